This design comes from an exercise in tuning for small area, a short achievable clock period and few clock cycles per item on the open sky130 flow, not from production work.
In this exercise RTL edits were held to simulation tests only and were not proved equivalent to the original.
Order is by start time. A run may have started before the one above it ended, and the first run may already hold edits.
Not every run is shown, and edits may drop behaviour that the tests do not exercise.
No activity file was given, so power comes from the tool's default toggle rates.

$ cat flow/config.mk
export PLATFORM = sky130hd
export DESIGN_NAME = grids_core
export DESIGN_NICKNAME = grids_core
export VERILOG_FILES = /design/flow/design.v
export SDC_FILE = /design/flow/constraint.sdc
export NUM_CORES = 4
export LEC_CHECK = 0
export CAP_MARGIN = 35
export CORE_MARGIN = 2
export CORE_UTILIZATION = 25
export PLACE_DENSITY = 0.35
export SLEW_MARGIN = 35
export SYNTH_MEMORY_MAX_BITS = 65536
$ cat flow/constraint.sdc
create_clock -name core_clock -period 30.0 [get_ports {clk}]
set_input_delay 6.0000 -clock core_clock [delete_from_list [all_inputs] [get_ports {clk}]]
set_output_delay 6.0000 -clock core_clock [all_outputs]
set_load 0.01 [all_outputs]
$ cat flow/design.v
module grids_core (
    input  wire        clk,
    input  wire        rst,         
    input  wire        cmd_valid,
    output wire        cmd_ready,
    input  wire [31:0] cmd,
    output reg  [31:0] resp,
    output wire [7:0]  pattern,
    output reg         fault,
    output reg  [7:0]  cause,
    output reg  [31:0] fault_cmd
);
    localparam [15:0] RND_SEED_RESET = 16'hACE1;
    localparam [15:0] CLK_INIT_BPM   = 16'd120;
    localparam [1:0]  CLK_INIT_RES   = 2'd2;
    localparam [15:0] CLK_BPM_MIN    = 16'd30;
    localparam [15:0] CLK_BPM_MAX    = 16'd480;
    localparam [7:0]  PGR0 = 8'h40, PGR1 = 8'h80, PGR2 = 8'h20;
    localparam [7:0]  PGR3 = 8'hA0, PGR4 = 8'h80, PGR5 = 8'h60;
    localparam [7:0]  PGR6 = 8'h4A;
    localparam [7:0] C_ILLEGAL_OPCODE = 8'd1;
    localparam [7:0] C_RESERVED_FIELD = 8'd2;
    localparam [7:0] C_BAD_REGISTER   = 8'd3;
    localparam [7:0] C_SEED_ZERO      = 8'd4;
    localparam [7:0] C_BAD_RESOLUTION = 8'd5;
    localparam [7:0] C_BPM_RANGE      = 8'd6;
    localparam [7:0] C_BAD_SWING      = 8'd7;
    localparam [7:0] C_BAD_INDEX      = 8'd8;
    function [31:0] clock_increment;
        input [15:0] bpm;
        input [1:0]  res;
        reg   [4:0]  ppqn;
        begin
            case (res)
                2'd0:    ppqn = 5'd4;
                2'd1:    ppqn = 5'd8;
                default: ppqn = 5'd24;
            endcase
            clock_increment = ({16'd0, bpm} * {27'd0, ppqn}) << 12;
        end
    endfunction
    function [7:0] norm_options;
        input [7:0] v;
        begin
            norm_options = {v[7:3], (v[2:0] > 3'd2) ? 3'd2 : v[2:0]};
        end
    endfunction
    function [15:0] galois_step;
        input [15:0] s;
        begin
            galois_step = s[0] ? ((s >> 1) ^ 16'hB400) : (s >> 1);
        end
    endfunction
    function [7:0] u8mix;
        input [7:0] a;
        input [7:0] b;
        input [7:0] w;
        reg   [16:0] t;
        begin
            t = a * (8'd255 - w) + b * w;
            u8mix = t[15:8];
        end
    endfunction
    reg [7:0]  drum_map   [0:2399];
    initial begin
        $readmemh("drum_map.hex", drum_map);
    end
    reg [15:0] rnd_state;
    reg [31:0] clk_phase;
    reg [31:0] clk_inc;
    reg [15:0] clk_bpm;
    reg [7:0]  clk_falling;
    reg        clk_locked;
    reg [7:0]  pg_opt [0:2];
    reg [7:0]  pg_density [0:2];
    reg [7:0]  pg_options;           
    reg [7:0]  pg_state;
    reg [4:0]  pg_step;
    reg [7:0]  pg_pulse;
    reg [7:0]  pg_estep [0:2];
    reg [7:0]  pg_perturb [0:2];
    assign pattern = pg_state;
    localparam [2:0] S_IDLE = 3'd0, S_EXEC = 3'd1, S_DRUM = 3'd2,
                     S_EUC  = 3'd3, S_ADV  = 3'd4;
    reg [2:0]  fsm;
    reg [31:0] cmd_r;
    reg [1:0]  part;         
    reg [1:0]  sub;          
    reg [8:0]  total;        
    reg [7:0]  ma, mb, mc;   
    reg [2:0]  trig, acc, rstb;
    assign cmd_ready = (fsm == S_IDLE);
    wire [7:0] opc = cmd_r[31:24];
    wire [7:0] fb  = cmd_r[23:16];
    wire [15:0] fh = cmd_r[15:0];
    reg [7:0] dec_cause;
    always @(*) begin
        dec_cause = 8'd0;
        case (opc)
            8'h01: begin
                if (fh != 16'd0) dec_cause = C_RESERVED_FIELD;
                else if (!((fb == 8'h10) || (fb >= 8'h20 && fb <= 8'h24) ||
                           (fb >= 8'h30 && fb <= 8'h3F)))
                    dec_cause = C_BAD_REGISTER;
            end
            8'h10, 8'h12, 8'h13,
            8'h20, 8'h22, 8'h24, 8'h25, 8'h26, 8'h27, 8'h28, 8'h29,
            8'h30, 8'h31, 8'h34, 8'h35: begin
                if (cmd_r[23:0] != 24'd0) dec_cause = C_RESERVED_FIELD;
            end
            8'h11: begin
                if (fb != 8'd0) dec_cause = C_RESERVED_FIELD;
                else if (fh == 16'd0) dec_cause = C_SEED_ZERO;
            end
            8'h21: begin
                if (fb > 8'd2) dec_cause = C_BAD_RESOLUTION;
                else if (fh < CLK_BPM_MIN || fh > CLK_BPM_MAX) dec_cause = C_BPM_RANGE;
            end
            8'h23: begin
                if (fh != 16'd0) dec_cause = C_RESERVED_FIELD;
                else if (fb == 8'h80) dec_cause = C_BAD_SWING;
            end
            8'h32: begin
                if (fh != 16'd0) dec_cause = C_RESERVED_FIELD;
            end
            8'h33: begin
                if (fh[15:8] != 8'd0) dec_cause = C_RESERVED_FIELD;
                else if (fb > 8'd6) dec_cause = C_BAD_INDEX;
            end
            default: dec_cause = C_ILLEGAL_OPCODE;
        endcase
    end
    reg [31:0] reg_val;
    always @(*) begin
        case (fb)
            8'h10: reg_val = {16'd0, rnd_state};
            8'h20: reg_val = clk_phase;
            8'h21: reg_val = clk_inc;
            8'h22: reg_val = {16'd0, clk_bpm};
            8'h23: reg_val = {24'd0, clk_falling};
            8'h24: reg_val = {31'd0, clk_locked};
            8'h30: reg_val = {24'd0, pg_opt[0]};
            8'h31: reg_val = {24'd0, pg_opt[1]};
            8'h32: reg_val = {24'd0, pg_opt[2]};
            8'h33: reg_val = {24'd0, pg_density[0]};
            8'h34: reg_val = {24'd0, pg_density[1]};
            8'h35: reg_val = {24'd0, pg_density[2]};
            8'h36: reg_val = {24'd0, pg_options};
            8'h37: reg_val = {24'd0, pg_state};
            8'h38: reg_val = {27'd0, pg_step};
            8'h39: reg_val = {24'd0, pg_pulse};
            8'h3A: reg_val = {24'd0, pg_estep[0]};
            8'h3B: reg_val = {24'd0, pg_estep[1]};
            8'h3C: reg_val = {24'd0, pg_estep[2]};
            8'h3D: reg_val = {24'd0, pg_perturb[0]};
            8'h3E: reg_val = {24'd0, pg_perturb[1]};
            8'h3F: reg_val = {24'd0, pg_perturb[2]};
            default: reg_val = 32'd0;
        endcase
    end
    wire [7:0]  swing_top = 8'd128 + fb;               
    wire [31:0] wrap_point = {swing_top, 24'd0};
    wire [7:0] dx = pg_opt[0];
    wire [7:0] dy = pg_opt[1];
    wire [2:0] di = {1'b0, dx[7:6]} + {2'b0, sub[0]};
    wire [2:0] dj = {1'b0, dy[7:6]} + {2'b0, sub[1]};
    wire [4:0] dmap = di * 3'd5 + dj;
    wire [6:0] doff = {part, pg_step};
    wire [11:0] daddr = dmap * 7'd96 + doff;
    wire [7:0] drom = drum_map[daddr];
    wire [7:0] xw = {dx[5:0], 2'b00};
    wire [7:0] yw = {dy[5:0], 2'b00};
    wire [7:0] dlevel = u8mix(u8mix(ma, mb, xw), u8mix(mc, drom, xw), yw);
    wire [8:0] dsum = {1'b0, dlevel} + {1'b0, pg_perturb[part]};
    wire [7:0] dlev_sat = dsum[8] ? 8'd255 : dsum[7:0];
    wire [7:0] dthresh = 8'd255 - pg_density[part];
    wire       dtrig = dlev_sat > dthresh;
    wire       dacc  = dtrig && (dlev_sat > 8'd192);
    wire [5:0]  elen = {1'b0, pg_opt[part][7:3]} + 6'd1;
    wire [4:0]  edens = pg_density[part][7:3];
    wire [7:0]  ek = pg_estep[part] % {2'b0, elen};
    wire [9:0]  eprod = ek[4:0] * edens;
    wire [9:0]  erem = eprod % {4'd0, elen};
    wire        etrig = erem < {5'd0, edens};
    wire [15:0] rnd_next = galois_step(rnd_state);
    wire [7:0]  perturb_draw = ({8'd0, rnd_next[15:8]} * {8'd0, 2'b00, pg_opt[2][7:2]}) >> 8;
    integer i;
    always @(posedge clk) begin
        if (rst) begin
            fsm         <= S_IDLE;
            fault       <= 1'b0;
            cause       <= 8'd0;
            fault_cmd   <= 32'd0;
            resp        <= 32'd0;
            rnd_state   <= RND_SEED_RESET;
            clk_bpm     <= CLK_INIT_BPM;
            clk_inc     <= clock_increment(CLK_INIT_BPM, CLK_INIT_RES);
            clk_phase   <= 32'd0;
            clk_falling <= 8'h40;
            clk_locked  <= 1'b0;
            pg_opt[0] <= PGR0; pg_opt[1] <= PGR1; pg_opt[2] <= PGR2;
            pg_density[0] <= PGR3; pg_density[1] <= PGR4; pg_density[2] <= PGR5;
            pg_options  <= norm_options(PGR6);
            pg_step     <= 5'd0;
            pg_pulse    <= 8'd0;
            pg_state    <= 8'd0;
            for (i = 0; i < 3; i = i + 1) begin
                pg_estep[i]   <= 8'd0;
                pg_perturb[i] <= 8'd0;
            end
        end else begin
            case (fsm)
                S_IDLE: begin
                    if (cmd_valid) begin
                        cmd_r <= cmd;
                        fsm   <= S_EXEC;
                    end
                end
                S_EXEC: begin
                    fsm <= S_IDLE;
                    if (fault) begin
                    end else if (dec_cause != 8'd0) begin
                        fault     <= 1'b1;
                        cause     <= dec_cause;
                        fault_cmd <= cmd_r;
                    end else begin
                        case (opc)
                            8'h01: resp <= reg_val;
                            8'h10: rnd_state <= rnd_next;
                            8'h11: rnd_state <= fh;
                            8'h12: resp <= {16'd0, rnd_state};
                            8'h13: resp <= {24'd0, rnd_state[15:8]};
                            8'h20: begin
                                clk_bpm     <= CLK_INIT_BPM;
                                clk_inc     <= clock_increment(CLK_INIT_BPM, CLK_INIT_RES);
                                clk_phase   <= 32'd0;
                                clk_falling <= 8'h40;
                                clk_locked  <= 1'b0;
                            end
                            8'h21: begin
                                clk_bpm <= fh;
                                clk_inc <= clock_increment(fh, fb[1:0]);
                            end
                            8'h22: clk_phase <= clk_phase + clk_inc;
                            8'h23: begin
                                if (fb == 8'd0) begin
                                    clk_phase[31] <= 1'b0;
                                    clk_falling   <= 8'h40;
                                end else begin
                                    if (clk_phase >= wrap_point)
                                        clk_phase <= clk_phase - wrap_point;
                                    clk_falling <= {1'b0, swing_top[7:1]};
                                end
                            end
                            8'h24: clk_phase <= 32'd0;
                            8'h25: clk_locked <= 1'b1;
                            8'h26: clk_locked <= 1'b0;
                            8'h27: resp <= {31'd0, clk_phase < clk_inc};
                            8'h28: resp <= {31'd0, clk_phase[31:24] >= clk_falling};
                            8'h29: resp <= {31'd0, clk_locked};
                            8'h30: begin
                                pg_opt[0] <= PGR0; pg_opt[1] <= PGR1; pg_opt[2] <= PGR2;
                                pg_density[0] <= PGR3; pg_density[1] <= PGR4;
                                pg_density[2] <= PGR5;
                                pg_options <= norm_options(PGR6);
                                pg_step    <= 5'd0;
                                pg_pulse   <= 8'd0;
                                pg_state   <= 8'd0;
                                for (i = 0; i < 3; i = i + 1) begin
                                    pg_estep[i]   <= 8'd0;
                                    pg_perturb[i] <= 8'd0;
                                end
                            end
                            8'h31: begin
                                pg_step  <= 5'd0;
                                pg_pulse <= 8'd0;
                                for (i = 0; i < 3; i = i + 1)
                                    pg_estep[i] <= 8'd0;
                            end
                            8'h32: begin
                                rnd_state   <= rnd_next;
                                pg_state[6] <= ~pg_state[6];
                                pg_state[7] <= rnd_next[15];
                                total <= {1'b0, pg_pulse} + {1'b0, fb};
                                part  <= 2'd0;
                                sub   <= 2'd0;
                                if (pg_pulse != 8'd0) begin
                                    fsm <= S_ADV;
                                end else if (pg_options[6]) begin
                                    if (pg_step == 5'd0)
                                        for (i = 0; i < 3; i = i + 1)
                                            pg_perturb[i] <= perturb_draw;
                                    fsm <= S_DRUM;
                                end else if (!pg_step[0]) begin
                                    fsm <= S_EUC;
                                end else begin
                                    fsm <= S_ADV;
                                end
                            end
                            8'h33: begin
                                if (fb <= 8'd2)      pg_opt[fb[1:0]] <= fh[7:0];
                                else if (fb <= 8'd5) pg_density[fb[1:0] - 2'd3] <= fh[7:0];
                                else                 pg_options <= norm_options(fh[7:0]);
                            end
                            8'h34: resp <= {24'd0, pg_state};
                            8'h35: resp <= {27'd0, pg_step};
                            default: ;
                        endcase
                    end
                end
                S_DRUM: begin
                    case (sub)
                        2'd0: ma <= drom;
                        2'd1: mb <= drom;
                        2'd2: mc <= drom;
                        default: begin
                            trig[part] <= dtrig;
                            acc[part]  <= dacc;
                        end
                    endcase
                    sub <= sub + 2'd1;
                    if (sub == 2'd3) begin
                        part <= part + 2'd1;
                        if (part == 2'd2) begin
                            pg_state[2:0] <= {dtrig, trig[1:0]};
                            if (!pg_options[5]) begin
                                pg_state[5:3] <= {dacc, acc[1:0]};
                            end else begin
                                pg_state[3] <= dacc | (|acc[1:0]);
                                pg_state[4] <= 1'b0;
                                pg_state[5] <= (pg_step == 5'd0);
                            end
                            fsm <= S_ADV;
                        end
                    end
                end
                S_EUC: begin
                    pg_estep[part] <= ek;
                    trig[part] <= etrig;
                    rstb[part] <= (ek == 8'd0);
                    part <= part + 2'd1;
                    if (part == 2'd2) begin
                        pg_state[2:0] <= {etrig, trig[1:0]};
                        if (!pg_options[5]) begin
                            pg_state[5:3] <= {ek == 8'd0, rstb[1:0]};
                        end else begin
                            pg_state[3] <= 1'b0;
                            pg_state[4] <= 1'b0;
                            pg_state[5] <= (ek == 8'd0) && (rstb[1:0] == 2'b11);
                        end
                        fsm <= S_ADV;
                    end
                end
                S_ADV: begin
                    if (total >= 9'd3) begin
                        total <= total - 9'd3;
                        if (!pg_step[0])
                            for (i = 0; i < 3; i = i + 1)
                                pg_estep[i] <= pg_estep[i] + 8'd1;
                        pg_step <= pg_step + 5'd1;
                    end else begin
                        pg_pulse <= total[7:0];
                        fsm <= S_IDLE;
                    end
                end
                default: fsm <= S_IDLE;
            endcase
        end
    end
endmodule
$ cat flow/drum_map.hex
f4
2e
60
43
9e
3f
5e
20
f2
3c
90
5b
8c
42
5f
5a
f1
2d
62
35
a1
5a
6d
48
ea
4e
58
43
9f
1f
70
55
89
4b
46
17
99
27
5d
5d
dd
4b
b5
2f
6c
2b
8c
68
86
27
a9
36
6d
8c
82
44
d3
70
41
4a
7a
71
ab
7c
d5
69
5f
6d
a5
ab
ab
5e
ea
79
83
6b
6f
13
25
76
50
43
23
c1
e0
21
20
b3
bc
96
52
70
c9
43
a1
bb
e1
28
62
3f
bc
52
6b
43
f7
46
91
31
b9
36
5f
46
dc
38
54
57
bd
4a
76
28
cf
3e
54
36
91
5a
7d
29
f5
26
4c
55
78
39
3b
14
a1
3b
88
1e
a1
46
b2
7d
e1
2d
51
5a
5a
84
3c
2d
89
75
8e
4d
8a
84
8d
5a
a8
2a
6e
bf
db
67
86
85
be
49
c0
43
bd
44
3d
1f
b2
54
c9
54
87
b5
57
be
c6
34
89
2e
9a
48
86
c9
ff
5a
6c
31
c4
46
85
3c
e9
38
92
39
a4
33
7e
3b
e3
4a
71
56
9e
5b
60
35
ed
44
55
22
bc
3e
5c
3d
ee
2e
6c
1a
95
8b
81
51
ec
37
68
8c
bf
6f
62
7f
9d
7e
59
53
bb
3a
84
4c
de
64
6f
5d
79
64
61
14
cf
88
b9
86
92
7f
af
80
df
84
63
43
cb
86
d7
35
6b
6e
92
90
c0
22
56
23
80
0c
2f
28
dc
bb
c8
6a
ce
1f
8f
43
96
56
5f
55
cb
2c
66
5c
b0
34
6f
43
c7
3d
8a
5c
a5
48
5d
38
c6
3c
6b
31
c2
44
80
5b
f7
16
4b
3a
b4
91
92
2a
c3
72
79
4c
8a
1c
82
84
c1
4d
65
76
d5
23
3d
34
d4
71
87
4e
8b
86
89
3e
91
51
b1
41
2d
1e
3b
6e
93
b8
62
28
3e
c7
4a
19
3f
21
72
75
6e
94
b1
7f
ae
6a
3b
1d
75
0a
7a
7e
d2
50
5d
1e
96
3d
6b
56
df
3b
5e
44
bf
33
63
28
ca
2c
71
52
b3
49
5f
3c
db
3e
69
4b
c6
27
5b
4d
95
14
8c
8a
99
3f
54
31
aa
21
60
32
c6
40
74
1e
cf
50
9a
16
6a
31
4d
79
ef
50
7a
73
84
5c
6a
6d
b4
93
90
6d
d4
b4
80
6d
a2
75
32
70
3c
34
aa
a7
f6
79
a1
80
b8
79
80
71
96
1c
21
8b
8a
62
34
61
cd
48
68
2d
a4
33
5b
4c
e7
41
8d
5b
b2
2a
8c
34
ee
30
78
23
ac
5a
58
4a
f0
25
60
5c
aa
21
5d
5c
cb
5a
53
5e
88
8a
a9
7b
a5
78
40
93
b7
4f
9d
63
cb
38
9c
87
c0
5a
96
2e
b4
34
6c
21
a8
5c
67
33
7e
1c
8a
c8
ab
ae
96
9a
4f
c7
cb
1c
6c
3c
50
7f
54
46
95
6f
84
7f
56
16
fe
31
d9
70
c2
32
8b
32
c0
20
83
5a
a4
34
61
3f
e5
56
85
4c
ac
52
5d
30
f6
23
71
39
b1
34
7a
2c
c5
4b
63
4d
8f
2b
7b
54
9e
1c
45
89
c5
65
76
1d
b6
2a
3e
43
a2
3d
61
65
bb
3c
8d
1e
99
91
7d
69
a7
52
82
2b
bc
79
66
25
b4
bb
d6
50
da
ba
52
53
62
7c
22
66
75
0d
8f
7d
9f
94
84
c1
39
95
cc
4c
6d
37
57
49
c2
28
95
10
ec
32
7e
4f
b6
39
6f
39
db
55
58
40
8e
25
87
28
e3
20
6f
3e
a4
51
77
2d
dd
4a
84
48
98
40
64
3e
92
8f
85
60
94
44
9f
29
e4
6c
7d
14
c9
7f
a4
39
a0
8e
93
2f
bb
4b
66
3c
cb
5d
60
65
82
27
49
57
9e
7c
29
43
46
c7
49
77
e0
a3
ad
4e
ba
55
7f
c1
60
34
a3
72
3c
a8
37
72
68
7c
53
95
31
32
29
16
d6
58
6d
35
be
3c
76
45
ca
58
57
21
bb
1e
7d
25
f8
40
83
5b
a7
2b
81
57
f9
3c
54
37
a6
5a
8c
24
aa
67
37
35
b9
1b
88
34
b1
72
a1
5d
71
87
4a
74
81
63
51
8d
69
7a
b5
3d
a5
8b
a8
24
bf
5b
76
5d
41
6e
3a
61
d5
c2
52
64
4f
0a
62
52
e4
42
b4
a7
5a
31
68
c1
33
a6
ac
a6
f6
8c
41
52
35
3e
9c
66
fd
2d
61
37
9d
37
6a
2c
f5
39
55
59
94
37
70
31
f5
5d
7e
3c
9c
3c
8a
32
dd
3a
66
45
9c
32
65
4f
ea
58
80
5f
79
5f
94
52
a2
70
4e
70
5f
4b
b6
28
e0
6f
6c
8d
67
14
4e
7f
b9
8e
80
3b
b8
87
4f
4b
62
1f
7e
64
ad
9a
43
37
f6
7f
37
2f
96
82
47
4f
93
19
cb
ae
84
7e
82
44
9c
b8
59
bd
73
3a
44
5b
e5
4b
6c
3f
b4
24
7b
39
de
52
63
53
bc
2a
53
56
de
52
74
48
a5
3e
83
4b
c9
20
8c
5b
9b
43
5f
4b
d8
16
83
30
96
83
a9
18
ba
19
a9
21
d6
3f
4d
6a
c1
65
87
81
79
8c
95
15
8a
1a
8b
7f
b0
21
39
36
48
9e
6b
0d
34
3b
b1
0d
9a
0f
62
64
39
42
8b
95
53
3c
80
b4
d5
1d
4e
2c
e0
8c
cf
15
93
13
77
14
cf
4a
61
37
a7
3d
5d
35
c7
3c
54
38
94
30
56
5d
f5
38
77
2c
a4
2c
60
2a
c0
46
57
23
c6
46
6f
21
f6
54
64
7c
d6
7b
a9
18
fe
22
55
45
99
55
74
4e
aa
7b
46
40
63
56
6d
15
9c
65
6e
44
6a
1d
98
30
ba
b8
39
9a
91
55
b3
c7
c2
88
59
af
31
31
98
18
5e
28
7d
92
cc
31
a8
7c
49
57
5b
58
38
79
4d
6f
fe
46
90
48
97
3d
80
2b
f1
53
7a
32
bf
43
6e
52
fa
29
57
50
bb
3e
91
59
c4
47
5a
47
be
36
84
5a
c8
47
48
18
7c
3b
79
67
f1
3f
77
2f
6e
83
8d
68
9c
62
4e
1c
69
66
3b
91
f5
21
4c
5c
ac
6d
4f
4e
fc
bb
1c
47
a8
16
20
41
b3
b9
52
0d
e5
3d
43
76
bc
28
38
c7
cf
a9
a4
91
5c
66
b1
83
8a
98
58
0a
f3
59
8d
5d
a6
5c
58
24
df
2f
67
2b
9e
1e
8b
3e
f1
40
68
20
8c
30
8a
23
d7
3d
67
32
a6
4d
53
42
d3
22
52
57
cc
37
7d
19
99
24
b2
34
98
3c
7d
4d
9e
51
41
69
d0
31
63
1e
96
83
49
1e
b9
86
44
23
54
34
4a
54
e1
2b
4c
1a
73
30
83
7e
7b
55
22
4d
b1
8e
a8
4f
84
b2
da
8a
60
47
89
55
6f
5f
71
83
f0
5b
68
20
b6
56
55
2b
d3
2b
6c
4e
94
3b
5f
2b
db
57
7a
43
b9
3b
7b
51
fa
42
8f
4c
a0
44
8b
22
9b
1b
a6
8e
89
64
99
42
f7
84
aa
27
5b
74
a7
8f
b2
7a
46
7c
5a
2a
49
51
86
3f
8a
5b
d5
5d
59
45
4a
34
3a
7d
e1
82
4d
6f
c9
ba
62
3e
d8
64
cb
7c
45
25
83
6a
52
3a
5d
84
5a
4a
d7
4c
4d
7c
6e
78
f7
28
75
3b
a9
24
6a
49
cf
21
5c
43
c3
54
5d
22
fb
46
61
26
a4
58
57
2e
f0
30
66
42
8d
56
60
43
a3
64
69
90
79
35
b0
76
92
14
84
5c
7b
1f
71
43
dc
92
7e
28
cd
45
51
3c
c7
88
b2
6a
c4
65
73
47
e3
45
21
82
4e
49
ba
9f
fa
65
25
8b
e2
5b
95
5e
fc
bc
be
16
9e
b0
86
9d
50
bb
53
25
8a
1c
23
c7
cb
5a
86
57
a1
3f
89
48
d5
2b
89
36
8c
22
76
2f
d2
29
6e
31
b0
43
91
44
fb
21
7b
3b
8f
3c
83
31
f0
32
3e
32
60
1e
a8
49
eb
87
62
29
bd
32
3d
7d
a1
4d
8f
42
6b
76
5f
74
de
93
65
1c
cb
93
77
3d
a5
b8
35
21
4e
2e
aa
c7
4d
41
c2
65
40
26
d5
15
9c
62
cf
8f
4e
81
69
34
48
68
b2
60
ca
af
29
0d
ed
4a
6b
1f
c0
23
64
34
e6
23
84
51
92
1f
5c
5b
e2
59
74
4f
bd
35
59
5b
dd
2e
63
22
89
31
67
34
85
38
4a
47
80
93
63
4f
89
93
6b
5f
63
1f
70
51
85
5f
9d
1d
7a
32
56
8e
ce
14
48
47
ac
59
46
3b
55
5b
ae
97
87
20
b0
45
47
9a
2f
48
d8
74
a1
7c
ae
23
2e
15
88
5b
9d
27
4a
61
aa
b9
b6
a1
53
aa
df
52
77
3d
a8
49
6d
54
c6
22
60
3c
b6
47
82
2f
ed
31
83
2a
ae
29
62
40
d8
32
6e
22
9d
2f
7e
58
e7
2b
af
24
9e
88
46
1c
ee
6a
40
54
b2
5c
6f
53
8b
7b
4a
8e
bd
6b
9b
1c
9c
3f
7d
3f
ac
2d
47
55
ba
3a
40
21
a0
0d
a5
b8
ee
3e
22
b3
d0
73
90
31
74
4f
8e
a5
33
2d
38
93
5a
31
70
2e
b2
a1
78
7b
e4
4c
7d
5a
bb
2c
56
34
f5
44
6e
23
9b
52
59
37
f6
4a
6f
2c
a6
57
5e
3b
ed
47
6f
24
ac
2f
78
26
9a
3f
94
1c
7e
72
b5
44
9f
41
87
5c
6f
5d
9c
17
b8
56
3c
68
78
17
92
33
cb
47
ab
57
90
82
5d
1f
5a
a4
a1
bf
3e
a1
5e
be
c9
3c
d1
a3
8d
11
77
15
b7
73
a7
7c
73
a4
8f
16
7e
28
3b
bf
65
9d
6f
5e
fc
53
8e
21
9b
44
91
1e
f6
21
81
2f
a2
3a
54
3c
fe
3e
89
3e
c5
3a
7e
56
e0
47
77
52
99
2c
89
27
a1
28
9a
83
65
44
94
5b
9f
4b
64
4a
5c
14
5b
31
90
23
97
80
6f
29
9f
67
e0
61
73
64
9b
4c
6b
2c
bc
67
88
ae
87
4c
70
73
9d
22
32
97
76
bc
2c
43
bb
1c
af
1b
30
2e
ba
4f
bc
94
42
a8
34
83
ce
70
ec
40
7c
3c
ab
4c
8f
5b
ca
54
6b
4a
ae
3a
64
47
c7
28
63
4b
af
4d
76
5c
f1
4c
59
57
c5
1f
63
27
81
19
67
2e
95
72
47
74
f3
3d
79
72
bf
77
92
34
96
18
7d
29
66
16
a6
4d
df
40
7c
39
90
7f
56
92
63
91
2a
6d
60
7c
b2
b8
71
3d
bc
4e
31
22
46
19
87
5b
1b
bd
8e
3a
8d
9b
5a
43
ba
68
87
40
a9
10
f3
2e
59
55
8b
3f
84
36
f5
37
7e
1e
a0
4c
7c
24
d4
21
8f
3d
c4
48
77
56
e3
30
67
5b
93
43
77
2e
be
47
9e
71
d4
71
b1
25
9e
4b
6c
29
5b
78
a3
36
ce
67
95
38
a1
50
8b
77
cb
1a
67
2a
b5
90
83
64
d8
b1
7e
78
31
5e
39
28
4a
1c
62
43
e3
70
99
77
e2
bb
a2
a2
75
b5
9f
59
df
41
59
7c
41
84
97
1d
d5
36
77
55
9e
55
61
38
f7
24
8b
56
9b
29
8d
5b
e6
43
5f
3d
a8
27
73
4f
f7
4d
72
4a
a5
52
77
48
db
66
64
1f
65
33
38
81
a5
29
60
42
74
8d
74
4a
be
44
80
80
64
4d
b1
7a
a9
21
5a
8c
cd
71
54
35
a0
54
3a
8e
60
a0
5d
63
ee
0c
1d
37
b3
15
3d
ba
51
0a
39
46
4a
0d
c6
66
d1
1f
d4
a3
8a
7b
6f
b3
d3
32
69
27
87
4a
57
2b
d3
35
65
5b
c0
4c
89
38
bf
29
65
36
bc
23
5b
50
f1
3c
8e
4d
9c
45
56
3d
dc
2a
5b
8c
8c
2e
3e
1c
8c
8a
7a
92
ce
2a
67
84
e8
65
64
55
73
80
7e
6a
fc
8a
78
33
9c
18
ad
1b
81
88
53
6e
91
70
32
c7
e4
5c
23
a6
c6
7f
87
40
58
19
97
2a
73
71
d7
21
f5
29
23
9b
48
14
c6
72
$ cat flow/run.sh
#!/bin/bash
# synth_recipe.tcl (not shown) runs the flow's synth.tcl, then flattens the netlist and writes it again
# the make line also repeats each setting of config.mk as NAME=value (left out here)
make -C /OpenROAD-flow-scripts/flow DESIGN_CONFIG=/design/flow/config.mk WORK_HOME=/design/flow/orfs CLKGATE_MAP_FILE= SYNTH_SCRIPT=/design/flow/synth_recipe.tcl finish
==> results of run 1 <==
-- worst max-delay path: cells and delay by family (launching register included) --
family / cells / cell delay, ps
adder cells (fa/ha/maj): 22 / 7180
buffers and inverters: 16 / 1960
AND/OR/NAND/NOR: 33 / 4900
AO/OA/AOI/OAI: 68 / 10840
multiplexers: 7 / 2500
flip-flops: 1 / 370
-- synthesized netlist by cell type (98+ instances only) --
cell	number
sky130_fd_sc_hd__fa_1	279
sky130_fd_sc_hd__nand2b_1	114
sky130_fd_sc_hd__clkbuf_1	409
sky130_fd_sc_hd__nand2_1	872
sky130_fd_sc_hd__dfxtp_1	185
sky130_fd_sc_hd__and2_1	125
sky130_fd_sc_hd__a31oi_1	106
sky130_fd_sc_hd__o211ai_1	98
sky130_fd_sc_hd__nor3_1	254
sky130_fd_sc_hd__o21ai_0	481
sky130_fd_sc_hd__nand3_1	155
sky130_fd_sc_hd__a21oi_1	519
sky130_fd_sc_hd__edfxtp_1	168
sky130_fd_sc_hd__xnor2_1	126
sky130_fd_sc_hd__inv_1	544
sky130_fd_sc_hd__nor2b_1	101
sky130_fd_sc_hd__ha_1	463
sky130_fd_sc_hd__nor2_1	776
-- final cells by class --
class                      count  area, sq um  share of cell area [%]
timing repair buffer         631         5260                    8.15
inverter                     547         2070                    3.20
tap                         2854         3570                    5.53
multi-input combinational   5857        42900                    66.5
clock inverter                30          418                   0.648
antenna                      107          268                   0.415
sequential                   353         8760                    13.6
clock buffer                  58         1290                    2.00
-- state kept, by name, indices dropped and copies added (netlist names), 9 cells and up, named ones only --
signal      flops
resp           32
pg_opt         29
fault_cmd      32
pg_estep       32
clk_bpm        16
clk_phase      18
rnd_state      16
cmd_r          32
pg_density     32
total           9
clk_inc        18
-- metal layers --
metal  share of wire [%]  track usage [%]  up-vias
met3                  12             18.8     1696
li1                    -                -    26539
met2                  40             58.2     5243
met5                0.12            0.800        -
met4                 9.6             33.5       56
met1                  39             50.0    34000
-- metrics by stage --
step | setup TNS, ps | instance area, sq um | std cells | hold WS (ps)
3_3_place_gp | 0 | 61400 | 10195 | 440
4_1_cts | 0 | 63500 | 10289 | 453
5_1_grt | -93.9 | 64300 | 10350 | 478
6_report | 0 | 64500 | 10437 | 462
3_5_place_dp | -0.941 | 61800 | 10201 | 444
2_1_floorplan | 0 | 54600 | 7275 | 429
-- worst paths after layout --
kind	from	endpoint	slack, ps	cells past startpoint
worst max-delay path	register	trig[1]	2050	146
worst min register to register	fault_cmd[3]	fault_cmd[3]	460	2
worst max register to register	register	trig[1]	2050	146
worst min-delay path	fault_cmd[3]	fault_cmd[3]	460	2
-- kinds of logic (layout without fill, tap and decap cells) --
logic type | Yosys count | count (layout) | synth area share (%)
muxes | 169 | 169 | 5.30
DFF | 353 | 353 | 16.1
adders and majority gates | 742 | 742 | 20.9
xor gates and xnor gates | 177 | 177 | 2.84
buffers and inverters | 1067 | 1266 | 7.50
and+or+nand+nor | 2616 | 2616 | 21.8
other | 1 | 124 | 0.00688
AOI/OAI and AO/OA | 2134 | 2136 | 25.6
-- repair_timing --
| action | in CTS | in global routing |
|---|---|---|
| pin swaps | 0 | 34 |
| hold buffers | 0 | 0 |
| resized for setup | 3 | 86 |
| setup endpoints to repair | 3 | 3 |
| setup buffers | 0 | 29 |
| gates cloned | 0 | 2 |
==> impl_metrics.prom, run 1 <==
# TYPE chip_impl_metric gauge
chip_impl_metric{name="dr.pass1.iters",unit=""} 9
chip_impl_metric{name="postSynth.asyncResetShare",unit="%"} 0
chip_impl_metric{name="share_of_final_layout_standard_cells_stronger_than_drive_strength_1",unit="%"} 13.9
chip_impl_info{name="outcome",value="no timing/DRC/antenna violations"} 1
chip_impl_info{name="synth.top_cells.by_area",value="sky130_fd_sc_hd__ha_1 11%, sky130_fd_sc_hd__fa_1 10%, sky130_fd_sc_hd__edfxtp_1 9.3%, sky130_fd_sc_hd__dfxtp_1 6.8%, sky130_fd_sc_hd__nand2_1 6.0%"} 1
chip_impl_info{name="mostFrequentLayoutCells",value="853 x sky130_fd_sc_hd__nand2_1, 707 x sky130_fd_sc_hd__nor2_1, 541 x sky130_fd_sc_hd__inv_1"} 1
chip_impl_metric{name="fillCellCount",unit=""} 23928
chip_impl_metric{name="timing.final.setup_violations",unit=""} 0
chip_impl_metric{name="floorplan.initialDensity",unit="%"} 25.1
chip_impl_info{name="final_common_cell",value="sky130_fd_sc_hd__nand2_1"} 1
chip_impl_metric{name="crit_fanout",unit=""} 8
chip_impl_metric{name="yosys_register_bits",unit=""} 353
chip_impl_metric{name="hold_violations",unit=""} 0
chip_impl_metric{name="crit_arrival",unit="ps"} 28500
chip_impl_metric{name="final.min_clock_period",unit="ps"} 27950
chip_impl_metric{name="grt_remaining_overflow",unit=""} 0
chip_impl_metric{name="synth_edf_count",unit=""} 168
chip_impl_metric{name="detail_route.wirelength",unit="um"} 482000
chip_impl_metric{name="synth.yosys.seq_area_share",unit="%"} 16.1
chip_impl_metric{name="detail_routed_via_count_per_cell",unit=""} 6.47
chip_impl_metric{name="clock-sinks",unit=""} 353
chip_impl_metric{name="vias",unit=""} 67534
chip_impl_metric{name="path_clk_slew",unit="ps"} 60
chip_impl_metric{name="insertion_delay",unit="ps"} 700
chip_impl_metric{name="initial_antenna_violation_count",unit=""} 123
chip_impl_metric{name="remaining_drcs",unit=""} 0
chip_impl_metric{name="grt_first_pass_wirelength",unit="um"} 627000
chip_impl_info{name="crit_path_frequent_cell",value="sky130_fd_sc_hd__ha_1"} 1
chip_impl_metric{name="worst_slew_margin_rel",unit="%"} 19.3
chip_impl_metric{name="worst_ep_required_time",unit="ps"} 30540
chip_impl_metric{name="areaGrowthSynthToFinish",unit="%"} 18.4
chip_impl_metric{name="post-synth-top-area-fraction",unit="%"} 10.6
chip_impl_metric{name="clock_skew",unit="ps"} 98.7
chip_impl_metric{name="place.gp.congestion",unit=""} 1.17
chip_impl_metric{name="netlist_instances",unit=""} 7259
chip_impl_metric{name="die-width",unit="um"} 471
chip_impl_info{name="synth_area_leader_cell",value="sky130_fd_sc_hd__ha_1"} 1
chip_impl_metric{name="synth.lib_cells_used.distinct",unit=""} 120
chip_impl_metric{name="utilization",unit="%"} 29.7
chip_impl_metric{name="fmaxAchievable",unit="GHz"} 0.0358
chip_impl_metric{name="layout_setup_ws",unit="ps"} 2050
chip_impl_metric{name="io-pin-count",unit=""} 117
chip_impl_metric{name="crit_path_max_incr_delay",unit="ps"} 600
chip_impl_metric{name="design.die.area",unit="sq um"} 222000
chip_impl_metric{name="core.rowCount",unit=""} 171
chip_impl_metric{name="post_synth.cell_area_avg",unit="sq um"} 7.51
chip_impl_metric{name="placeable_core_region",unit="sq um"} 217000
chip_impl_info{name="synth_flop_cell",value="sky130_fd_sc_hd__dfxtp_1"} 1
chip_impl_metric{name="final_nets",unit=""} 8214
chip_impl_metric{name="ant_nets",unit=""} 0
chip_impl_metric{name="post-dp-hpwl",unit="um"} 365000
chip_impl_metric{name="max_cap_viol_count",unit=""} 0
chip_impl_metric{name="preCtsSetupSlack",unit="ps"} -0.941
chip_impl_info{name="worst_hold_path_type",value="reg2reg"} 1
chip_impl_info{name="tritoncts",value="done"} 1
chip_impl_metric{name="final.period_utilization",unit="%"} 93.2
chip_impl_metric{name="initial_drc_count",unit=""} 10379
chip_impl_metric{name="overall_die_height",unit="um"} 471
chip_impl_metric{name="synth_area",unit="sq um"} 54500
chip_impl_metric{name="htreeDepth",unit=""} 2
chip_impl_info{name="endpoint_type_of_the_worst_setup_path",value="register"} 1
chip_impl_info{name="clockRootBuffer",value="sky130_fd_sc_hd__clkbuf_16"} 1
chip_impl_metric{name="timing_max_transition_violations_final",unit=""} 0
chip_impl_metric{name="timing_worst_slew_pin_value",unit="ps"} 1210
chip_impl_metric{name="global_route.usage.total",unit="%"} 42.1
chip_impl_info{name="crit_type",value="reg2reg"} 1
chip_impl_metric{name="io_buffer_count",unit=""} 112
chip_impl_metric{name="cts-buffers-inserted",unit=""} 47
chip_impl_metric{name="synth.yosys.warnings",unit=""} 2
chip_impl_info{name="slowest_stage",value="sky130_fd_sc_hd__fa_1"} 1
chip_impl_metric{name="wl_per_cell",unit="um"} 46.1
chip_impl_info{name="crit_path_launch_type",value="register"} 1
chip_impl_metric{name="grt_max_degree",unit=""} 130
chip_impl_metric{name="grt_pass1_vias",unit=""} 62855
chip_impl_metric{name="cts-root-to-sink-buffers",unit=""} 3
Testbench counts, summed over its fixed seeds: cycles 29,063, commands 12,000.
Power of run 1 is left out: the tool's default activity adds up to more than one toggle a clock period on the data nets, which glitch-free logic cannot reach.
==> run 2, diff against run 1 <==
==> flow/design.v (replaced) <==
module grids_core (
    input  wire        clk,
    input  wire        rst,         
    input  wire        cmd_valid,
    output wire        cmd_ready,
    input  wire [31:0] cmd,
    output reg  [31:0] resp,
    output wire [7:0]  pattern,
    output wire        fault,
    output wire [7:0]  cause,
    output reg  [31:0] fault_cmd
);
    reg [7:0] drum_map [0:2399];
    initial begin
        $readmemh("drum_map.hex", drum_map);
    end
    function [15:0] u8mix;
        input [7:0] a;
        input [7:0] b;
        input [5:0] w6;
        reg [8:0]  dl;          
        reg [13:0] p;
        reg [17:0] t;
        begin
            dl = {1'b0, b} - {1'b0, a};
            p  = dl[7:0] * w6;
            t  = {2'b00, a, 8'd0} - {10'd0, a} + {2'b00, p, 2'b00} -
                 (dl[8] ? {2'b00, w6, 10'd0} : 18'd0);
            u8mix = t[15:0];
        end
    endfunction
    function [7:0] inc8;
        input [7:0] x;
        begin
            inc8 = x ^ {&x[6:0], &x[5:0], &x[4:0], &x[3:0], &x[2:0], &x[1:0], x[0], 1'b1};
        end
    endfunction
    function [5:0] csub;
        input [5:0] x;
        input [5:0] L;
        reg   [6:0] t;
        begin
            t = {1'b0, x} - {1'b0, L};
            csub = t[6] ? x : t[5:0];
        end
    endfunction
    function [9:0] estep_bit;
        input [4:0] k;
        input [4:0] r;
        input       b;
        input       dbl;
        input [5:0] L;
        input [4:0] d;
        input       big;
        reg [5:0] kk, rr, rs;
        begin
            kk = csub(dbl ? {k, b} : {1'b0, k} + 6'd1, L);
            rr = dbl ? csub({r, 1'b0}, L) : {1'b0, r};
            rs = csub(rr + ((b && !big) ? {1'b0, d} : 6'd0), L);
            estep_bit = {kk[4:0], rs[4:0]};
        end
    endfunction
    reg [15:0] rnd;
    reg [31:0] phase;
    reg [8:0]  bpm;             
    reg [1:0]  res;             
    reg [6:0]  falling;         
    reg        locked;
    reg [7:0]  opt0, opt1, opt2;
    reg [7:0]  den0, den1, den2;
    reg [7:3]  opth;            
    reg [1:0]  ores;            
    reg [7:0]  st;              
    reg [4:0]  step;
    reg [1:0]  pulse;
    reg [7:0]  es0, es1, es2;   
    reg [5:0]  pert;            
    reg        flt;
    reg [3:0]  cse;
    assign pattern = st;
    assign fault   = flt;
    assign cause   = {4'd0, cse};
    wire [10:0] bpm3 = {2'b00, bpm} + {1'b0, bpm, 1'b0};
    wire [31:0] inc = (res == 2'd0) ? {9'd0, bpm, 14'd0} :
                      (res == 2'd1) ? {8'd0, bpm, 15'd0} :
                                      {6'd0, bpm3, 15'd0};
    wire [7:0]  opc = cmd[31:24];
    wire [7:0]  fb  = cmd[23:16];
    wire [15:0] fh  = cmd[15:0];
    wire zB  = (fb == 8'd0);
    wire zH  = (fh == 16'd0);
    wire zHh = (fh[15:8] == 8'd0);
    wire zN  = zB && zH;
    wire reg_ok = (fb == 8'h10) || (fb[7:3] == 5'b00100 && fb[2:0] <= 3'd4) ||
                  (fb[7:4] == 4'h3);
    wire bpm_ok = (fh >= 16'd30) && (fh <= 16'd480);
    wire l_read  = (opc == 8'h01) && zH && reg_ok;
    wire l_rupd  = (opc == 8'h10) && zN;
    wire l_rseed = (opc == 8'h11) && zB && !zH;
    wire l_rst   = (opc == 8'h12) && zN;
    wire l_rbyte = (opc == 8'h13) && zN;
    wire l_cinit = (opc == 8'h20) && zN;
    wire l_cupd  = (opc == 8'h21) && (fb <= 8'd2) && bpm_ok;
    wire l_ctick = (opc == 8'h22) && zN;
    wire l_cwrap = (opc == 8'h23) && zH && (fb != 8'h80);
    wire l_creset = (opc == 8'h24) && zN;
    wire l_clock = (opc == 8'h25) && zN;
    wire l_cunl  = (opc == 8'h26) && zN;
    wire l_crise = (opc == 8'h27) && zN;
    wire l_cfall = (opc == 8'h28) && zN;
    wire l_clkd  = (opc == 8'h29) && zN;
    wire l_pinit = (opc == 8'h30) && zN;
    wire l_preset = (opc == 8'h31) && zN;
    wire l_ptick = (opc == 8'h32) && zH;
    wire l_pset  = (opc == 8'h33) && zHh && (fb <= 8'd6);
    wire l_pstate = (opc == 8'h34) && zN;
    wire l_pstep = (opc == 8'h35) && zN;
    wire l_any = l_read | l_rupd | l_rseed | l_rst | l_rbyte | l_cinit | l_cupd |
                 l_ctick | l_cwrap | l_creset | l_clock | l_cunl | l_crise |
                 l_cfall | l_clkd | l_pinit | l_preset | l_ptick | l_pset |
                 l_pstate | l_pstep;
    reg [3:0] dc;
    always @(*) begin
        case (opc)
            8'h01:   dc = !zH ? 4'd2 : 4'd3;
            8'h10, 8'h12, 8'h13,
            8'h20, 8'h22, 8'h24, 8'h25, 8'h26, 8'h27, 8'h28, 8'h29,
            8'h30, 8'h31, 8'h34, 8'h35: dc = 4'd2;
            8'h11:   dc = !zB ? 4'd2 : 4'd4;
            8'h21:   dc = (fb > 8'd2) ? 4'd5 : 4'd6;
            8'h23:   dc = !zH ? 4'd2 : 4'd7;
            8'h32:   dc = 4'd2;
            8'h33:   dc = !zHh ? 4'd2 : 4'd8;
            default: dc = 4'd1;
        endcase
    end
    reg        busy;            
    reg        tdone;           
    reg [7:0]  pn;              
    assign cmd_ready = ~busy;
    wire live  = cmd_valid & ~busy & ~flt;
    wire raise = live & ~l_any;
    reg [31:0] reg_val;
    always @(*) begin
        case (fb)
            8'h10: reg_val = {16'd0, rnd};
            8'h20: reg_val = phase;
            8'h21: reg_val = inc;
            8'h22: reg_val = {23'd0, bpm};
            8'h23: reg_val = {25'd0, falling};
            8'h24: reg_val = {31'd0, locked};
            8'h30: reg_val = {24'd0, opt0};
            8'h31: reg_val = {24'd0, opt1};
            8'h32: reg_val = {24'd0, opt2};
            8'h33: reg_val = {24'd0, den0};
            8'h34: reg_val = {24'd0, den1};
            8'h35: reg_val = {24'd0, den2};
            8'h36: reg_val = {24'd0, opth, 1'b0, ores};
            8'h37: reg_val = {24'd0, st};
            8'h38: reg_val = {27'd0, step};
            8'h39: reg_val = {30'd0, pulse};
            8'h3A: reg_val = {24'd0, es0};
            8'h3B: reg_val = {24'd0, es1};
            8'h3C: reg_val = {24'd0, es2};
            default: reg_val = {26'd0, pert};    
        endcase
    end
    wire [15:0] rnd_next = rnd[0] ? ((rnd >> 1) ^ 16'hB400) : (rnd >> 1);
    wire [7:0] swing_top = {~fb[7], fb[6:0]};
    wire [8:0] wrap_dif  = {1'b0, phase[31:24]} - {1'b0, swing_top};
    wire       wrap_ge   = !wrap_dif[8];
    reg [3:0]  dcnt;
    reg        drun, dvalid, ddirty;
    reg [4:0]  lstep;
    reg [7:0]  rq, ma, m1, m2;
    reg [7:0]  lv0, lv1, lv2;
    wire [4:0] tgt_step = (pulse == 2'd0) ? step : step + 5'd1;
    wire       drestart = ddirty || (lstep != tgt_step);
    wire [2:0]  di = {1'b0, opt0[7:6]} + {2'b0, dcnt[0]};
    wire [2:0]  dj = {1'b0, opt1[7:6]} + {2'b0, dcnt[1]};
    wire [4:0]  dmap = di * 3'd5 + dj;
    wire [11:0] daddr = dmap * 7'd96 + {dcnt[3:2], lstep};
    wire [7:0]  drom = drum_map[daddr];
    wire       ymix = (dcnt[1:0] == 2'd1) && (dcnt[3:2] != 2'd0);
    wire [7:0] mx_a = !drun ? 8'd0 : ymix ? m1 : ma;
    wire [7:0] mx_b = !drun ? rnd_next[15:8] : ymix ? m2 : rq;
    wire [5:0] mx_w = !drun ? opt2[7:2] : ymix ? opt1[5:0] : opt0[5:0];
    wire [15:0] mxt = u8mix(mx_a, mx_b, mx_w);
    wire [7:0] mx   = mxt[15:8];
    reg  [5:0] drawr;
    reg        drawv;
    reg [2:0]  ebit;
    reg [1:0]  epart;
    reg        eact;            
    reg        ehr;             
    reg [2:0]  ev, ep;
    reg [4:0]  k0, k1, k2, r0, r1, r2;
    wire       evalid = &ev;
    wire [5:0] L0 = {1'b0, opt0[7:3]} + 6'd1;
    wire [5:0] L1 = {1'b0, opt1[7:3]} + 6'd1;
    wire [5:0] L2 = {1'b0, opt2[7:3]} + 6'd1;
    wire [4:0] d0 = den0[7:3], d1 = den1[7:3], d2 = den2[7:3];
    wire       big0 = {1'b0, d0} >= L0;
    wire       big1 = {1'b0, d1} >= L1;
    wire       big2 = {1'b0, d2} >= L2;
    wire [1:0] ipart = ep[0] ? 2'd0 : ep[1] ? 2'd1 : 2'd2;    
    wire       e_inc = !eact && (ep != 3'b000);
    wire [1:0] esel = eact ? epart : ipart;
    wire [2:0] ebi  = 3'd7 - ebit;
    wire [7:0] e_es = (esel == 2'd0) ? es0 : (esel == 2'd1) ? es1 : es2;
    wire       e_b  = e_inc || e_es[ebi];
    wire [5:0] e_L  = (esel == 2'd0) ? L0 : (esel == 2'd1) ? L1 : L2;
    wire [4:0] e_d  = (esel == 2'd0) ? d0 : (esel == 2'd1) ? d1 : d2;
    wire       e_bg = (esel == 2'd0) ? big0 : (esel == 2'd1) ? big1 : big2;
    wire       e_z  = eact && (ebit == 3'd0);
    wire [4:0] e_k  = e_z ? 5'd0 : (esel == 2'd0) ? k0 : (esel == 2'd1) ? k1 : k2;
    wire [4:0] e_r  = e_z ? 5'd0 : (esel == 2'd0) ? r0 : (esel == 2'd1) ? r1 : r2;
    wire [9:0] en   = estep_bit(e_k, e_r, e_b, !e_inc, e_L, e_d, e_bg);
    wire drums   = opth[6];
    wire oclk    = opth[5];
    wire evaln   = (pulse == 2'd0) && (drums || !step[0]);
    wire step0   = (step == 5'd0);
    wire dready  = dvalid && (lstep == step) && (!step0 || drawv);
    wire erdy    = drums ? dready : evalid;
    wire eval_ok = !evaln || erdy;
    wire ok_tick   = live && l_ptick;
    wire fast_n    = (fb[7:2] == 6'd0);
    wire tick_now  = ok_tick && fast_n && eval_ok;
    wire tick_hold = ok_tick && !(fast_n && eval_ok);
    wire tick_first = tick_now || (busy && !tdone && eval_ok);    
    wire tick_go   = tick_now || (busy && (tdone || eval_ok));    
    wire pn_big    = (pn[7:2] != 6'd0);
    wire [1:0] chunk = busy ? (pn_big ? 2'd3 : pn[1:0]) : fb[1:0];
    reg        adv;
    reg  [1:0] npulse;
    always @(*) begin
        case ({pulse, chunk})
            4'b00_00: {adv, npulse} = 3'b0_00;
            4'b00_01: {adv, npulse} = 3'b0_01;
            4'b00_10: {adv, npulse} = 3'b0_10;
            4'b00_11: {adv, npulse} = 3'b1_00;
            4'b01_00: {adv, npulse} = 3'b0_01;
            4'b01_01: {adv, npulse} = 3'b0_10;
            4'b01_10: {adv, npulse} = 3'b1_00;
            4'b01_11: {adv, npulse} = 3'b1_01;
            4'b10_00: {adv, npulse} = 3'b0_10;
            4'b10_01: {adv, npulse} = 3'b1_00;
            4'b10_10: {adv, npulse} = 3'b1_01;
            4'b10_11: {adv, npulse} = 3'b1_10;
            default:  {adv, npulse} = 3'b0_00;    
        endcase
    end
    wire       einc = adv && !step[0];
    wire [5:0]  pe     = step0 ? drawr : pert;
    wire [8:0]  s0 = {1'b0, lv0} + {3'd0, pe};
    wire [8:0]  s1 = {1'b0, lv1} + {3'd0, pe};
    wire [8:0]  s2 = {1'b0, lv2} + {3'd0, pe};
    wire [7:0]  l0 = s0[8] ? 8'd255 : s0[7:0];
    wire [7:0]  l1 = s1[8] ? 8'd255 : s1[7:0];
    wire [7:0]  l2 = s2[8] ? 8'd255 : s2[7:0];
    wire [8:0]  c0 = {1'b0, l0} + {1'b0, den0};
    wire [8:0]  c1 = {1'b0, l1} + {1'b0, den1};
    wire [8:0]  c2 = {1'b0, l2} + {1'b0, den2};
    wire [2:0]  dtrig = {c2[8], c1[8], c0[8]};
    wire [2:0]  dacc  = dtrig & {l2 > 8'd192, l1 > 8'd192, l0 > 8'd192};
    wire [5:0]  dst   = oclk ? {step0, 1'b0, |dacc, dtrig} : {dacc, dtrig};
    wire [2:0]  etrig = {big2 || (r2 < d2), big1 || (r1 < d1), big0 || (r0 < d0)};
    wire [2:0]  erst  = {k2 == 5'd0, k1 == 5'd0, k0 == 5'd0};
    wire [5:0]  est   = oclk ? {&erst, 2'b00, etrig} : {erst, etrig};
    wire do_drum = tick_first && evaln && drums;
    wire do_euc  = tick_first && evaln && !drums;
    wire [7:0] es0i = inc8(es0), es1i = inc8(es1), es2i = inc8(es2);
    wire [7:0] k0i = inc8({3'd0, k0}), k1i = inc8({3'd0, k1}), k2i = inc8({3'd0, k2});
    wire [7:0] es0n = do_euc ? (einc ? k0i : {3'd0, k0}) : (einc ? es0i : es0);
    wire [7:0] es1n = do_euc ? (einc ? k1i : {3'd0, k1}) : (einc ? es1i : es1);
    wire [7:0] es2n = do_euc ? (einc ? k2i : {3'd0, k2}) : (einc ? es2i : es2);
    wire [7:0] step_i8 = inc8({3'd0, step});
    wire [4:0] step_i = step_i8[4:0];
    wire ok_pset  = live && l_pset;
    wire ok_pinit = live && l_pinit;
    wire d_void = ok_pinit || (ok_pset && (fb == 8'd0 || fb == 8'd1));
    wire e_void = ok_pinit || (live && l_preset);
    wire e_step = tick_go && einc;     
    wire [2:0] e_vset = {ok_pset && (fb == 8'd2 || fb == 8'd5),
                         ok_pset && (fb == 8'd1 || fb == 8'd4),
                         ok_pset && (fb == 8'd0 || fb == 8'd3)};
    wire [2:0] e_vmask = e_void ? 3'b111 : e_vset;
    wire       e_hit = eact && (e_vmask[epart] || e_step);
    always @(posedge clk) begin
        if (rst) begin
            flt       <= 1'b0;
            cse       <= 4'd0;
            fault_cmd <= 32'd0;
        end else if (raise) begin
            flt       <= 1'b1;
            cse       <= dc;
            fault_cmd <= cmd;
        end
    end
    reg [31:0] resp_d;
    always @(*) begin
        case (opc[3:0])
            4'h1:    resp_d = reg_val;                                
            4'h2:    resp_d = {16'd0, rnd};                           
            4'h3:    resp_d = {24'd0, rnd[15:8]};                     
            4'h7:    resp_d = {31'd0, phase < inc};                   
            4'h8:    resp_d = {31'd0, phase[31:24] >= {1'b0, falling}};   
            4'h9:    resp_d = {31'd0, locked};                        
            4'h4:    resp_d = {24'd0, st};                            
            default: resp_d = {27'd0, step};                          
        endcase
    end
    wire resp_en = live && (l_read | l_rst | l_rbyte | l_crise | l_cfall | l_clkd |
                            l_pstate | l_pstep);
    always @(posedge clk) begin
        if (rst) resp <= 32'd0;
        else if (resp_en) resp <= resp_d;
    end
    always @(posedge clk) begin
        if (rst) rnd <= 16'hACE1;
        else if (live && l_rseed) rnd <= fh;
        else if ((live && l_rupd) || tick_first) rnd <= rnd_next;
    end
    always @(posedge clk) begin
        if (rst || (live && (l_cinit || l_creset))) phase <= 32'd0;
        else if (live && l_ctick) phase <= phase + inc;
        else if (live && l_cwrap) begin
            if (zB) phase[31] <= 1'b0;
            else if (wrap_ge) phase[31:24] <= wrap_dif[7:0];
        end
    end
    always @(posedge clk) begin
        if (rst || (live && l_cinit)) begin
            bpm <= 9'd120;
            res <= 2'd2;
        end else if (live && l_cupd) begin
            bpm <= fh[8:0];
            res <= fb[1:0];
        end
    end
    always @(posedge clk) begin
        if (rst || (live && l_cinit)) falling <= 7'h40;
        else if (live && l_cwrap) falling <= zB ? 7'h40 : swing_top[7:1];
    end
    always @(posedge clk) begin
        if (rst || (live && (l_cinit || l_cunl))) locked <= 1'b0;
        else if (live && l_clock) locked <= 1'b1;
    end
    always @(posedge clk) begin
        if (rst || ok_pinit) begin
            opt0 <= 8'h40; opt1 <= 8'h80; opt2 <= 8'h20;
            den0 <= 8'hA0; den1 <= 8'h80; den2 <= 8'h60;
            opth <= 5'b01001; ores <= 2'd2;
        end else if (ok_pset) begin
            case (fb[2:0])
                3'd0: opt0 <= fh[7:0];
                3'd1: opt1 <= fh[7:0];
                3'd2: opt2 <= fh[7:0];
                3'd3: den0 <= fh[7:0];
                3'd4: den1 <= fh[7:0];
                3'd5: den2 <= fh[7:0];
                default: begin
                    opth <= fh[7:3];
                    ores <= (fh[2:0] > 3'd2) ? 2'd2 : fh[1:0];
                end
            endcase
        end
    end
    always @(posedge clk) begin
        if (rst || ok_pinit) begin
            st   <= 8'd0;
            pert <= 6'd0;
        end else if (tick_first) begin
            st[6]  <= ~st[6];
            st[7]  <= rnd_next[15];
            if (do_drum) begin
                if (step0) pert <= drawr;
                st[5:0] <= dst;
            end else if (do_euc) begin
                st[5:0] <= est;
            end
        end
    end
    always @(posedge clk) begin
        if (rst || ok_pinit || (live && l_preset)) begin
            step  <= 5'd0;
            pulse <= 2'd0;
            es0 <= 8'd0; es1 <= 8'd0; es2 <= 8'd0;
        end else if (tick_go) begin
            es0   <= es0n;
            es1   <= es1n;
            es2   <= es2n;
            if (adv) step <= step_i;
            pulse <= npulse;
        end
    end
    always @(posedge clk) begin
        if (!drun) drawr <= mxt[15:10];
    end
    always @(posedge clk) begin
        if (rst) drawv <= 1'b0;
        else drawv <= !drun && !(live && (l_rupd || l_rseed || ok_pinit ||
                                          (ok_pset && fb == 8'd2))) && !tick_first;
    end
    always @(posedge clk) begin
        if (rst) begin
            busy <= 1'b0;
        end else if (tick_hold) begin
            busy  <= 1'b1;
            tdone <= 1'b0;
            pn    <= fb;
        end else if (busy && tick_go) begin
            tdone <= 1'b1;
            pn    <= pn - {6'd0, chunk};
            if (!pn_big) busy <= 1'b0;
        end
    end
    always @(posedge clk) begin
        if (rst) begin
            dvalid <= 1'b0;
            ddirty <= 1'b1;
            drun   <= 1'b0;
        end else begin
            if (drestart) begin
                drun  <= 1'b1;
                dcnt  <= 4'd0;
                lstep <= tgt_step;
            end else if (drun) begin
                dcnt <= dcnt + 4'd1;
                rq   <= drom;
                if (dcnt[0]) ma <= rq;
                if (dcnt[1:0] == 2'd2) m1 <= mx;
                if (dcnt[1:0] == 2'd0 && dcnt[3:2] != 2'd0) m2 <= mx;
                if (ymix) begin
                    case (dcnt[3:2])
                        2'd1: lv0 <= mx;
                        2'd2: lv1 <= mx;
                        default: lv2 <= mx;
                    endcase
                end
                if (dcnt == 4'd13) drun <= 1'b0;
            end
            if (d_void) begin
                dvalid <= 1'b0;
                ddirty <= 1'b1;
            end else if (drestart) begin
                dvalid <= 1'b0;
                ddirty <= 1'b0;
            end else if (drun && dcnt == 4'd13) begin
                dvalid <= 1'b1;
            end
        end
    end
    wire       e_done = eact && !e_hit && !ehr && (ebit == 3'd7);
    wire [2:0] e_fin  = e_done ? (3'b001 << epart) : 3'b000;       
    wire [2:0] e_app  = e_inc ? (3'b001 << ipart) : 3'b000;        
    wire [2:0] e_now  = ev | e_fin | e_app;           
    wire [2:0] e_one  = ep & ~e_app;                  
    always @(posedge clk) begin
        if (rst) begin
            ev   <= 3'b000;
            ep   <= 3'b000;
            eact <= 1'b0;
            ehr  <= 1'b0;
        end else begin
            ehr <= e_hit;
            if (eact || e_inc) begin
                case (esel)
                    2'd0: {k0, r0} <= en;
                    2'd1: {k1, r1} <= en;
                    default: {k2, r2} <= en;
                endcase
            end
            if (eact) begin
                ebit <= ehr ? 3'd0 : ebit + 3'd1;
                if (!ehr && ebit == 3'd7) eact <= 1'b0;
            end else if (ep == 3'b000 && (ev | ep) != 3'b111) begin
                eact  <= 1'b1;
                ebit  <= 3'd0;
                epart <= !ev[0] ? 2'd0 : !ev[1] ? 2'd1 : 2'd2;
            end
            ev <= (e_step ? 3'b000 : e_now) & ~e_vmask;
            ep <= (e_step ? e_now : e_one) & ~e_vmask;
        end
    end
endmodule
==> flow/flow/run.sh (new file) <==
#!/bin/bash
# The standard layout (standard.sh), except that ABC's area script
# (ABC_AREA is 1 in config.mk) runs a deeper area optimization (&deepsyn)
# before mapping. Everything else, including the synthesis script and the
# registers it makes, is the standard flow's.
set -euo pipefail
rm -rf scripts_abc
cp -r "$FLOW_HOME/scripts" scripts_abc
cp flow/abc_area.script scripts_abc/abc_area.script
status=0
bash standard.sh SCRIPTS_DIR="$PWD/scripts_abc" finish > flow_make.log 2>&1 || status=$?
tail -n 40 flow_make.log
exit $status
==> flow/flow/abc_area.script (new file) <==
strash
&get -n
&deepsyn -T 240
&put
dch -f
map -a
topo
stime -c
buffer -c
upsize -c
dnsize -c
==> flow/standard.sh (new file) <==
#!/bin/bash
# synth_recipe.tcl (not shown) runs the flow's synth.tcl, then flattens the netlist and writes it again
# the make line also repeats each setting of config.mk as NAME=value (left out here)
make -C /OpenROAD-flow-scripts/flow DESIGN_CONFIG=/design/flow/config.mk WORK_HOME=/design/flow/orfs CLKGATE_MAP_FILE= SYNTH_SCRIPT=/design/flow/synth_recipe.tcl "${@:-finish}"
--- a/flow/config.mk
+++ b/flow/config.mk
@@ -5,6 +5,7 @@
 export SDC_FILE = /design/flow/constraint.sdc
 export NUM_CORES = 4
 export LEC_CHECK = 0
+export ABC_AREA = 1
 export CAP_MARGIN = 35
 export CORE_MARGIN = 2
 export CORE_UTILIZATION = 25
removed: flow/run.sh
==> impl_metrics.prom, run 2 <==
# TYPE chip_impl_metric gauge
chip_impl_metric{name="grt_first_pass_wirelength",unit="um"} 784000
chip_impl_metric{name="post_synth.cell_area_avg",unit="sq um"} 6.47
chip_impl_metric{name="yosys_register_bits",unit=""} 350
chip_impl_metric{name="floorplan.initialDensity",unit="%"} 25.1
chip_impl_metric{name="grt_remaining_overflow",unit=""} 599
chip_impl_metric{name="cts-root-to-sink-buffers",unit=""} 3
chip_impl_metric{name="post-synth-top-area-fraction",unit="%"} 12.2
chip_impl_metric{name="overall_die_height",unit="um"} 396
chip_impl_info{name="synth.top_cells.by_area",value="sky130_fd_sc_hd__dfxtp_1 12%, sky130_fd_sc_hd__nor2_1 9.8%, sky130_fd_sc_hd__ha_1 9.0%, sky130_fd_sc_hd__edfxtp_1 9.0%, sky130_fd_sc_hd__inv_1 8.9%"} 1
chip_impl_metric{name="synth.lib_cells_used.distinct",unit=""} 75
chip_impl_metric{name="synth.yosys.seq_area_share",unit="%"} 21.2
chip_impl_info{name="yosysMostFrequentCell",value="sky130_fd_sc_hd__nor2_1"} 1
chip_impl_metric{name="netlist_instances",unit=""} 5953
chip_impl_metric{name="postSynth.asyncResetShare",unit="%"} 0
chip_impl_metric{name="place.gp.congestion",unit=""} 1.41
chip_impl_metric{name="die-width",unit="um"} 396
chip_impl_info{name="synth_flop_cell",value="sky130_fd_sc_hd__dfxtp_1"} 1
chip_impl_info{name="failing_step",value="global routing (5_1_grt)"} 1
chip_impl_metric{name="synth_edf_count",unit=""} 115
chip_impl_info{name="synth_top_cells_by_count",value="1008 x sky130_fd_sc_hd__nor2_1, 911 x sky130_fd_sc_hd__inv_1, 673 x sky130_fd_sc_hd__nand2_1"} 1
chip_impl_metric{name="cts_setup_buffers",unit=""} 0
chip_impl_info{name="outcome",value="aborted with a tool error"} 1
chip_impl_metric{name="global_route.usage.total",unit="%"} 73.4
chip_impl_info{name="toolErrorMsg",value="[ERROR GRT-0116] Global routing finished with congestion. Check the congestion regions in the DRC Viewer."} 1
chip_impl_metric{name="cts-buffers-inserted",unit=""} 36
chip_impl_metric{name="clock-sinks",unit=""} 350
chip_impl_info{name="synth_area_leader_cell",value="sky130_fd_sc_hd__dfxtp_1"} 1
chip_impl_info{name="clockRootBuffer",value="sky130_fd_sc_hd__clkbuf_16"} 1
chip_impl_metric{name="grt_pass1_vias",unit=""} 66850
chip_impl_metric{name="post-dp-hpwl",unit="um"} 376000
chip_impl_metric{name="io-pin-count",unit=""} 117
chip_impl_metric{name="htreeDepth",unit=""} 2
chip_impl_metric{name="io_buffer_count",unit=""} 112
chip_impl_metric{name="cts-hold-fix-buffers",unit=""} 0
chip_impl_metric{name="synth_area",unit="sq um"} 38500
chip_impl_metric{name="cts.repair.resized",unit=""} 0
chip_impl_metric{name="grt_max_degree",unit=""} 81
chip_impl_metric{name="synth.yosys.warnings",unit=""} 1
chip_impl_metric{name="core.rowCount",unit=""} 144
## run 2: cell types whose count changed after synthesis, sizes merged, moves of 106 or more
cell	previous run	this run
a21oi	523	417
and2	128	2
clkbuf	410	169
fa	279	47
ha	463	278
inv	547	929
nand2	873	676
nand2b	114	0
nor2	779	1016
nor3	254	123
## run 2: worst min path at each step
stage               cells after the start  slack, ps      from       end
CTS                                     2        460   ores[0]   ores[0]
detailed placement                      2        450  resp[27]  resp[27]
global placement                        2        440   opth[4]   opth[4]
floorplan                               2        420   ores[0]   ores[0]
## run 2: through the flow
stage	area, sq um	hold WS [ps]	std cells	worst slack, ps
after detailed placement	44400	446	8226	19470
after floorplan	38500	419	5956	21600
after global placement	44200	440	8223	19510
after CTS	45700	459	8290	20060
## run 2: kinds of logic after synthesis
logic type                 share of synthesized area [%]
and+or+nand+nor                                     22.9
AOI/OAI and AO/OA                                   30.7
buffers and inverters                               11.7
DFF                                                 21.2
adders and majority gates                           11.5
xor gates and xnor gates                            2.02
other                                            0.00974
muxes                                             0.0260
## run 2: per-layer routing
layer,global-route usage [%],GRT overflow
met3,62.4,21
met4,68.2,276
met2,87.0,299
met5,34.7,0
met1,74.2,3
Testbench counts for the RTL of run 2, summed over its fixed seeds: cycles 12,876, commands 12,000.
==> run 3, diff against run 2 <==
--- a/flow/design.v
+++ b/flow/design.v
@@ -8,7 +8,7 @@
     output wire [7:0]  pattern,
     output wire        fault,
     output wire [7:0]  cause,
-    output reg  [31:0] fault_cmd
+    output wire [31:0] fault_cmd
 );
     reg [7:0] drum_map [0:2399];
     initial begin
@@ -18,15 +18,11 @@
         input [7:0] a;
         input [7:0] b;
         input [5:0] w6;
-        reg [8:0]  dl;          
-        reg [13:0] p;
-        reg [17:0] t;
         begin
-            dl = {1'b0, b} - {1'b0, a};
-            p  = dl[7:0] * w6;
-            t  = {2'b00, a, 8'd0} - {10'd0, a} + {2'b00, p, 2'b00} -
-                 (dl[8] ? {2'b00, w6, 10'd0} : 18'd0);
-            u8mix = t[15:0];
+            u8mix = {8'd0, a} + {7'd0, a, 1'b0} +
+                    {6'd0, w6[0] ? b : a, 2'd0} + {5'd0, w6[1] ? b : a, 3'd0} +
+                    {4'd0, w6[2] ? b : a, 4'd0} + {3'd0, w6[3] ? b : a, 5'd0} +
+                    {2'd0, w6[4] ? b : a, 6'd0} + {1'd0, w6[5] ? b : a, 7'd0};
         end
     endfunction
     function [7:0] inc8;
@@ -76,10 +72,12 @@
     reg [7:0]  es0, es1, es2;   
     reg [5:0]  pert;            
     reg        flt;
-    reg [3:0]  cse;
+    reg [3:0]  cse;             
+    reg [31:0] fcmd;            
     assign pattern = st;
-    assign fault   = flt;
-    assign cause   = {4'd0, cse};
+    assign fault     = flt;
+    assign cause     = {4'd0, cse & {4{flt}}};
+    assign fault_cmd = fcmd & {32{flt}};
     wire [10:0] bpm3 = {2'b00, bpm} + {1'b0, bpm, 1'b0};
     wire [31:0] inc = (res == 2'd0) ? {9'd0, bpm, 14'd0} :
                       (res == 2'd1) ? {8'd0, bpm, 15'd0} :
@@ -179,9 +177,10 @@
     wire [2:0]  di = {1'b0, opt0[7:6]} + {2'b0, dcnt[0]};
     wire [2:0]  dj = {1'b0, opt1[7:6]} + {2'b0, dcnt[1]};
     wire [4:0]  dmap = di * 3'd5 + dj;
-    wire [11:0] daddr = dmap * 7'd96 + {dcnt[3:2], lstep};
+    wire [1:0]  dpart = {dcnt[3], dcnt[2] & ~dcnt[3]};
+    wire [11:0] daddr = dmap * 7'd96 + {dpart, lstep};
     wire [7:0]  drom = drum_map[daddr];
-    wire       ymix = (dcnt[1:0] == 2'd1) && (dcnt[3:2] != 2'd0);
+    reg        ymix;            
     wire [7:0] mx_a = !drun ? 8'd0 : ymix ? m1 : ma;
     wire [7:0] mx_b = !drun ? rnd_next[15:8] : ymix ? m2 : rq;
     wire [5:0] mx_w = !drun ? opt2[7:2] : ymix ? opt1[5:0] : opt0[5:0];
@@ -250,7 +249,10 @@
             default:  {adv, npulse} = 3'b0_00;    
         endcase
     end
-    wire       einc = adv && !step[0];
+    wire [1:0] cb = busy ? (pn_big ? 2'd3 : pn[1:0]) : 2'd0;
+    wire       adv_b = (pulse[1] & (cb[1] | cb[0])) | (pulse[0] & cb[1]) | (cb[1] & cb[0]);
+    wire       adv_f = (pulse[1] & (fb[1] | fb[0])) | (pulse[0] & fb[1]) | (fb[1] & fb[0]);
+    wire       einc = !step[0] && (busy ? adv_b : adv_f);
     wire [5:0]  pe     = step0 ? drawr : pert;
     wire [8:0]  s0 = {1'b0, lv0} + {3'd0, pe};
     wire [8:0]  s1 = {1'b0, lv1} + {3'd0, pe};
@@ -271,9 +273,10 @@
     wire do_euc  = tick_first && evaln && !drums;
     wire [7:0] es0i = inc8(es0), es1i = inc8(es1), es2i = inc8(es2);
     wire [7:0] k0i = inc8({3'd0, k0}), k1i = inc8({3'd0, k1}), k2i = inc8({3'd0, k2});
-    wire [7:0] es0n = do_euc ? (einc ? k0i : {3'd0, k0}) : (einc ? es0i : es0);
-    wire [7:0] es1n = do_euc ? (einc ? k1i : {3'd0, k1}) : (einc ? es1i : es1);
-    wire [7:0] es2n = do_euc ? (einc ? k2i : {3'd0, k2}) : (einc ? es2i : es2);
+    wire       wb = evaln && !drums && !(busy && tdone);
+    wire [7:0] es0n = wb ? (einc ? k0i : {3'd0, k0}) : (einc ? es0i : es0);
+    wire [7:0] es1n = wb ? (einc ? k1i : {3'd0, k1}) : (einc ? es1i : es1);
+    wire [7:0] es2n = wb ? (einc ? k2i : {3'd0, k2}) : (einc ? es2i : es2);
     wire [7:0] step_i8 = inc8({3'd0, step});
     wire [4:0] step_i = step_i8[4:0];
     wire ok_pset  = live && l_pset;
@@ -287,14 +290,13 @@
     wire [2:0] e_vmask = e_void ? 3'b111 : e_vset;
     wire       e_hit = eact && (e_vmask[epart] || e_step);
     always @(posedge clk) begin
-        if (rst) begin
-            flt       <= 1'b0;
-            cse       <= 4'd0;
-            fault_cmd <= 32'd0;
-        end else if (raise) begin
-            flt       <= 1'b1;
-            cse       <= dc;
-            fault_cmd <= cmd;
+        if (rst) flt <= 1'b0;
+        else if (raise) flt <= 1'b1;
+    end
+    always @(posedge clk) begin
+        if (live) begin
+            cse  <= dc;
+            fcmd <= cmd;
         end
     end
     reg [31:0] resp_d;
@@ -421,6 +423,7 @@
             ddirty <= 1'b1;
             drun   <= 1'b0;
         end else begin
+            ymix <= drun && !drestart && (dcnt[1:0] == 2'd0) && (dcnt[3:2] != 2'd0);
             if (drestart) begin
                 drun  <= 1'b1;
                 dcnt  <= 4'd0;
==> flow/flow/run.sh (replaced) <==
#!/bin/bash
set -euo pipefail
export BUFFER_PORTS_ARGS="-buffer_cell sky130_fd_sc_hd__buf_4"
export SETUP_SLACK_MARGIN=22.5
status=0
bash standard.sh finish > flow_make.log 2>&1 || status=$?
tail -n 40 flow_make.log
exit $status
removed: flow/flow/abc_area.script
==> impl_metrics.prom, run 3 <==
# TYPE chip_impl_metric gauge
chip_impl_metric{name="vdd_ir_drop_max",unit="V"} 0.000153
chip_impl_metric{name="remaining_drcs",unit=""} 0
chip_impl_metric{name="timing_worst_slew_pin_value",unit="ps"} 1230
chip_impl_info{name="crit_type",value="reg2out"} 1
chip_impl_info{name="synth_area_leader_cell",value="sky130_fd_sc_hd__nand2_1"} 1
chip_impl_metric{name="netlist_instances",unit=""} 7374
chip_impl_metric{name="areaGrowthSynthToFinish",unit="%"} 20.1
chip_impl_metric{name="clock_power_share",unit="%"} 16.2
chip_impl_metric{name="static-leakage-power",unit="nW"} 24.1
chip_impl_metric{name="min_delay_path_depth",unit=""} 0
chip_impl_metric{name="detail_route.wirelength",unit="um"} 459000
chip_impl_metric{name="cts-buffers-inserted",unit=""} 46
chip_impl_metric{name="finalPower",unit="W"} 0.00369
chip_impl_metric{name="insertion_delay",unit="ps"} 670
chip_impl_metric{name="final.period_utilization",unit="%"} 25.3
chip_impl_info{name="yosysMostFrequentCell",value="sky130_fd_sc_hd__nand2_1"} 1
chip_impl_info{name="synth_top_cells_by_count",value="2351 x sky130_fd_sc_hd__nand2_1, 1177 x sky130_fd_sc_hd__nand3_1, 620 x sky130_fd_sc_hd__a21oi_1"} 1
chip_impl_metric{name="synth_area",unit="sq um"} 43000
chip_impl_metric{name="vias",unit=""} 65458
chip_impl_metric{name="final_nets",unit=""} 7820
chip_impl_metric{name="io_buffer_count",unit=""} 112
chip_impl_info{name="cell_family_contributing_the_most_delay_on_the_critical_path",value="buffers and inverters"} 1
chip_impl_metric{name="fmaxAchievable",unit="GHz"} 0.132
chip_impl_metric{name="post-dp-hpwl",unit="um"} 340000
chip_impl_metric{name="synth_edf_count",unit=""} 152
chip_impl_metric{name="place.gp.congestion",unit=""} 1.19
chip_impl_metric{name="yosys_register_bits",unit=""} 351
chip_impl_metric{name="htreeDepth",unit=""} 2
chip_impl_metric{name="netSwitchingPower",unit="W"} 0.00215
chip_impl_info{name="synth_flop_cell",value="sky130_fd_sc_hd__dfxtp_1"} 1
chip_impl_metric{name="timing.final.setup_violations",unit=""} 0
chip_impl_metric{name="synth.yosys.warnings",unit=""} 1
chip_impl_metric{name="worst_slew_margin_rel",unit="%"} 17.7
chip_impl_metric{name="global_route.usage.total",unit="%"} 50.3
chip_impl_metric{name="finalSetupTns",unit="ps"} 0
chip_impl_metric{name="power.density_cell_area",unit="nW/um^2"} 71.5
chip_impl_metric{name="power.share.sequential",unit="%"} 17.6
chip_impl_info{name="worst_hold_path_type",value="reg2reg"} 1
chip_impl_info{name="reg.largest.list",value="fcmd x32, resp x32, phase x18"} 1
chip_impl_metric{name="power_frac_comb",unit="%"} 66.2
chip_impl_metric{name="grt_pass1_vias",unit=""} 57217
chip_impl_metric{name="grt_max_degree",unit=""} 104
chip_impl_metric{name="ant_nets",unit=""} 0
chip_impl_metric{name="wl_per_cell",unit="um"} 46.1
chip_impl_metric{name="crit_path_max_incr_delay",unit="ps"} 400
chip_impl_metric{name="power.switching_fraction",unit="%"} 58.1
chip_impl_info{name="slowest_stage",value="sky130_fd_sc_hd__dfxtp_4"} 1
chip_impl_metric{name="max_cap_viol_count",unit=""} 0
chip_impl_info{name="tritoncts",value="done"} 1
chip_impl_metric{name="timing_max_transition_violations_final",unit=""} 0
chip_impl_info{name="unrepaired_setup_endpoints_after_global_routing",value="yes"} 1
chip_impl_info{name="synth.top_cells.by_area",value="sky130_fd_sc_hd__nand2_1 21%, sky130_fd_sc_hd__nand3_1 14%, sky130_fd_sc_hd__edfxtp_1 11%, sky130_fd_sc_hd__dfxtp_1 9.3%, sky130_fd_sc_hd__a21oi_1 7.2%"} 1
chip_impl_metric{name="overall_die_height",unit="um"} 419
chip_impl_metric{name="design.die.area",unit="sq um"} 175000
chip_impl_metric{name="post_synth.cell_area_avg",unit="sq um"} 5.84
chip_impl_metric{name="postSynth.asyncResetShare",unit="%"} 0
chip_impl_metric{name="placeable_core_region",unit="sq um"} 171000
chip_impl_metric{name="crit_fanout",unit=""} 7
chip_impl_metric{name="grt_remaining_overflow",unit=""} 0
chip_impl_metric{name="p_int",unit="W"} 0.00155
chip_impl_metric{name="die-width",unit="um"} 419
chip_impl_metric{name="hold_violations",unit=""} 0
chip_impl_metric{name="share_of_final_layout_standard_cells_stronger_than_drive_strength_1",unit="%"} 11.7
chip_impl_metric{name="io-pin-count",unit=""} 117
chip_impl_metric{name="cts-root-to-sink-buffers",unit=""} 3
chip_impl_info{name="final_common_cell",value="sky130_fd_sc_hd__nand2_1"} 1
chip_impl_metric{name="crit_arrival",unit="ps"} 1580
chip_impl_metric{name="path_clk_slew",unit="ps"} 60
chip_impl_metric{name="clock-sinks",unit=""} 351
chip_impl_metric{name="final.min_clock_period",unit="ps"} 7580
chip_impl_metric{name="utilization",unit="%"} 30.1
chip_impl_metric{name="post-synth-top-area-fraction",unit="%"} 20.5
chip_impl_metric{name="fin_hold_ws",unit="ps"} 463
chip_impl_metric{name="floorplan.initialDensity",unit="%"} 25.1
chip_impl_metric{name="path_buf_inv",unit=""} 4
chip_impl_metric{name="clock_skew",unit="ps"} 50.0
chip_impl_info{name="crit_path_launch_type",value="register"} 1
chip_impl_metric{name="worst_ep_required_time",unit="ps"} 24000
chip_impl_metric{name="core.rowCount",unit=""} 152
chip_impl_metric{name="initial_drc_count",unit=""} 10903
chip_impl_info{name="mostFrequentLayoutCells",value="2263 x sky130_fd_sc_hd__nand2_1, 1152 x sky130_fd_sc_hd__nand3_1, 605 x sky130_fd_sc_hd__a21oi_1"} 1
chip_impl_metric{name="dr.pass1.iters",unit=""} 8
chip_impl_metric{name="grt_first_pass_wirelength",unit="um"} 583000
chip_impl_metric{name="detail_routed_via_count_per_cell",unit=""} 6.58
chip_impl_info{name="outcome",value="no timing/DRC/antenna violations"} 1
chip_impl_info{name="clockRootBuffer",value="sky130_fd_sc_hd__clkbuf_16"} 1
chip_impl_metric{name="reg2regPathDepth",unit=""} 23
chip_impl_info{name="timing.critical_path.cells",value="buf_12 > buf_12 > nand2_1 > inv_2 > buf_6"} 1
chip_impl_metric{name="synth.yosys.seq_area_share",unit="%"} 19.9
chip_impl_metric{name="cts-hold-fix-buffers",unit=""} 0
chip_impl_metric{name="initial_antenna_violation_count",unit=""} 93
chip_impl_info{name="crit_path_frequent_cell",value="sky130_fd_sc_hd__buf_12"} 1
chip_impl_info{name="endpoint_type_of_the_worst_setup_path",value="primary output"} 1
chip_impl_metric{name="synth.lib_cells_used.distinct",unit=""} 70
chip_impl_metric{name="cp_num_cells",unit=""} 5
==> run 3: path summary, 6_finish.rpt <==
| path | start | slack [ps] | end |
|---|---|---|---|
| worst max-delay path | flt | 22420 | cause[3] |
| worst min-delay path | rq[7] | 460 | ma[7] |
| worst max register to register | opt0[6] | 22480 | rq[2] |
| worst min register to register | rq[7] | 460 | ma[7] |
==> run 3: cell type report <==
cell class	count	area, sq um
clock buffers	59	1280
diodes	112	280
fillers	19576	120000
repair buffers	446	3960
repair inverters	1	5.00
clock inverters	27	350
flip-flops and latches	351	8550
well taps	2310	2890
multi-input cells	6009	31800
inverters	631	2510
==> run 3: through the flow <==
stage | cell area, sq um | worst slack [ps] | std cells
6_report | 51700 | 22420 | 9946
5_1_grt | 51500 | 22390 | 9874
4_1_cts | 50200 | 22380 | 9774
3_5_place_dp | 47600 | 20870 | 9635
3_3_place_gp | 47400 | 20790 | 9633
2_1_floorplan | 43500 | 22290 | 7377
==> run 3: routing by layer <==
metal / up-vias / wire length, um / global-route usage, %
li1: 25109 / - / -
met1: 31872 / 172000 / 58.5
met2: 6314 / 168000 / 64.6
met3: 2088 / 70200 / 30.3
met5: - / 2240 / 9.64
met4: 75 / 45900 / 39.1
==> run 3: cell families (layout without fill, tap and decap cells) <==
logic type | Yosys count | in the layout | synth area share (%)
AND/OR/NAND/NOR | 4318 | 4324 | 42.8
AO/OA/AOI/OAI | 1295 | 1295 | 16.4
buffers and inverters | 1023 | 1164 | 9.50
flip-flops | 351 | 351 | 19.9
adder cells (fa/ha/maj) | 299 | 299 | 9.62
XOR/XNOR | 87 | 87 | 1.77
other | 1 | 116 | 0.00872
==> run 3: power groups by stage <==
stage                     sequential [W]  combinational, W  clock [W]
final                           0.000649           0.00245   0.000599
after global routing            0.000650           0.00247   0.000625
after global placement          0.000659           0.00223          0
after detailed placement        0.000659           0.00223          0
after floorplan                 0.000644           0.00116          0
after CTS                       0.000648           0.00225   0.000609
==> run 3: what timing repair did <==
| action | in CTS | in global routing |
|---|---|---|
| gates resized for setup | 86 | 145 |
| setup buffers | 50 | 48 |
| gates cloned | 3 | 8 |
| pin swaps | 20 | 37 |
| setup endpoints to repair | 266 | 203 |
Testbench counts for the RTL of run 3, summed over its fixed seeds: cycles 12,876, commands 12,000.
==> run 4, diff against run 3 <==
--- a/flow/design.v
+++ b/flow/design.v
@@ -72,12 +72,13 @@
     reg [7:0]  es0, es1, es2;   
     reg [5:0]  pert;            
     reg        flt;
+    reg        flt2;            
     reg [3:0]  cse;             
     reg [31:0] fcmd;            
     assign pattern = st;
     assign fault     = flt;
-    assign cause     = {4'd0, cse & {4{flt}}};
-    assign fault_cmd = fcmd & {32{flt}};
+    assign cause     = {4'd0, cse & {4{flt2}}};
+    assign fault_cmd = fcmd & {32{flt2}};
     wire [10:0] bpm3 = {2'b00, bpm} + {1'b0, bpm, 1'b0};
     wire [31:0] inc = (res == 2'd0) ? {9'd0, bpm, 14'd0} :
                       (res == 2'd1) ? {8'd0, bpm, 15'd0} :
@@ -290,8 +291,13 @@
     wire [2:0] e_vmask = e_void ? 3'b111 : e_vset;
     wire       e_hit = eact && (e_vmask[epart] || e_step);
     always @(posedge clk) begin
-        if (rst) flt <= 1'b0;
-        else if (raise) flt <= 1'b1;
+        if (rst) begin
+            flt  <= 1'b0;
+            flt2 <= 1'b0;
+        end else if (raise) begin
+            flt  <= 1'b1;
+            flt2 <= 1'b1;
+        end
     end
     always @(posedge clk) begin
         if (live) begin
==> flow/flow/run.sh (replaced) <==
#!/bin/bash
set -euo pipefail
export BUFFER_PORTS_ARGS="-buffer_cell sky130_fd_sc_hd__buf_4"
export SETUP_SLACK_MARGIN=22.7
status=0
bash standard.sh finish > flow_make.log 2>&1 || status=$?
tail -n 40 flow_make.log
exit $status
--- a/flow/config.mk
+++ b/flow/config.mk
@@ -9,6 +9,8 @@
 export CAP_MARGIN = 35
 export CORE_MARGIN = 2
 export CORE_UTILIZATION = 25
+export CTS_CLUSTER_DIAMETER = 60
+export CTS_CLUSTER_SIZE = 20
 export PLACE_DENSITY = 0.35
 export SLEW_MARGIN = 35
 export SYNTH_MEMORY_MAX_BITS = 65536
==> impl_metrics.prom, run 4 <==
# TYPE chip_impl_metric gauge
chip_impl_info{name="endpoint_type_of_the_worst_setup_path",value="register"} 1
chip_impl_metric{name="vias",unit=""} 65531
chip_impl_metric{name="htreeDepth",unit=""} 1
chip_impl_metric{name="grt_remaining_overflow",unit=""} 0
chip_impl_metric{name="finalSetupTns",unit="ps"} 0
chip_impl_metric{name="path_clk_slew",unit="ps"} 90
chip_impl_metric{name="initial_antenna_violation_count",unit=""} 92
chip_impl_metric{name="post_synth.cell_area_avg",unit="sq um"} 5.86
chip_impl_metric{name="io_buffer_count",unit=""} 112
chip_impl_metric{name="insertion_delay",unit="ps"} 670
chip_impl_metric{name="clock_power_share",unit="%"} 12.3
chip_impl_metric{name="p_int",unit="W"} 0.00141
chip_impl_info{name="crit_path_frequent_cell",value="sky130_fd_sc_hd__nand2_1"} 1
chip_impl_info{name="synth_area_leader_cell",value="sky130_fd_sc_hd__nand2_1"} 1
chip_impl_metric{name="power.density_cell_area",unit="nW/um^2"} 70.7
chip_impl_metric{name="postSynth.asyncResetShare",unit="%"} 0
chip_impl_metric{name="fmaxAchievable",unit="GHz"} 0.131
chip_impl_metric{name="fin_hold_ws",unit="ps"} 464
chip_impl_metric{name="overall_die_height",unit="um"} 419
chip_impl_metric{name="grt_first_pass_wirelength",unit="um"} 564000
chip_impl_metric{name="die-width",unit="um"} 419
chip_impl_metric{name="r2r_slack",unit="ps"} 22390
chip_impl_metric{name="yosys_register_bits",unit=""} 351
chip_impl_metric{name="post-dp-hpwl",unit="um"} 330000
chip_impl_metric{name="placeable_core_region",unit="sq um"} 171000
chip_impl_metric{name="synth_area",unit="sq um"} 43000
chip_impl_info{name="synth_flop_cell",value="sky130_fd_sc_hd__dfxtp_1"} 1
chip_impl_metric{name="synth.yosys.seq_area_share",unit="%"} 19.9
chip_impl_metric{name="final_nets",unit=""} 7827
chip_impl_info{name="synth_top_cells_by_count",value="2405 x sky130_fd_sc_hd__nand2_1, 1101 x sky130_fd_sc_hd__nand3_1, 638 x sky130_fd_sc_hd__a21oi_1"} 1
chip_impl_metric{name="grt_pass1_vias",unit=""} 56044
chip_impl_metric{name="synth.lib_cells_used.distinct",unit=""} 68
chip_impl_metric{name="synth.yosys.warnings",unit=""} 1
chip_impl_metric{name="power.switching_fraction",unit="%"} 61.5
chip_impl_metric{name="share_of_final_layout_standard_cells_stronger_than_drive_strength_1",unit="%"} 14.0
chip_impl_metric{name="netlist_instances",unit=""} 7336
chip_impl_metric{name="crit_path_max_incr_delay",unit="ps"} 580
chip_impl_info{name="yosysMostFrequentCell",value="sky130_fd_sc_hd__nand2_1"} 1
chip_impl_metric{name="design.die.area",unit="sq um"} 175000
chip_impl_metric{name="synth_edf_count",unit=""} 152
chip_impl_metric{name="timing_worst_slew_pin_value",unit="ps"} 1220
chip_impl_metric{name="dr.pass1.iters",unit=""} 11
chip_impl_metric{name="hold_violations",unit=""} 0
chip_impl_info{name="worst_hold_path_type",value="reg2reg"} 1
chip_impl_metric{name="cts-hold-fix-buffers",unit=""} 0
chip_impl_info{name="cell_family_contributing_the_most_delay_on_the_critical_path",value="simple AND/OR/NAND/NOR gates"} 1
chip_impl_metric{name="timing.final.setup_violations",unit=""} 0
chip_impl_metric{name="worst_slew_margin_rel",unit="%"} 18.6
chip_impl_metric{name="cts-root-to-sink-buffers",unit=""} 3
chip_impl_metric{name="final.min_clock_period",unit="ps"} 7610
chip_impl_metric{name="areaGrowthSynthToFinish",unit="%"} 20.8
chip_impl_info{name="crit_path_launch_type",value="register"} 1
chip_impl_info{name="synth.top_cells.by_area",value="sky130_fd_sc_hd__nand2_1 21%, sky130_fd_sc_hd__nand3_1 13%, sky130_fd_sc_hd__edfxtp_1 11%, sky130_fd_sc_hd__dfxtp_1 9.3%, sky130_fd_sc_hd__a21oi_1 7.4%"} 1
chip_impl_info{name="timing.critical_path.cells",value="buf_4 > clkinvlp_4 > ha_2 > ha_4 > nand2_1 > buf_4 > inv_4 > buf_12 > buf_4 > nand2_1 > nand2_1 > nor2_1 > nor2_1 > nand2_1 > nand3_2 > nand3_1 > nand3_2 > nand3_1 > nand2_1"} 1
chip_impl_metric{name="netSwitchingPower",unit="W"} 0.00226
chip_impl_metric{name="vdd_ir_drop_max",unit="V"} 0.000198
chip_impl_metric{name="initial_drc_count",unit=""} 13014
chip_impl_metric{name="clock_skew",unit="ps"} 55.6
chip_impl_metric{name="detail_route.wirelength",unit="um"} 447000
chip_impl_metric{name="remaining_drcs",unit=""} 0
chip_impl_metric{name="static-leakage-power",unit="nW"} 24.2
chip_impl_info{name="mostFrequentLayoutCells",value="2307 x sky130_fd_sc_hd__nand2_1, 1068 x sky130_fd_sc_hd__nand3_1, 579 x sky130_fd_sc_hd__a21oi_1"} 1
chip_impl_metric{name="power_frac_comb",unit="%"} 70.0
chip_impl_metric{name="global_route.usage.total",unit="%"} 48.5
chip_impl_info{name="slowest_stage",value="sky130_fd_sc_hd__ha_2"} 1
chip_impl_metric{name="worst_ep_required_time",unit="ps"} 30440
chip_impl_metric{name="place.gp.congestion",unit=""} 1.22
chip_impl_metric{name="max_cap_viol_count",unit=""} 0
chip_impl_metric{name="crit_arrival",unit="ps"} 8060
chip_impl_metric{name="post-synth-top-area-fraction",unit="%"} 21.0
chip_impl_info{name="final_common_cell",value="sky130_fd_sc_hd__nand2_1"} 1
chip_impl_metric{name="grt_max_degree",unit=""} 98
chip_impl_metric{name="power.share.sequential",unit="%"} 17.7
chip_impl_metric{name="timing_max_transition_violations_final",unit=""} 0
chip_impl_info{name="reg.largest.list",value="fcmd x32, resp x32, phase x18"} 1
chip_impl_metric{name="clock-sinks",unit=""} 351
chip_impl_metric{name="cts-buffers-inserted",unit=""} 31
chip_impl_info{name="unrepaired_setup_endpoints_after_global_routing",value="yes"} 1
chip_impl_metric{name="floorplan.initialDensity",unit="%"} 25.1
chip_impl_info{name="outcome",value="no timing/DRC/antenna violations"} 1
chip_impl_metric{name="final.period_utilization",unit="%"} 25.4
chip_impl_metric{name="wl_per_cell",unit="um"} 45.2
chip_impl_info{name="clockRootBuffer",value="sky130_fd_sc_hd__clkbuf_16"} 1
chip_impl_info{name="crit_type",value="reg2reg"} 1
chip_impl_metric{name="crit_fanout",unit=""} 76
chip_impl_metric{name="ant_nets",unit=""} 0
chip_impl_metric{name="path_buf_inv",unit=""} 6
chip_impl_info{name="tritoncts",value="done"} 1
chip_impl_metric{name="io-pin-count",unit=""} 117
chip_impl_metric{name="core.rowCount",unit=""} 152
chip_impl_metric{name="detail_routed_via_count_per_cell",unit=""} 6.63
-- run 4: cell count changes in the layout (fill, tap and decap cells not counted), moves of 30 or more --
cell | before | now
sky130_fd_sc_hd__a21oi_2 | 13 | 57
sky130_fd_sc_hd__buf_4 | 379 | 409
sky130_fd_sc_hd__nand2_1 | 2263 | 2307
sky130_fd_sc_hd__nand2_2 | 62 | 93
sky130_fd_sc_hd__nand3_1 | 1152 | 1068
sky130_fd_sc_hd__nor2_1 | 488 | 436
sky130_fd_sc_hd__o21ai_0 | 383 | 289
sky130_fd_sc_hd__o21ai_1 | 46 | 113
-- run 4: kinds of logic (layout without fill, tap and decap cells) --
| kind of cell | count (synthesis) | in the layout | share of synthesized area [%] |
|---|---|---|---|
| muxes | 2 | 2 | 0.0466 |
| adders and majority gates | 299 | 299 | 9.64 |
| DFF | 351 | 351 | 19.9 |
| AOI/OAI and AO/OA | 1301 | 1302 | 16.4 |
| and+or+nand+nor | 4269 | 4279 | 42.4 |
| buffers and inverters | 1022 | 1190 | 9.68 |
| xor gates and xnor gates | 91 | 91 | 1.86 |
| other | 1 | 136 | 0.00873 |
-- run 4: final timing paths --
kind                            startpoint  endpoint  depth (start not counted)
worst max-delay path               dcnt[3]     rq[1]                         19
worst min-delay path                 rq[2]     ma[2]                          0
worst max register to register     dcnt[3]     rq[1]                         19
worst min register to register       rq[2]     ma[2]                          0
-- run 4: worst reg2reg max path, stage by stage, from the launching register on --
cell	delay (ps)
sky130_fd_sc_hd__edfxtp_1	420
sky130_fd_sc_hd__buf_4	320
sky130_fd_sc_hd__clkinvlp_4	530
sky130_fd_sc_hd__ha_2	590
sky130_fd_sc_hd__ha_4	450
sky130_fd_sc_hd__nand2_1	220
sky130_fd_sc_hd__buf_4	390
sky130_fd_sc_hd__inv_4	610
sky130_fd_sc_hd__buf_12	470
sky130_fd_sc_hd__buf_4	630
sky130_fd_sc_hd__nand2_1	170
sky130_fd_sc_hd__nand2_1	150
sky130_fd_sc_hd__nor2_1	80
sky130_fd_sc_hd__nor2_1	560
sky130_fd_sc_hd__nand2_1	150
sky130_fd_sc_hd__nand3_2	410
sky130_fd_sc_hd__nand3_1	200
sky130_fd_sc_hd__nand3_2	370
sky130_fd_sc_hd__nand3_1	360
sky130_fd_sc_hd__nand2_1	330
-- run 4: routing by layer --
layer  global-route usage, %  part of all wire [%]  vias to the layer above
met5                    18.0                  0.85                        -
met4                    28.0                   7.7                       75
met3                    31.6                    17                     1809
met2                    57.8                    34                     6649
met1                    61.3                    40                    31996
li1                        -                     -                    25002
-- run 4: cell type report --
type                            instances  area, sq um
Antenna cell                          132          330
Clock buffer                           34          808
Clock inverter                         24          260
Fill cell                           19502       119000
Inverter                              632         2540
Multi-Input combinational cell       5977        32200
Sequential cell                       351         8590
Tap cell                             2233         2790
Timing Repair Buffer                  498         4420
Timing Repair inverter                  2         17.5
-- run 4: timing repair --
item,CTS,global route
gates resized for setup,148,269
pin swaps,42,93
gates cloned,10,8
setup endpoints to repair,290,258
setup buffers,79,68
-- run 4: power by group through the flow --
| stage | Combinational [W] | Clock [W] | Sequential [W] |
|---|---|---|---|
| CTS | 0.00233 | 0.000456 | 0.000649 |
| global placement | 0.00231 | 0 | 0.000663 |
| global route | 0.00256 | 0.000474 | 0.000652 |
| finish | 0.00257 | 0.000450 | 0.000649 |
| detailed placement | 0.00231 | 0 | 0.000663 |
| floorplan | 0.00116 | 0 | 0.000650 |
-- run 4: stage by stage --
stage          instance area, sq um  util (%)  setup slack [ps]  cells  total power, W
6_report                      51900      30.3             22390   9883         0.00367
5_1_grt                       51700      30.2             22420   9814         0.00369
4_1_cts                       49800      29.1             22480   9671         0.00344
3_5_place_dp                  47400      27.7             21080   9524         0.00298
3_3_place_gp                  47200      27.6             21020   9524         0.00298
2_1_floorplan                 43600         -             22310   7339         0.00181
Testbench counts for the RTL of run 4, summed over its fixed seeds: cycles 12,876, commands 12,000.

[static timing again, ports no longer ideal]
In the flow no input, the clock included, has a driving cell. The finished layouts below were timed again as built, in two steps.
Step 1 sets driving cells, clkbuf_16 on the clock port and buf_2 on the other inputs (assumed; they add their load-dependent delay and slew).
Step 2 times the ports against the registers' clock, not the clock port: input delays grow and output delays shrink by t, the midpoint of the rising clock arrivals with the driver on.
Three values: ideal ports, drivers, drivers and shift; two values: the first two.
run	shift t [ns]	setup WS [ns]	worst hold slack (ns)	worst slew at a driven data input, ns	cell pins on the clock port's net
run 1	0.744	2.045 / 2.045 / 2.045	0.462 / 0.462 / 0.462	0.09	1
run 3	0.744	22.420 / 22.321 / 21.757	0.463 / 0.463 / 0.463	0.05	1
run 4	0.697	22.385 / 22.385 / 21.951	0.464 / 0.464 / 0.464	0.07	1
After both steps setup and hold are still met in every run listed. The setup slack of run 3, which loses most, moves by -0.099 ns with the drivers and by -0.663 ns with both steps.
